From an optimization exercise on the open Yosys and OpenROAD flow, aimed at small area; shortcuts taken in it are not production practice. Where RTL was checked, it was by simulation tests only, not by an equivalence proof against the original. The runs stand in the order in which they began. Some may have run side by side, so a run need not build on the results above it, and the first need not be the original design. Not every run is shown, and edits may drop behaviour that the tests do not exercise. No functional check of the RTL was part of runs 1 and 2. Power and IR drop assume default switching activity.

`design/flow/run.sh`:
```
#!/bin/bash
# synth_recipe.tcl (not shown) runs the flow's synth.tcl, then flattens the netlist and writes it again
# the make line also repeats each setting of config.mk as NAME=value (left out here)
make -C /OpenROAD-flow-scripts/flow DESIGN_CONFIG=/design/flow/config.mk WORK_HOME=/design/flow/orfs CLKGATE_MAP_FILE= SYNTH_SCRIPT=/design/flow/synth_recipe.tcl finish
```
`design/flow/constraint.sdc`:
```
create_clock -name core_clock -period 8.0 [get_ports {clk}]
set_input_delay 1.6000 -clock core_clock [delete_from_list [all_inputs] [get_ports {clk}]]
set_output_delay 1.6000 -clock core_clock [all_outputs]
set_load 0.01 [all_outputs]
```
`design/flow/config.mk`:
```
export PLATFORM = sky130hd
export DESIGN_NAME = ggcodec
export DESIGN_NICKNAME = ggcodec
export VERILOG_FILES = /design/flow/design.v
export SDC_FILE = /design/flow/constraint.sdc
export NUM_CORES = 4
export LEC_CHECK = 0
export CAP_MARGIN = 20
export CORE_MARGIN = 2
export CORE_UTILIZATION = 30
export SLEW_MARGIN = 20
```
`design/flow/design.v`:
```
module gg_unscramble #(
  parameter integer W = 24,
  parameter [6*W-1:0] U = {6*W{1'b0}}
) (
  input  wire [W-1:0] cb,
  output wire [W-1:0] p
);
  genvar j;
  generate
    for (j = 0; j < W; j = j + 1) begin : g_bit
      assign p[j] = cb[U[6*j +: 6]];
    end
  endgenerate
endmodule
module gg_scramble #(
  parameter integer W = 24,
  parameter [6*W-1:0] U = {6*W{1'b0}}
) (
  input  wire [W-1:0] p,
  output wire [W-1:0] cb
);
  genvar j;
  generate
    for (j = 0; j < W; j = j + 1) begin : g_bit
      assign cb[U[6*j +: 6]] = p[j];
    end
  endgenerate
endmodule
module gg_char_decode (
  input  wire [1:0] sys,
  input  wire [7:0] ch,
  output wire [7:0] up,
  output reg  [4:0] idx,
  output reg        ok
);
  assign up = (ch >= 8'h61 && ch <= 8'h7A) ? (ch - 8'h20) : ch;
  reg [4:0] idx_a, idx_b, idx_c, idx_d;
  reg       ok_a,  ok_b,  ok_c,  ok_d;
  always @* begin
    ok_a = 1'b1;
    case (up)
      "A": idx_a = 5'd0;   "P": idx_a = 5'd1;   "Z": idx_a = 5'd2;   "L": idx_a = 5'd3;
      "G": idx_a = 5'd4;   "I": idx_a = 5'd5;   "T": idx_a = 5'd6;   "Y": idx_a = 5'd7;
      "E": idx_a = 5'd8;   "O": idx_a = 5'd9;   "X": idx_a = 5'd10;  "U": idx_a = 5'd11;
      "K": idx_a = 5'd12;  "S": idx_a = 5'd13;  "V": idx_a = 5'd14;  "N": idx_a = 5'd15;
      default: begin idx_a = 5'd0; ok_a = 1'b0; end
    endcase
  end
  always @* begin
    ok_b = 1'b1;
    case (up)
      "D": idx_b = 5'd0;   "F": idx_b = 5'd1;   "4": idx_b = 5'd2;   "7": idx_b = 5'd3;
      "0": idx_b = 5'd4;   "9": idx_b = 5'd5;   "1": idx_b = 5'd6;   "5": idx_b = 5'd7;
      "6": idx_b = 5'd8;   "B": idx_b = 5'd9;   "C": idx_b = 5'd10;  "8": idx_b = 5'd11;
      "A": idx_b = 5'd12;  "2": idx_b = 5'd13;  "3": idx_b = 5'd14;  "E": idx_b = 5'd15;
      default: begin idx_b = 5'd0; ok_b = 1'b0; end
    endcase
  end
  always @* begin
    ok_c = 1'b1;
    case (up)
      "A": idx_c = 5'd0;   "B": idx_c = 5'd1;   "C": idx_c = 5'd2;   "D": idx_c = 5'd3;
      "E": idx_c = 5'd4;   "F": idx_c = 5'd5;   "G": idx_c = 5'd6;   "H": idx_c = 5'd7;
      "J": idx_c = 5'd8;   "K": idx_c = 5'd9;   "L": idx_c = 5'd10;  "M": idx_c = 5'd11;
      "N": idx_c = 5'd12;  "P": idx_c = 5'd13;  "R": idx_c = 5'd14;  "S": idx_c = 5'd15;
      "T": idx_c = 5'd16;  "V": idx_c = 5'd17;  "W": idx_c = 5'd18;  "X": idx_c = 5'd19;
      "Y": idx_c = 5'd20;  "Z": idx_c = 5'd21;  "0": idx_c = 5'd22;  "1": idx_c = 5'd23;
      "2": idx_c = 5'd24;  "3": idx_c = 5'd25;  "4": idx_c = 5'd26;  "5": idx_c = 5'd27;
      "6": idx_c = 5'd28;  "7": idx_c = 5'd29;  "8": idx_c = 5'd30;  "9": idx_c = 5'd31;
      default: begin idx_c = 5'd0; ok_c = 1'b0; end
    endcase
  end
  always @* begin
    ok_d = 1'b1;
    case (up)
      "0": idx_d = 5'd0;   "1": idx_d = 5'd1;   "2": idx_d = 5'd2;   "3": idx_d = 5'd3;
      "4": idx_d = 5'd4;   "5": idx_d = 5'd5;   "6": idx_d = 5'd6;   "7": idx_d = 5'd7;
      "8": idx_d = 5'd8;   "9": idx_d = 5'd9;   "A": idx_d = 5'd10;  "B": idx_d = 5'd11;
      "C": idx_d = 5'd12;  "D": idx_d = 5'd13;  "E": idx_d = 5'd14;  "F": idx_d = 5'd15;
      default: begin idx_d = 5'd0; ok_d = 1'b0; end
    endcase
  end
  always @* begin
    case (sys)
      2'd0:    begin idx = idx_a; ok = ok_a; end
      2'd1:    begin idx = idx_b; ok = ok_b; end
      2'd2:    begin idx = idx_c; ok = ok_c; end
      default: begin idx = idx_d; ok = ok_d; end
    endcase
  end
endmodule
module gg_char_encode (
  input  wire [1:0] sys,
  input  wire [4:0] grp,
  output reg  [7:0] ch
);
  reg [7:0] ch_a, ch_b, ch_c, ch_d;
  always @* begin
    case (grp[3:0])
      4'd0: ch_a = "A";   4'd1: ch_a = "P";   4'd2: ch_a = "Z";   4'd3: ch_a = "L";
      4'd4: ch_a = "G";   4'd5: ch_a = "I";   4'd6: ch_a = "T";   4'd7: ch_a = "Y";
      4'd8: ch_a = "E";   4'd9: ch_a = "O";   4'd10: ch_a = "X";  4'd11: ch_a = "U";
      4'd12: ch_a = "K";  4'd13: ch_a = "S";  4'd14: ch_a = "V";  default: ch_a = "N";
    endcase
  end
  always @* begin
    case (grp[3:0])
      4'd0: ch_b = "D";   4'd1: ch_b = "F";   4'd2: ch_b = "4";   4'd3: ch_b = "7";
      4'd4: ch_b = "0";   4'd5: ch_b = "9";   4'd6: ch_b = "1";   4'd7: ch_b = "5";
      4'd8: ch_b = "6";   4'd9: ch_b = "B";   4'd10: ch_b = "C";  4'd11: ch_b = "8";
      4'd12: ch_b = "A";  4'd13: ch_b = "2";  4'd14: ch_b = "3";  default: ch_b = "E";
    endcase
  end
  always @* begin
    case (grp)
      5'd0: ch_c = "A";   5'd1: ch_c = "B";   5'd2: ch_c = "C";   5'd3: ch_c = "D";
      5'd4: ch_c = "E";   5'd5: ch_c = "F";   5'd6: ch_c = "G";   5'd7: ch_c = "H";
      5'd8: ch_c = "J";   5'd9: ch_c = "K";   5'd10: ch_c = "L";  5'd11: ch_c = "M";
      5'd12: ch_c = "N";  5'd13: ch_c = "P";  5'd14: ch_c = "R";  5'd15: ch_c = "S";
      5'd16: ch_c = "T";  5'd17: ch_c = "V";  5'd18: ch_c = "W";  5'd19: ch_c = "X";
      5'd20: ch_c = "Y";  5'd21: ch_c = "Z";  5'd22: ch_c = "0";  5'd23: ch_c = "1";
      5'd24: ch_c = "2";  5'd25: ch_c = "3";  5'd26: ch_c = "4";  5'd27: ch_c = "5";
      5'd28: ch_c = "6";  5'd29: ch_c = "7";  5'd30: ch_c = "8";  default: ch_c = "9";
    endcase
  end
  always @* begin
    case (grp[3:0])
      4'd0: ch_d = "0";   4'd1: ch_d = "1";   4'd2: ch_d = "2";   4'd3: ch_d = "3";
      4'd4: ch_d = "4";   4'd5: ch_d = "5";   4'd6: ch_d = "6";   4'd7: ch_d = "7";
      4'd8: ch_d = "8";   4'd9: ch_d = "9";   4'd10: ch_d = "A";  4'd11: ch_d = "B";
      4'd12: ch_d = "C";  4'd13: ch_d = "D";  4'd14: ch_d = "E";  default: ch_d = "F";
    endcase
  end
  always @* begin
    case (sys)
      2'd0:    ch = ch_a;
      2'd1:    ch = ch_b;
      2'd2:    ch = ch_c;
      default: ch = ch_d;
    endcase
  end
endmodule
module ggcodec (
  input  wire        clk,
  input  wire        rst,         
  input  wire        start,       
  input  wire [3:0]  cmd,         
  input  wire [71:0] code_in,     
  input  wire [3:0]  len_in,
  input  wire [31:0] addr_in,
  input  wire [31:0] val_in,
  input  wire [31:0] cmp_in,
  input  wire        cmpp_in,
  output reg  [1:0]  status,
  output reg  [23:0] r_addr,
  output reg  [15:0] r_val,
  output reg  [7:0]  r_cmp,
  output reg         r_hascmp,
  output reg  [71:0] r_code,      
  output reg  [3:0]  r_len
);
  localparam [1:0] OP_VCODE = 2'd0, OP_VRAW = 2'd1, OP_DEC = 2'd2, OP_ENC = 2'd3;
  localparam [1:0] SYS_A = 2'd0, SYS_B = 2'd1, SYS_C = 2'd2, SYS_D = 2'd3;
  localparam [1:0] ST_IDLE = 2'd0, ST_OK = 2'd1, ST_INVALID_FIELD = 2'd2, ST_INVALID_CODE = 2'd3;
  localparam [143:0] U_A6 = {6'd10, 6'd9, 6'd8, 6'd7, 6'd2, 6'd1, 6'd0, 6'd19, 6'd14, 6'd13, 6'd12, 6'd11, 6'd6, 6'd5, 6'd4, 6'd23, 6'd18, 6'd17, 6'd16, 6'd3, 6'd22, 6'd21, 6'd20, 6'd15};
  localparam [191:0] U_A8 = {6'd18, 6'd17, 6'd16, 6'd15, 6'd10, 6'd9, 6'd8, 6'd27, 6'd22, 6'd21, 6'd20, 6'd19, 6'd14, 6'd13, 6'd12, 6'd31, 6'd26, 6'd25, 6'd24, 6'd3, 6'd30, 6'd29, 6'd28, 6'd7, 6'd2, 6'd1, 6'd0, 6'd11, 6'd6, 6'd5, 6'd4, 6'd23};
  localparam [191:0] U_B8 = {6'd13, 6'd12, 6'd11, 6'd10, 6'd5, 6'd4, 6'd3, 6'd2, 6'd23, 6'd22, 6'd21, 6'd20, 6'd1, 6'd0, 6'd15, 6'd14, 6'd19, 6'd18, 6'd17, 6'd16, 6'd9, 6'd8, 6'd7, 6'd6, 6'd31, 6'd30, 6'd29, 6'd28, 6'd27, 6'd26, 6'd25, 6'd24};
  localparam [239:0] U_C8 = {6'd23, 6'd22, 6'd21, 6'd20, 6'd19, 6'd18, 6'd17, 6'd16, 6'd31, 6'd30, 6'd29, 6'd28, 6'd27, 6'd26, 6'd25, 6'd24, 6'd7, 6'd6, 6'd5, 6'd4, 6'd3, 6'd2, 6'd1, 6'd0, 6'd10, 6'd9, 6'd8, 6'd15, 6'd14, 6'd13, 6'd12, 6'd11, 6'd39, 6'd38, 6'd37, 6'd36, 6'd35, 6'd34, 6'd33, 6'd32};
  localparam [143:0] U_D6 = {6'd3, 6'd2, 6'd1, 6'd0, 6'd15, 6'd14, 6'd13, 6'd12, 6'd11, 6'd10, 6'd9, 6'd8, 6'd7, 6'd6, 6'd5, 6'd4, 6'd23, 6'd22, 6'd21, 6'd20, 6'd19, 6'd18, 6'd17, 6'd16};
  localparam [215:0] U_D9 = {6'd15, 6'd14, 6'd13, 6'd12, 6'd27, 6'd26, 6'd25, 6'd24, 6'd23, 6'd22, 6'd21, 6'd20, 6'd19, 6'd18, 6'd17, 6'd16, 6'd35, 6'd34, 6'd33, 6'd32, 6'd31, 6'd30, 6'd29, 6'd28, 6'd1, 6'd0, 6'd11, 6'd10, 6'd9, 6'd8, 6'd3, 6'd2, 6'd7, 6'd6, 6'd5, 6'd4};
  wire [1:0] op  = cmd[3:2];
  wire [1:0] sys = cmd[1:0];
  wire [7:0] up  [0:8];
  wire [4:0] grp [0:8];
  wire [8:0] ch_ok;
  genvar i;
  generate
    for (i = 0; i < 9; i = i + 1) begin : g_cdec
      gg_char_decode u_cdec (
        .sys (sys),
        .ch  (code_in[8*i +: 8]),
        .up  (up[i]),
        .idx (grp[i]),
        .ok  (ch_ok[i])
      );
    end
  endgenerate
  reg       len_ok;
  reg       txt_long;
  always @* begin
    len_ok   = 1'b0;
    txt_long = 1'b0;
    case (sys)
      SYS_A: begin
        if (len_in == 4'd6) len_ok = 1'b1;
        if (len_in == 4'd8) begin len_ok = 1'b1; txt_long = 1'b1; end
      end
      SYS_B, SYS_C: begin
        if (len_in == 4'd8) len_ok = 1'b1;
      end
      default: begin
        if (len_in == 4'd6) len_ok = 1'b1;
        if (len_in == 4'd9) begin len_ok = 1'b1; txt_long = 1'b1; end
      end
    endcase
  end
  reg chars_ok;
  integer k;
  always @* begin
    chars_ok = 1'b1;
    for (k = 0; k < 9; k = k + 1)
      if (k < len_in && !ch_ok[k]) chars_ok = 1'b0;
  end
  wire text_ok = len_ok && chars_ok;
  wire [23:0] cb_a6 = {grp[0][3:0], grp[1][3:0], grp[2][3:0], grp[3][3:0], grp[4][3:0], grp[5][3:0]};
  wire [31:0] cb_a8 = {grp[0][3:0], grp[1][3:0], grp[2][3:0], grp[3][3:0], grp[4][3:0], grp[5][3:0],
                       grp[6][3:0], grp[7][3:0]};
  wire [31:0] cb_b8 = cb_a8;
  wire [39:0] cb_c8 = {grp[0], grp[1], grp[2], grp[3], grp[4], grp[5], grp[6], grp[7]};
  wire [23:0] cb_d6 = cb_a6;
  wire [3:0]  fold7 = grp[7][3:0] ^ grp[6][3:0];
  wire [35:0] cb_d9 = {grp[0][3:0], grp[1][3:0], grp[2][3:0], grp[3][3:0], grp[4][3:0], grp[5][3:0],
                       grp[6][3:0], fold7, grp[8][3:0]};
  wire [23:0] p_a6, p_d6;
  wire [31:0] p_a8, p_b8;
  wire [39:0] p_c8;
  wire [35:0] p_d9;
  gg_unscramble #(.W(24), .U(U_A6)) u_dA6 (.cb(cb_a6), .p(p_a6));
  gg_unscramble #(.W(32), .U(U_A8)) u_dA8 (.cb(cb_a8), .p(p_a8));
  gg_unscramble #(.W(32), .U(U_B8)) u_dB8 (.cb(cb_b8), .p(p_b8));
  gg_unscramble #(.W(40), .U(U_C8)) u_dC8 (.cb(cb_c8), .p(p_c8));
  gg_unscramble #(.W(24), .U(U_D6)) u_dD6 (.cb(cb_d6), .p(p_d6));
  gg_unscramble #(.W(36), .U(U_D9)) u_dD9 (.cb(cb_d9), .p(p_d9));
  wire [23:0] fr_a6 = p_a6;
  wire [31:0] fr_a8 = p_a8;
  wire [31:0] fr_b8 = p_b8;
  wire [39:0] fr_c8 = p_c8;
  wire [23:0] fr_d6 = p_d6 ^ 24'hF00000;
  wire [35:0] fr_d9 = p_d9 ^ 36'hF00000BA0;
  reg [23:0] dec_addr;
  reg [15:0] dec_val;
  reg [7:0]  dec_cmp;
  reg        tag_ok;
  always @* begin
    dec_addr = 24'd0;
    dec_val  = 16'd0;
    dec_cmp  = 8'd0;
    tag_ok   = 1'b1;
    case (sys)
      SYS_A: begin
        if (txt_long) begin
          dec_addr = {9'd0, fr_a8[31:17]};
          dec_val  = {8'd0, fr_a8[16:9]};
          dec_cmp  = fr_a8[8:1];
          tag_ok   = (fr_a8[0] == 1'b1);
        end else begin
          dec_addr = {9'd0, fr_a6[23:9]};
          dec_val  = {8'd0, fr_a6[8:1]};
          tag_ok   = (fr_a6[0] == 1'b0);
        end
      end
      SYS_B: begin
        dec_addr = fr_b8[31:8];
        dec_val  = {8'd0, fr_b8[7:0]};
      end
      SYS_C: begin
        dec_addr = fr_c8[39:16];
        dec_val  = fr_c8[15:0];
      end
      default: begin
        if (txt_long) begin
          dec_addr = {8'd0, fr_d9[35:20]};
          dec_val  = {8'd0, fr_d9[19:12]};
          dec_cmp  = fr_d9[11:4];
          tag_ok   = (fr_d9[3:0] == 4'h8);
        end else begin
          dec_addr = {8'd0, fr_d6[23:8]};
          dec_val  = {8'd0, fr_d6[7:0]};
        end
      end
    endcase
  end
  reg raw_ok;
  always @* begin
    raw_ok = 1'b1;
    case (sys)
      SYS_A: begin
        if (addr_in > 32'h7FFF) raw_ok = 1'b0;
        if (val_in  > 32'hFF)   raw_ok = 1'b0;
        if (cmpp_in && cmp_in > 32'hFF) raw_ok = 1'b0;
      end
      SYS_B: begin
        if (cmpp_in) raw_ok = 1'b0;
        if (addr_in > 32'hFFFFFF) raw_ok = 1'b0;
        if (val_in  > 32'hFF)     raw_ok = 1'b0;
      end
      SYS_C: begin
        if (cmpp_in) raw_ok = 1'b0;
        if (addr_in > 32'hFFFFFF) raw_ok = 1'b0;
        if (val_in  > 32'hFFFF)   raw_ok = 1'b0;
      end
      default: begin
        if (addr_in > 32'hFFFF) raw_ok = 1'b0;
        if (val_in  > 32'hFF)   raw_ok = 1'b0;
        if (cmpp_in && cmp_in > 32'hFF) raw_ok = 1'b0;
      end
    endcase
  end
  wire [23:0] fr_e_a6 = {addr_in[14:0], val_in[7:0], 1'b0};
  wire [31:0] fr_e_a8 = {addr_in[14:0], val_in[7:0], cmp_in[7:0], 1'b1};
  wire [31:0] fr_e_b8 = {addr_in[23:0], val_in[7:0]};
  wire [39:0] fr_e_c8 = {addr_in[23:0], val_in[15:0]};
  wire [23:0] fr_e_d6 = {addr_in[15:0], val_in[7:0]};
  wire [35:0] fr_e_d9 = {addr_in[15:0], val_in[7:0], cmp_in[7:0], 4'h8};
  wire [23:0] cb_e_a6, cb_e_d6;
  wire [31:0] cb_e_a8, cb_e_b8;
  wire [39:0] cb_e_c8;
  wire [35:0] cb_e_d9;
  gg_scramble #(.W(24), .U(U_A6)) u_eA6 (.p(fr_e_a6),                  .cb(cb_e_a6));
  gg_scramble #(.W(32), .U(U_A8)) u_eA8 (.p(fr_e_a8),                  .cb(cb_e_a8));
  gg_scramble #(.W(32), .U(U_B8)) u_eB8 (.p(fr_e_b8),                  .cb(cb_e_b8));
  gg_scramble #(.W(40), .U(U_C8)) u_eC8 (.p(fr_e_c8),                  .cb(cb_e_c8));
  gg_scramble #(.W(24), .U(U_D6)) u_eD6 (.p(fr_e_d6 ^ 24'hF00000),      .cb(cb_e_d6));
  gg_scramble #(.W(36), .U(U_D9)) u_eD9 (.p(fr_e_d9 ^ 36'hF00000BA0),   .cb(cb_e_d9));
  reg [4:0] enc_grp [0:8];
  reg       enc_long;
  integer m;
  always @* begin
    for (m = 0; m < 9; m = m + 1) enc_grp[m] = 5'd0;
    enc_long = cmpp_in;
    case (sys)
      SYS_A: begin
        if (cmpp_in) begin
          for (m = 0; m < 8; m = m + 1) enc_grp[m] = {1'b0, cb_e_a8[4*(7-m) +: 4]};
        end else begin
          for (m = 0; m < 6; m = m + 1) enc_grp[m] = {1'b0, cb_e_a6[4*(5-m) +: 4]};
        end
      end
      SYS_B: begin
        for (m = 0; m < 8; m = m + 1) enc_grp[m] = {1'b0, cb_e_b8[4*(7-m) +: 4]};
      end
      SYS_C: begin
        for (m = 0; m < 8; m = m + 1) enc_grp[m] = cb_e_c8[5*(7-m) +: 5];
      end
      default: begin
        if (cmpp_in) begin
          for (m = 0; m < 9; m = m + 1) enc_grp[m] = {1'b0, cb_e_d9[4*(8-m) +: 4]};
          enc_grp[7] = enc_grp[7] ^ enc_grp[6];
        end else begin
          for (m = 0; m < 6; m = m + 1) enc_grp[m] = {1'b0, cb_e_d6[4*(5-m) +: 4]};
        end
      end
    endcase
  end
  reg [3:0] enc_len;
  always @* begin
    case (sys)
      SYS_A:   enc_len = cmpp_in ? 4'd8 : 4'd6;
      SYS_B:   enc_len = 4'd8;
      SYS_C:   enc_len = 4'd8;
      default: enc_len = cmpp_in ? 4'd9 : 4'd6;
    endcase
  end
  wire [7:0] enc_ch [0:8];
  generate
    for (i = 0; i < 9; i = i + 1) begin : g_cenc
      gg_char_encode u_cenc (
        .sys (sys),
        .grp (enc_grp[i]),
        .ch  (enc_ch[i])
      );
    end
  endgenerate
  reg [1:0]  nx_status;
  reg [23:0] nx_addr;
  reg [15:0] nx_val;
  reg [7:0]  nx_cmp;
  reg        nx_hascmp;
  reg [71:0] nx_code;
  reg [3:0]  nx_len;
  integer n;
  always @* begin
    nx_status = ST_OK;
    nx_addr   = 24'd0;
    nx_val    = 16'd0;
    nx_cmp    = 8'd0;
    nx_hascmp = 1'b0;
    nx_code   = 72'd0;
    nx_len    = 4'd0;
    case (op)
      OP_VCODE: begin
        if (text_ok) begin
          nx_hascmp = txt_long;
          nx_len    = len_in;
          for (n = 0; n < 9; n = n + 1)
            if (n < len_in) nx_code[8*n +: 8] = up[n];
        end else begin
          nx_status = ST_INVALID_CODE;
        end
      end
      OP_VRAW: begin
        if (raw_ok) begin
          nx_addr   = addr_in[23:0];
          nx_val    = val_in[15:0];
          nx_cmp    = cmpp_in ? cmp_in[7:0] : 8'd0;
          nx_hascmp = cmpp_in;
        end else begin
          nx_status = ST_INVALID_FIELD;
        end
      end
      OP_DEC: begin
        if (text_ok && tag_ok) begin
          nx_addr   = dec_addr;
          nx_val    = dec_val;
          nx_cmp    = dec_cmp;
          nx_hascmp = txt_long;
        end else begin
          nx_status = ST_INVALID_CODE;
        end
      end
      default: begin  
        if (raw_ok) begin
          nx_hascmp = enc_long;
          nx_len    = enc_len;
          for (n = 0; n < 9; n = n + 1)
            if (n < enc_len) nx_code[8*n +: 8] = enc_ch[n];
        end else begin
          nx_status = ST_INVALID_FIELD;
        end
      end
    endcase
  end
  always @(posedge clk) begin
    if (rst) begin
      status   <= ST_IDLE;
      r_addr   <= 24'd0;
      r_val    <= 16'd0;
      r_cmp    <= 8'd0;
      r_hascmp <= 1'b0;
      r_code   <= 72'd0;
      r_len    <= 4'd0;
    end else if (start) begin
      status   <= nx_status;
      r_addr   <= nx_addr;
      r_val    <= nx_val;
      r_cmp    <= nx_cmp;
      r_hascmp <= nx_hascmp;
      r_code   <= nx_code;
      r_len    <= nx_len;
    end
  end
endmodule
```
==> flow_summary.json, run 1 <==
{
  "muxShareOfSynthArea_pct": 2.52,
  "cts_tree": "built",
  "track_usage_pct": 28.4,
  "drive_above_1_share_pct": 5.64,
  "cpMostUsedCell": "o31ai_1",
  "synth_flop_cell": "dfxtp_1",
  "drc": 0,
  "routed_wirelength_um": 126000,
  "path_buf_inv": 3,
  "critPathMaxStageDelay_ps": 820,
  "yosysTopAreaCell": "dfxtp_1",
  "cp.required_ps": 8350,
  "pin_count": 307,
  "synthSimpleGateAreaFrac_pct": 26.7,
  "clockBufferDepth": 2,
  "dp_cells": 4820,
  "cts.clk_slew.worst_paths_ps": 60,
  "floorplan.initialDensity_pct": 30.3,
  "drv_cap": 0,
  "drt-pass1-iter-count": 6,
  "synth_top_area_share_pct": 10.4,
  "synth_comb_area_leader": "compound AO/OA/AOI/OAI gates",
  "ant_nets": 0,
  "skew_ps": 0,
  "die_area_um2": 83700,
  "cp-start-kind": "input port",
  "swShare_pct": 43.5,
  "min_path_type": "reg2reg",
  "avgSynthCellArea_um2": 6.56,
  "synth_seq_cells": 127,
  "sequentialPowerShare_pct": 21.0,
  "synth.distinct_cells": 110,
  "grt_setup_unrepaired": "no",
  "dp_hpwl_um": 93200,
  "synth_compound_area_share_pct": 43.1,
  "p_leak_uw": 0.00996,
  "fin_crit_ps": 6590,
  "critPathSlowestCell": "ha_1",
  "finalHoldViolCount": 0,
  "rows": 104,
  "nets": 4130,
  "power_density_nw_per_um2": 111,
  "ys_top_cells_by_area": "dfxtp_1 10%, ha_1 8.8%, a21oi_1 6.8%",
  "cp_top_family": "compound AO/OA/AOI/OAI gates",
  "intPower_uw": 1810,
  "max_slew_margin_pct": 25.1,
  "drtIter0Drc": 5572,
  "cts_resized": 0,
  "syn_inst": 3726,
  "clock-root-buffer": "clkbuf_16",
  "critPathMaxFanout": 24,
  "finalCritPeriodShare_pct": 82.4,
  "antenna_found_initial": 3,
  "hold_depth": 1,
  "vdd_drop_max_uv": 127,
  "grt.overflow.total": 0,
  "tns_ps": 0,
  "reg2reg_depth": 4,
  "dieWidth_um": 289,
  "cts_made_buffers": 17,
  "drv_slew": 0,
  "p_clk_share_pct": 29.7,
  "htree_levels": 4,
  "comb_power_share_pct": 49.3,
  "routedWlPerCell_um": 25.9,
  "synth-edff-count": 0,
  "syn_to_final_growth_pct": 17.7,
  "viasPerCell": 6.61,
  "yosysSeqAreaShare_pct": 10.4,
  "grt_pass1_wl_um": 184000,
  "cp-end-kind": "flip-flop",
  "timing.fmax_ghz": 0.152,
  "critPathKind": "in2reg",
  "fin_util_pct": 35.7,
  "synth-adder-area-share_pct": 8.76,
  "insertion_delay_ps": 450,
  "dieHeight_um": 289,
  "synth.cell_area_um2": 24400,
  "run_status": "finished clean",
  "synthXorXnorAreaFrac_pct": 0.681,
  "core_um2": 80500,
  "port_buffers": 306,
  "p_sw_uw": 1390,
  "cts_hold_buf": 0,
  "synthArstFlopShare_pct": 0,
  "finalPower_uw": 3200,
  "num_vias": 32100,
  "tightestPinTransition_ps": 1120,
  "fillers": 8661,
  "r2r_slack_ps": 6620,
  "post_cts_buffers": 0,
  "instances_no_fill": 4856,
  "finalSetupViolCount": 0,
  "ys_warn_count": 5,
  "first_global_vias": 28300,
  "crit_chain": "clkdlybuf4s50_1, inv_1, ha_1, nor4b_1, o31ai_1, o21ai_1, a21oi_1, a211oi_1, a22oi_1, nand3_2, a2111oi_4, buf_4, nand3_1, o31ai_1",
  "cts_num_sinks": 127,
  "gp_congestion": 1.02,
  "worst-path-stages": 14,
  "grt_max_degree": 77,
  "critPathArrivalTime_ps": 6940
}
==> power by group through the flow <==
stage	clock, uW	sequential [uW]	combinational (uW)
after floorplan	0	680	983
after detailed placement	0	683	1520
after global placement	0	684	1520
after CTS	948	670	1520
final	950	671	1580
after global routing	973	671	1690
==> cells in the mapped netlist (14+ instances only) <==
| cell | number |
|---|---|
| a211o_1 | 15 |
| a211oi_1 | 71 |
| a21boi_0 | 19 |
| a21o_1 | 37 |
| a21oi_1 | 331 |
| a221o_1 | 28 |
| a221oi_1 | 36 |
| a22o_1 | 25 |
| a22oi_1 | 51 |
| a311oi_1 | 49 |
| a31oi_1 | 83 |
| a32oi_1 | 33 |
| and2_1 | 33 |
| and3_1 | 25 |
| buf_1 | 29 |
| buf_2 | 71 |
| clkbuf_1 | 245 |
| dfxtp_1 | 127 |
| ha_1 | 171 |
| inv_1 | 110 |
| mux2i_1 | 24 |
| nand2_1 | 372 |
| nand2b_1 | 71 |
| nand3_1 | 112 |
| nand3b_1 | 22 |
| nand4_1 | 33 |
| nor2_1 | 368 |
| nor2b_1 | 59 |
| nor3_1 | 113 |
| nor3b_1 | 20 |
| nor4_1 | 27 |
| o2111ai_1 | 14 |
| o211ai_1 | 74 |
| o21a_1 | 29 |
| o21ai_0 | 328 |
| o221ai_1 | 25 |
| o22ai_1 | 44 |
| o311ai_0 | 28 |
| o31ai_1 | 46 |
| or2_2 | 16 |
| or3_1 | 23 |
==> final timing paths <==
kind	from	endpoint
worst min register to register	r_code[31]	r_code[31]
worst max-delay path	code_in[17]	r_val[13]
worst min-delay path	r_code[31]	r_code[31]
worst max register to register	r_addr[9]	r_addr[9]
==> stage by stage <==
stage | setup slack, ps | area, um2 | hold slack, ps
finish | 1410 | 28800 | 464
global route | 1160 | 28700 | 477
CTS | 1600 | 28700 | 464
detailed placement | 1140 | 28000 | 445
global placement | 1170 | 28000 | 442
floorplan | 2900 | 24400 | 485
==> worst register-to-register path: cells and delay by family (launching register included) <==
family / cells / cell delay [ps]
AO/OA/AOI/OAI: 2 / 290
flip-flops: 1 / 480
AND/OR/NAND/NOR: 2 / 520
==> kinds of logic after synthesis <==
group,Yosys count
AOI/OAI and AO/OA,1541
and+or+nand+nor,1345
buffers and inverters,475
adders and majority gates,171
DFF,127
muxes,48
xor gates and xnor gates,19
==> registers in the layout (all words and copies together) (netlist names) <==
register,flops
r_addr,24
r_code,72
r_hascmp,1
status,2
r_len,4
r_val,16
r_cmp,8
==> per-layer routing <==
| layer | routed length (um) | track usage [%] | vias up | share of wire [%] |
|---|---|---|---|---|
| li1 | - | - | 14300 | - |
| met5 | 0 | 0 | - | 0 |
| met1 | 49700 | 38.1 | 15100 | 40 |
| met2 | 53600 | 43.2 | 2308 | 43 |
| met3 | 15700 | 6.71 | 382 | 12 |
| met4 | 6690 | 12.4 | 0 | 5.3 |
==> area by class of cell <==
cell class              instances  area [um2]  area share, %
clock inverters                12         230          0.801
multi-input cells            3124       20000           69.7
flip-flops and latches        127        2540           8.84
diodes                          4        10.0         0.0348
repair buffers                387        3680           12.8
well taps                    1060        1330           4.61
inverters                     122         460           1.60
clock buffers                  20         457           1.59
==> layout by cell type (no fill, tap or decap), drive strengths merged, types with 18 or more instances in the layout <==
cell type	instances
a2111oi	18
a211oi	71
a21boi	19
a21o	37
a21oi	331
a221o	28
a221oi	36
a22o	25
a22oi	51
a311oi	49
a31oi	84
a32oi	34
and2	34
and3	25
buf	83
clkbuf	20
clkdlybuf4s50	304
dfxtp	127
ha	171
inv	115
mux2i	25
nand2	372
nand2b	71
nand3	113
nand3b	22
nand4	33
nor2	370
nor2b	59
nor3	117
nor3b	21
nor4	27
o211ai	76
o21a	29
o21ai	333
o221ai	25
o22ai	44
o311ai	28
o31ai	46
or3	23
==> inputs of run 2 (changes only) <==
==> design/flow/design.v (replaced) <==
module gg_scramble (
  input  wire [1:0]  sys,
  input  wire        long,
  input  wire [23:0] a,
  input  wire [15:0] v,
  input  wire [7:0]  c,
  output wire [39:0] s
);
  wire [3:0] a0 = {v[7], v[2:0]};
  wire [3:0] a1 = {a[7], v[6:4]};
  wire [3:0] a2 = {long, a[6:4]};
  wire [3:0] a3 = {a[3], a[14:12]};
  wire [3:0] a4 = {a[11], a[2:0]};
  wire [3:0] a5 = {long ? c[3] : v[3], a[10:8]};
  wire [3:0] a6 = {c[7], c[2:0]};
  wire [3:0] a7 = {v[3], c[6:4]};
  wire [3:0] b0 = v[7:4];
  wire [3:0] b1 = v[3:0];
  wire [3:0] b2 = a[15:12];
  wire [3:0] b3 = a[7:4];
  wire [3:0] b4 = {a[9:8], a[23:22]};
  wire [3:0] b5 = {a[21:20], a[3:2]};
  wire [3:0] b6 = {a[1:0], a[19:18]};
  wire [3:0] b7 = {a[17:16], a[11:10]};
  wire [4:0] c0 = v[7:3];
  wire [4:0] c1 = {v[2:0], a[15:14]};
  wire [4:0] c2 = a[13:9];
  wire [4:0] c3 = {a[8], a[23:20]};
  wire [4:0] c4 = {a[19:16], v[12]};
  wire [4:0] c5 = {v[11:8], v[15]};
  wire [4:0] c6 = {v[14:13], a[7:5]};
  wire [4:0] c7 = a[4:0];
  wire [3:0] d0 = v[7:4];
  wire [3:0] d1 = v[3:0];
  wire [3:0] d2 = a[11:8];
  wire [3:0] d3 = a[7:4];
  wire [3:0] d4 = a[3:0];
  wire [3:0] d5 = ~a[15:12];
  wire [7:0] dx = c ^ 8'hBA;
  wire [7:0] dr = {dx[5:0], dx[7:6]};    
  wire [3:0] d6 = dr[7:4];
  wire [3:0] d7 = dr[7:4] ^ 4'h8;
  wire [3:0] d8 = dr[3:0];
  reg [3:0] n [0:7];
  integer i;
  always @* begin
    case (sys)
      2'd0: begin n[0]=a0; n[1]=a1; n[2]=a2; n[3]=a3; n[4]=a4; n[5]=a5; n[6]=a6; n[7]=a7; end
      2'd1: begin n[0]=b0; n[1]=b1; n[2]=b2; n[3]=b3; n[4]=b4; n[5]=b5; n[6]=b6; n[7]=b7; end
      2'd2: begin n[0]=c0[3:0]; n[1]=c1[3:0]; n[2]=c2[3:0]; n[3]=c3[3:0];
                  n[4]=c4[3:0]; n[5]=c5[3:0]; n[6]=c6[3:0]; n[7]=c7[3:0]; end
      default: begin n[0]=d0; n[1]=d1; n[2]=d2; n[3]=d3; n[4]=d4; n[5]=d5; n[6]=d6; n[7]=d7; end
    endcase
  end
  wire [7:0] hi_c = {c7[4], c6[4], c5[4], c4[4], c3[4], c2[4], c1[4], c0[4]};
  wire [7:0] hi   = sys[0] ? {4'd0, d8} : hi_c;
  genvar k;
  generate
    for (k = 0; k < 8; k = k + 1) begin : g_slot
      assign s[5*k +: 5] = {hi[k], n[k]};
    end
  endgenerate
endmodule
module gg_unscramble (
  input  wire [1:0]  sys,
  input  wire        long,
  input  wire [39:0] s,
  output reg  [23:0] a,
  output reg  [15:0] v,
  output reg  [7:0]  c
);
  wire [3:0] n0 = s[3:0],   n1 = s[8:5],   n2 = s[13:10], n3 = s[18:15];
  wire [3:0] n4 = s[23:20], n5 = s[28:25], n6 = s[33:30], n7 = s[38:35];
  wire [4:0] N0 = s[4:0],   N1 = s[9:5],   N2 = s[14:10], N3 = s[19:15];
  wire [4:0] N4 = s[24:20], N5 = s[29:25], N6 = s[34:30], N7 = s[39:35];
  wire [3:0] n8 = {s[19], s[14], s[9], s[4]};
  wire [7:0] dr = {n8[1:0], n6, n8[3:2]} ^ 8'hBA;
  always @* begin
    case (sys)
      2'd0: begin
        a = {9'd0, n3[2:0], n4[3], n5[2:0], n1[3], n2[2:0], n3[3], n4[2:0]};
        v = {8'd0, n0[3], n1[2:0], long ? n7[3] : n5[3], n0[2:0]};
        c = long ? {n6[3], n7[2:0], n5[3], n6[2:0]} : 8'd0;
      end
      2'd1: begin
        a = {n4[1:0], n5[3:2], n6[1:0], n7[3:2], n2, n7[1:0], n4[3:2], n3, n5[1:0], n6[3:2]};
        v = {8'd0, n0, n1};
        c = 8'd0;
      end
      2'd2: begin
        a = {N3[3:0], N4[4:1], N1[1:0], N2, N3[4], N6[2:0], N7};
        v = {N5[0], N6[4:3], N4[0], N5[4:1], N0, N1[4:2]};
        c = 8'd0;
      end
      default: begin
        a = {8'd0, ~n5, n2, n3, n4};
        v = {8'd0, n0, n1};
        c = long ? dr : 8'd0;
      end
    endcase
  end
endmodule
module gg_char_decode (
  input  wire [1:0] sys,
  input  wire [7:0] ch,
  output wire [4:0] idx,
  output wire       ok
);
  localparam [767:0] LET = 768'h2fbadb2ba80000000035d33cb1030bee02d02caeaa680279a59238a1800000000000000000000000000000000000000021be0aa9b000000000229ea02eae6b40021a6f023b00940900a00000800;
  localparam [383:0] DIG = 384'ha689e69648e2860000000000ffef7cefae78df600000000096b8e89e2bad9a4000000000000000000000000;
  wire is_let = (ch[7:6] == 2'b01);
  wire is_dig = (ch[7:4] == 4'b0011);
  wire [5:0] e_let = LET >> (6 * {sys, ch[4:0]});
  wire [5:0] e_dig = DIG >> (6 * {sys, ch[3:0]});
  wire [5:0] e = is_let ? e_let : is_dig ? e_dig : 6'd0;
  assign ok  = e[5];
  assign idx = e[4:0];
endmodule
module gg_char_encode (
  input  wire [1:0] sys,
  input  wire [4:0] grp,
  output wire [7:0] ch
);
  localparam [895:0] ENC = 896'h8d162438505cb86ed9ab466c98b08d162438505cb86ed9ab466c98b072e1bb66ad19b262c2d59b15eb54a74a84e9b325ca911e345890e1418acd941710e1366ac5cb06ed23448acd941710e1366ac5cb06ed23449d5a9cbab627c5b3524c7996a8419d5a9cbab627c5b3524c7996a841;
  wire [4:0] g = (sys == 2'd2) ? grp : {1'b0, grp[3:0]};
  wire [6:0] c = ENC >> (7 * {sys, g});
  assign ch = {1'b0, c};
endmodule
module ggcodec (
  input  wire        clk,
  input  wire        rst,         
  input  wire        start,       
  input  wire [3:0]  cmd,         
  input  wire [71:0] code_in,     
  input  wire [3:0]  len_in,
  input  wire [31:0] addr_in,
  input  wire [31:0] val_in,
  input  wire [31:0] cmp_in,
  input  wire        cmpp_in,
  output reg  [1:0]  status,
  output wire [23:0] r_addr,
  output wire [15:0] r_val,
  output wire [7:0]  r_cmp,
  output wire        r_hascmp,
  output wire [71:0] r_code,      
  output wire [3:0]  r_len
);
  localparam [1:0] SYS_A = 2'd0, SYS_B = 2'd1, SYS_C = 2'd2, SYS_D = 2'd3;
  wire [1:0] op  = cmd[3:2];
  wire [1:0] sys = cmd[1:0];
  wire text_in   = ~op[0];           
  wire [4:0] grp [0:8];
  wire [8:0] ch_ok;
  genvar i;
  generate
    for (i = 0; i < 9; i = i + 1) begin : g_cdec
      gg_char_decode u_cdec (
        .sys (sys),
        .ch  (code_in[8*i +: 8]),
        .idx (grp[i]),
        .ok  (ch_ok[i])
      );
    end
  endgenerate
  reg len_ok, txt_long;
  always @* begin
    len_ok   = 1'b0;
    txt_long = 1'b0;
    case (sys)
      SYS_A: begin
        if (len_in == 4'd6) len_ok = 1'b1;
        if (len_in == 4'd8) begin len_ok = 1'b1; txt_long = 1'b1; end
      end
      SYS_B, SYS_C: begin
        if (len_in == 4'd8) len_ok = 1'b1;
      end
      default: begin
        if (len_in == 4'd6) len_ok = 1'b1;
        if (len_in == 4'd9) begin len_ok = 1'b1; txt_long = 1'b1; end
      end
    endcase
  end
  wire chars_ok = (&ch_ok[5:0]) && (len_in[2:0] == 3'd6 || (ch_ok[6] && ch_ok[7])) &&
                  (len_in != 4'd9 || ch_ok[8]);
  wire text_ok  = len_ok && chars_ok;
  reg tag_ok;
  always @* begin
    case (sys)
      SYS_A:   tag_ok = (grp[2][3] == txt_long);
      SYS_D:   tag_ok = !txt_long || (grp[7][3:0] == (grp[6][3:0] ^ 4'h8));
      default: tag_ok = 1'b1;
    endcase
  end
  wire [39:0] s_txt;
  generate
    for (i = 0; i < 8; i = i + 1) begin : g_tslot
      if (i < 4) begin : g_lo
        assign s_txt[5*i +: 5] = {sys[0] ? grp[8][i] : grp[i][4], grp[i][3:0]};
      end else begin : g_hi
        assign s_txt[5*i +: 5] = grp[i];
      end
    end
  endgenerate
  wire a_hi0 = (addr_in[31:24] == 8'd0);
  wire v_hi0 = (val_in[31:16] == 16'd0);
  wire v_b0  = (val_in[15:8] == 8'd0);
  wire c_ok  = !cmpp_in || (cmp_in[31:8] == 24'd0);
  reg raw_ok;
  always @* begin
    case (sys)
      SYS_A:   raw_ok = a_hi0 && addr_in[23:15] == 9'd0 && v_hi0 && v_b0 && c_ok;
      SYS_B:   raw_ok = !cmpp_in && a_hi0 && v_hi0 && v_b0;
      SYS_C:   raw_ok = !cmpp_in && a_hi0 && v_hi0;
      default: raw_ok = a_hi0 && addr_in[23:16] == 8'd0 && v_hi0 && v_b0 && c_ok;
    endcase
  end
  wire [39:0] s_raw;
  gg_scramble u_scr (
    .sys (sys), .long (cmpp_in),
    .a (addr_in[23:0]), .v (val_in[15:0]), .c (cmp_in[7:0]),
    .s (s_raw)
  );
  wire valid = text_in ? (text_ok && (op[1] ? tag_ok : 1'b1)) : raw_ok;
  reg [39:0] s_q;
  reg [1:0]  sys_q;
  reg        long_q;
  reg        text_q;        
  always @(posedge clk) begin
    if (rst)
      status <= 2'd0;
    else if (start)
      status <= {~valid, valid | text_in};
  end
  always @(posedge clk) begin
    if (start) begin
      s_q    <= text_in ? s_txt : s_raw;
      sys_q  <= sys;
      long_q <= text_in ? txt_long : cmpp_in;
      text_q <= ~(op[1] ^ op[0]);
    end
  end
  wire ok     = status == 2'd1;
  wire txt_en = ok && text_q;
  wire raw_en = ok && !text_q;
  wire [23:0] u_a;
  wire [15:0] u_v;
  wire [7:0]  u_c;
  gg_unscramble u_uns (.sys (sys_q), .long (long_q), .s (s_q), .a (u_a), .v (u_v), .c (u_c));
  assign r_addr   = raw_en ? u_a : 24'd0;
  assign r_val    = raw_en ? u_v : 16'd0;
  assign r_cmp    = raw_en ? u_c : 8'd0;
  assign r_hascmp = ok && long_q;
  reg [3:0] t_len;
  always @* begin
    case (sys_q)
      SYS_A:   t_len = long_q ? 4'd8 : 4'd6;
      SYS_B:   t_len = 4'd8;
      SYS_C:   t_len = 4'd8;
      default: t_len = long_q ? 4'd9 : 4'd6;
    endcase
  end
  assign r_len = txt_en ? t_len : 4'd0;
  wire en8 = txt_en && (t_len != 4'd6);
  wire en9 = txt_en && (t_len == 4'd9);
  generate
    for (i = 0; i < 9; i = i + 1) begin : g_cenc
      wire [4:0] g = (i == 8) ? {1'b0, s_q[19], s_q[14], s_q[9], s_q[4]} : s_q[5*(i%8) +: 5];
      wire [1:0] gs = (i == 8) ? SYS_D : sys_q;
      wire [7:0] ch;
      gg_char_encode u_cenc (.sys (gs), .grp (g), .ch (ch));
      wire en = (i < 6) ? txt_en : (i < 8) ? en8 : en9;
      assign r_code[8*i +: 8] = en ? ch : 8'd0;
    end
  endgenerate
endmodule
--- a/design/flow/config.mk
+++ b/design/flow/config.mk
@@ -6,6 +6,7 @@
 export NUM_CORES = 4
 export LEC_CHECK = 0
+export ABC_AREA = 1
 export CAP_MARGIN = 20
 export CORE_MARGIN = 2
-export CORE_UTILIZATION = 30
+export CORE_UTILIZATION = 45
 export SLEW_MARGIN = 20
==> flow_summary.json, run 2 <==
{
  "pre_cts_ws_ps": 2120,
  "cts_made_buffers": 5,
  "power_density_nw_per_um2": 88.9,
  "min_path_type": "reg2reg",
  "routed-wl-met3_um": 10100,
  "cts_tree": "built",
  "max_slew_margin_pct": 30.7,
  "largest_reg_flops": 40,
  "synth.distinct_cells": 62,
  "grt_pass1_wl_um": 120000,
  "viasPerCell": 6.45,
  "met1Wirelength_um": 30800,
  "r2r-start": "status[0]",
  "core_um2": 37800,
  "synth_common_cells": "684 x nand2_1, 341 x nor2_1, 330 x o21ai_0",
  "yosysTopAreaCell": "nand2_1",
  "cts_num_sinks": 46,
  "avgSynthCellArea_um2": 5.62,
  "finalHoldViolCount": 0,
  "htree_levels": 2,
  "dp_hpwl_um": 58800,
  "clock-root-buffer": "clkbuf_16",
  "dieHeight_um": 200,
  "floorplan.initialDensity_pct": 45.9,
  "timing.fmax_ghz": 0.158,
  "largestRegisters": "s_q: 40 flops, status: 2 flops, sys_q: 2 flops",
  "drt-pass1-iter-count": 9,
  "grt_max_degree": 59,
  "yosysSeqAreaShare_pct": 7.86,
  "post_cts_buffers": 0,
  "finalPower_uw": 1810,
  "synth_flop_cell": "edfxtp_1",
  "synth-edff-count": 44,
  "track_usage_pct": 36.3,
  "finalSetupViolCount": 0,
  "synth_seq_cells": 46,
  "layout_common_cells": "684 x nand2_1, 340 x nor2_1, 330 x o21ai_0, 303 x inv_1, 293 x clkdlybuf4s50_1",
  "antenna_found_initial": 2,
  "vdd_drop_max_uv": 89.5,
  "num_vias": 24000,
  "mostFrequentLayoutCell": "nand2_1",
  "worst_slack_ps": 1670,
  "nets": 3573,
  "drv_slew": 0,
  "fin_util_pct": 53.9,
  "startpoint": "sys_q[0]",
  "tightestPinTransition_ps": 1040,
  "grt.overflow.total": 0,
  "syn_to_final_growth_pct": 17.4,
  "drive_above_1_share_pct": 2.27,
  "dp_cells": 3714,
  "drc": 0,
  "skew_ps": 0,
  "holdCritStartpoint": "status[1]",
  "drtIter0Drc": 3529,
  "port_buffers": 297,
  "synth.cell_area_um2": 17300,
  "ys_warn_count": 4,
  "critPathKind": "reg2out",
  "fin_crit_ps": 6340,
  "ys_top_cells_by_area": "nand2_1 15%, ha_1 13%, o21ai_0 9.5%",
  "critPathMaxFanout": 50,
  "wl_met2_um": 33900,
  "dieWidth_um": 200,
  "synth_top_area_share_pct": 14.8,
  "ant_nets": 0,
  "die_area_um2": 40100,
  "cp-end-kind": "primary output",
  "cts_resized": 0,
  "drv_cap": 0,
  "cts_hold_buf": 0,
  "rows": 71,
  "insertion_delay_ps": 290,
  "syn_inst": 3082,
  "tns_ps": 0,
  "instances_no_fill": 3725,
  "p_leak_uw": 0.00866,
  "cp.required_ps": 6400,
  "routedWlPerCell_um": 21.0,
  "routed_wirelength_um": 78200,
  "clockBufferDepth": 2,
  "grt_setup_unrepaired": "no",
  "cts.clk_slew.worst_paths_ps": 60,
  "pin_count": 307,
  "gp_congestion": 1.10,
  "top_layer_used": "met4",
  "fillers": 3925,
  "finalCritPeriodShare_pct": 79.2,
  "cp-start-kind": "flip-flop",
  "first_global_vias": 21700,
  "synthArstFlopShare_pct": 0,
  "run_status": "finished clean",
  "regMostFlops": "s_q",
  "yosysMostFrequentCell": "nand2_1",
  "critPathArrivalTime_ps": 4740
}
-- run 2: per-stage QoR --
stage | hold WS, ps | area [um2]
2_1_floorplan | 574 | 17300
3_3_place_gp | 545 | 20200
3_5_place_dp | 567 | 20200
4_1_cts | 576 | 20300
5_1_grt | 599 | 20300
6_report | 573 | 20300
-- run 2: layout make-up --
type / instances / area, um2 / area share, %
clock buffer: 5 / 125 / 0.615
clock inverter: 3 / 21.3 / 0.105
multi-input combinational: 2511 / 13800 / 68.0
antenna: 2 / 5.00 / 0.0246
inverter: 328 / 1230 / 6.05
tap: 511 / 639 / 3.14
sequential: 46 / 1360 / 6.69
timing repair buffer: 319 / 3120 / 15.4
-- run 2: worst paths after layout --
check / to / slack (ps) / cells after the start
min reg2reg: status[1] / 570 / 2
max reg2reg: status[0] / 7320 / 4
max: r_code[50] / 1670 / 10
min: status[1] / 570 / 2
-- run 2: metal layers --
metal	track usage (%)	vias to the layer above
li1	-	11000
met1	48.5	10900
met2	56.6	1889
met3	6.92	265
met4	15.9	0
met5	0	-
-- run 2: cell families after synthesis --
| logic type | Yosys count | synth area share (%) |
|---|---|---|
| simple gates | 1372 | 32.9 |
| compound gates | 947 | 33.6 |
| buf+inv | 533 | 12.5 |
| fa+ha+maj | 182 | 13.2 |
| flops | 46 | 7.86 |
| xor+xnor | 1 | 0.0506 |
| other cells | 1 | 0.0217 |
-- run 2: worst max-delay path: stages (launching register included) --
cell and delay (ps):
edfxtp_1 360, buf_4 330, inv_1 630, ha_1 930, nand2_1 300, inv_1 220
a21oi_1 60, nand2_1 70, a31oi_1 80, a2111oi_0 750, clkdlybuf4s50_1 700
-- run 2: power breakdown --
part / total [uW] / leakage (uW) / internal [uW] / switching [uW]
Combinational: 1210 / 0.00814 / 417 / 794
Sequential: 388 / 0.000443 / 294 / 94.1
Clock: 208 / 0.0000698 / 116 / 92.5
Total: 1810 / 0.00866 / 827 / 981
==> inputs of run 3 (changes only) <==
--- a/design/flow/design.v
+++ b/design/flow/design.v
@@ -101,29 +101,323 @@
   end
 endmodule
-module gg_char_decode (
-  input  wire [1:0] sys,
-  input  wire [7:0] ch,
-  output wire [4:0] idx,
-  output wire       ok
-);
-  localparam [767:0] LET = 768'h2fbadb2ba80000000035d33cb1030bee02d02caeaa680279a59238a1800000000000000000000000000000000000000021be0aa9b000000000229ea02eae6b40021a6f023b00940900a00000800;
-  localparam [383:0] DIG = 384'ha689e69648e2860000000000ffef7cefae78df600000000096b8e89e2bad9a4000000000000000000000000;
-  wire is_let = (ch[7:6] == 2'b01);
-  wire is_dig = (ch[7:4] == 4'b0011);
-  wire [5:0] e_let = LET >> (6 * {sys, ch[4:0]});
-  wire [5:0] e_dig = DIG >> (6 * {sys, ch[3:0]});
-  wire [5:0] e = is_let ? e_let : is_dig ? e_dig : 6'd0;
-  assign ok  = e[5];
-  assign idx = e[4:0];
-endmodule
-module gg_char_encode (
-  input  wire [1:0] sys,
-  input  wire [4:0] grp,
-  output wire [7:0] ch
-);
-  localparam [895:0] ENC = 896'h8d162438505cb86ed9ab466c98b08d162438505cb86ed9ab466c98b072e1bb66ad19b262c2d59b15eb54a74a84e9b325ca911e345890e1418acd941710e1366ac5cb06ed23448acd941710e1366ac5cb06ed23449d5a9cbab627c5b3524c7996a8419d5a9cbab627c5b3524c7996a841;
-  wire [4:0] g = (sys == 2'd2) ? grp : {1'b0, grp[3:0]};
-  wire [6:0] c = ENC >> (7 * {sys, g});
-  assign ch = {1'b0, c};
+module gg_char_decode (input wire [1:0] sys, input wire [7:0] ch, output wire [4:0] idx, output wire ok);
+  wire new_n17, new_n18, new_n19, new_n20, new_n21, new_n22, new_n23, new_n24, new_n25, new_n26, new_n27, new_n28, new_n29, new_n30, new_n31, new_n32, new_n33, new_n34, new_n35, new_n36, new_n37, new_n38, new_n39, new_n40, new_n41, new_n42, new_n43, new_n44, new_n45, new_n46, new_n47, new_n48, new_n49, new_n50, new_n51, new_n52, new_n53, new_n54, new_n55, new_n56, new_n57, new_n58, new_n59, new_n60, new_n61, new_n62, new_n63, new_n64, new_n65, new_n66, new_n67, new_n68, new_n69, new_n70, new_n71, new_n72, new_n73, new_n74, new_n75, new_n76, new_n77, new_n78, new_n79, new_n80, new_n81, new_n82, new_n83, new_n84, new_n85, new_n86, new_n87, new_n88, new_n90, new_n91, new_n92, new_n93, new_n94, new_n95, new_n96, new_n97, new_n98, new_n99, new_n100, new_n101, new_n102, new_n103, new_n104, new_n105, new_n106, new_n107, new_n108, new_n109, new_n110, new_n111, new_n112, new_n113, new_n114, new_n116, new_n117, new_n118, new_n119, new_n120, new_n121, new_n122, new_n123, new_n124, new_n125, new_n126, new_n127, new_n128, new_n129, new_n130, new_n131, new_n132, new_n133, new_n135, new_n136, new_n137, new_n138, new_n139, new_n140, new_n141, new_n142, new_n143, new_n144, new_n145, new_n146, new_n147, new_n148, new_n150;
+  assign new_n17 = ch[0] & ~ch[1];
+  assign new_n18 = ~ch[2] & ~ch[4];
+  assign new_n19 = ~ch[1] & new_n18;
+  assign new_n20 = ~ch[3] & ~ch[4];
+  assign new_n21 = ~new_n19 & ~new_n20;
+  assign new_n22 = ~sys[0] & ~new_n21;
+  assign new_n23 = ~ch[2] & ~ch[3];
+  assign new_n24 = ch[4] & ~new_n23;
+  assign new_n25 = ch[6] & ~new_n24;
+  assign new_n26 = ~ch[1] & ~ch[2];
+  assign new_n27 = ~sys[0] & ~new_n26;
+  assign new_n28 = ~ch[3] & ~new_n27;
+  assign new_n29 = ~ch[6] & ~new_n28;
+  assign new_n30 = ~new_n25 & ~new_n29;
+  assign new_n31 = ~new_n22 & ~new_n30;
+  assign new_n32 = new_n17 & new_n31;
+  assign new_n33 = ch[2] & ch[3];
+  assign new_n34 = ch[4] & ~new_n33;
+  assign new_n35 = ~new_n25 & ~new_n34;
+  assign new_n36 = ~ch[7] & ~new_n35;
+  assign new_n37 = ch[0] & ch[4];
+  assign new_n38 = new_n23 & new_n37;
+  assign new_n39 = ~new_n23 & ~new_n37;
+  assign new_n40 = ch[1] & ~new_n39;
+  assign new_n41 = ~new_n38 & new_n40;
+  assign new_n42 = ~ch[0] & ~ch[4];
+  assign new_n43 = ~new_n33 & new_n42;
+  assign new_n44 = ~sys[0] & ch[6];
+  assign new_n45 = ~sys[1] & new_n44;
+  assign new_n46 = ~new_n43 & new_n45;
+  assign new_n47 = ~new_n41 & new_n46;
+  assign new_n48 = new_n36 & new_n47;
+  assign new_n49 = ~new_n32 & new_n48;
+  assign new_n50 = ~new_n23 & ~new_n33;
+  assign new_n51 = ~new_n17 & new_n50;
+  assign new_n52 = ~new_n20 & ~new_n51;
+  assign new_n53 = new_n49 & new_n52;
+  assign new_n54 = ch[1] & ~new_n18;
+  assign new_n55 = ~new_n19 & ~new_n54;
+  assign new_n56 = sys[0] & ch[2];
+  assign new_n57 = ~ch[4] & new_n56;
+  assign new_n58 = ~ch[3] & ~new_n57;
+  assign new_n59 = ~new_n55 & ~new_n58;
+  assign new_n60 = ~ch[0] & ch[1];
+  assign new_n61 = new_n23 & ~new_n60;
+  assign new_n62 = ~ch[0] & ch[2];
+  assign new_n63 = ~new_n61 & ~new_n62;
+  assign new_n64 = ~new_n59 & ~new_n63;
+  assign new_n65 = ~ch[0] & ch[6];
+  assign new_n66 = new_n59 & ~new_n65;
+  assign new_n67 = new_n42 & new_n61;
+  assign new_n68 = ~ch[3] & new_n17;
+  assign new_n69 = new_n44 & ~new_n68;
+  assign new_n70 = ch[5] & ~ch[6];
+  assign new_n71 = ~new_n20 & ~new_n70;
+  assign new_n72 = ~new_n69 & new_n71;
+  assign new_n73 = ~new_n67 & ~new_n72;
+  assign new_n74 = ~new_n66 & new_n73;
+  assign new_n75 = new_n36 & new_n74;
+  assign new_n76 = sys[0] & ~sys[1];
+  assign new_n77 = new_n75 & new_n76;
+  assign new_n78 = ~new_n64 & new_n77;
+  assign new_n79 = sys[1] & new_n75;
+  assign new_n80 = ch[1] & new_n24;
+  assign new_n81 = ~new_n20 & ~new_n26;
+  assign new_n82 = ~new_n80 & new_n81;
+  assign new_n83 = ch[6] & ~new_n82;
+  assign new_n84 = ~ch[0] & ~new_n83;
+  assign new_n85 = ch[0] & new_n83;
+  assign new_n86 = ~new_n84 & ~new_n85;
+  assign new_n87 = new_n79 & new_n86;
+  assign new_n88 = ~new_n78 & ~new_n87;
+  assign idx[0] = new_n53 | ~new_n88;
+  assign new_n90 = ch[0] & ~ch[3];
+  assign new_n91 = ~new_n26 & new_n90;
+  assign new_n92 = ~ch[0] & ch[3];
+  assign new_n93 = ~new_n90 & ~new_n92;
+  assign new_n94 = ~new_n62 & new_n93;
+  assign new_n95 = ~ch[6] & ~new_n60;
+  assign new_n96 = ~new_n94 & new_n95;
+  assign new_n97 = ~new_n91 & ~new_n96;
+  assign new_n98 = new_n77 & ~new_n97;
+  assign new_n99 = ~new_n24 & ~new_n62;
+  assign new_n100 = new_n49 & ~new_n99;
+  assign new_n101 = ~sys[0] & ~ch[1];
+  assign new_n102 = sys[0] & ch[1];
+  assign new_n103 = ~new_n101 & ~new_n102;
+  assign new_n104 = ch[0] & new_n20;
+  assign new_n105 = ch[4] & ch[6];
+  assign new_n106 = ~new_n92 & new_n105;
+  assign new_n107 = ~new_n104 & ~new_n106;
+  assign new_n108 = ~new_n103 & new_n107;
+  assign new_n109 = ~new_n102 & ~new_n107;
+  assign new_n110 = ~new_n62 & ~new_n101;
+  assign new_n111 = new_n109 & new_n110;
+  assign new_n112 = ~new_n108 & ~new_n111;
+  assign new_n113 = new_n79 & ~new_n112;
+  assign new_n114 = ~new_n100 & ~new_n113;
+  assign idx[1] = new_n98 | ~new_n114;
+  assign new_n116 = ~new_n101 & new_n107;
+  assign new_n117 = ~new_n109 & ~new_n116;
+  assign new_n118 = ch[2] & ~new_n117;
+  assign new_n119 = ~ch[2] & new_n117;
+  assign new_n120 = ~new_n118 & ~new_n119;
+  assign new_n121 = new_n105 & ~new_n120;
+  assign new_n122 = ~new_n105 & new_n120;
+  assign new_n123 = new_n79 & ~new_n122;
+  assign new_n124 = ~new_n121 & new_n123;
+  assign new_n125 = ch[3] & ~new_n62;
+  assign new_n126 = ch[1] & ~new_n125;
+  assign new_n127 = new_n50 & new_n93;
+  assign new_n128 = ~new_n126 & ~new_n127;
+  assign new_n129 = new_n49 & ~new_n128;
+  assign new_n130 = ~ch[4] & ~new_n17;
+  assign new_n131 = ~new_n51 & ~new_n130;
+  assign new_n132 = new_n77 & new_n131;
+  assign new_n133 = ~new_n129 & ~new_n132;
+  assign idx[2] = new_n124 | ~new_n133;
+  assign new_n135 = new_n31 & new_n79;
+  assign new_n136 = ~new_n49 & ~new_n77;
+  assign new_n137 = ~sys[0] & new_n62;
+  assign new_n138 = ~new_n65 & ~new_n90;
+  assign new_n139 = ~new_n23 & ~new_n138;
+  assign new_n140 = ~new_n137 & new_n139;
+  assign new_n141 = ch[1] & ~new_n140;
+  assign new_n142 = new_n26 & new_n92;
+  assign new_n143 = ~sys[0] & ~ch[2];
+  assign new_n144 = ch[6] & new_n17;
+  assign new_n145 = ~new_n143 & new_n144;
+  assign new_n146 = ~new_n142 & ~new_n145;
+  assign new_n147 = ~new_n141 & new_n146;
+  assign new_n148 = ~new_n136 & ~new_n147;
+  assign idx[3] = new_n135 | new_n148;
+  assign new_n150 = ~sys[0] & ~new_n25;
+  assign idx[4] = new_n79 & new_n150;
+  assign ok = new_n79 | ~new_n136;
+endmodule
+module gg_hex_decode (input wire [7:0] ch, output wire [3:0] idx, output wire ok);
+  wire new_n14, new_n15, new_n16, new_n17, new_n18, new_n19, new_n20, new_n21, new_n22, new_n23, new_n24, new_n25, new_n26, new_n27, new_n29, new_n30, new_n32, new_n33, new_n34, new_n36, new_n38;
+  assign new_n14 = ~ch[1] & ~ch[2];
+  assign new_n15 = ~ch[6] & new_n14;
+  assign new_n16 = ~ch[0] & new_n14;
+  assign new_n17 = ~ch[3] & ~new_n16;
+  assign new_n18 = ~new_n15 & ~new_n17;
+  assign new_n19 = ch[0] & ch[6];
+  assign new_n20 = ch[1] & new_n19;
+  assign new_n21 = ch[2] & new_n20;
+  assign new_n22 = ch[4] & ch[5];
+  assign new_n23 = ~ch[6] & ~new_n22;
+  assign new_n24 = ch[4] & ch[6];
+  assign new_n25 = ~ch[7] & ~new_n24;
+  assign new_n26 = ~new_n23 & new_n25;
+  assign new_n27 = ~new_n21 & new_n26;
+  assign ok = ~new_n18 & new_n27;
+  assign new_n29 = ~ch[0] & ~ch[6];
+  assign new_n30 = ~new_n19 & ~new_n29;
+  assign idx[0] = ok & new_n30;
+  assign new_n32 = ~ch[1] & ~new_n19;
+  assign new_n33 = ~ch[3] & ~new_n20;
+  assign new_n34 = ~new_n32 & new_n33;
+  assign idx[1] = new_n26 & new_n34;
+  assign new_n36 = ~ch[2] & ~new_n20;
+  assign idx[2] = ok & ~new_n36;
+  assign new_n38 = ~ch[3] & ~ch[6];
+  assign idx[3] = ok & ~new_n38;
+endmodule
+module gg_char_encode (input wire [1:0] sys, input wire en, input wire [4:0] grp, output wire [6:0] ch);
+  wire new_n16, new_n17, new_n18, new_n19, new_n20, new_n21, new_n22, new_n23, new_n24, new_n25, new_n26, new_n27, new_n28, new_n29, new_n30, new_n31, new_n32, new_n33, new_n34, new_n35, new_n36, new_n37, new_n38, new_n39, new_n40, new_n41, new_n42, new_n43, new_n44, new_n45, new_n46, new_n47, new_n48, new_n49, new_n50, new_n51, new_n52, new_n53, new_n54, new_n55, new_n56, new_n57, new_n58, new_n59, new_n60, new_n62, new_n63, new_n64, new_n65, new_n66, new_n67, new_n68, new_n69, new_n70, new_n71, new_n72, new_n73, new_n74, new_n75, new_n76, new_n77, new_n78, new_n79, new_n80, new_n81, new_n82, new_n83, new_n84, new_n85, new_n86, new_n87, new_n88, new_n89, new_n90, new_n91, new_n92, new_n93, new_n94, new_n95, new_n96, new_n98, new_n99, new_n100, new_n101, new_n102, new_n103, new_n104, new_n105, new_n106, new_n107, new_n108, new_n109, new_n110, new_n111, new_n112, new_n113, new_n114, new_n115, new_n116, new_n117, new_n119, new_n120, new_n121, new_n122, new_n123, new_n124, new_n125, new_n126, new_n127, new_n128, new_n129, new_n130, new_n131, new_n132, new_n133, new_n134, new_n135, new_n136, new_n137, new_n138, new_n139, new_n142;
+  assign new_n16 = sys[0] & en;
+  assign new_n17 = sys[1] & ~grp[1];
+  assign new_n18 = grp[3] & ~new_n17;
+  assign new_n19 = grp[0] & ~new_n18;
+  assign new_n20 = ~sys[1] & grp[1];
+  assign new_n21 = grp[2] & new_n20;
+  assign new_n22 = ~grp[1] & ~grp[2];
+  assign new_n23 = ~grp[0] & grp[3];
+  assign new_n24 = ~new_n22 & new_n23;
+  assign new_n25 = ~new_n21 & ~new_n24;
+  assign new_n26 = ~new_n19 & new_n25;
+  assign new_n27 = new_n16 & ~new_n26;
+  assign new_n28 = ~sys[0] & en;
+  assign new_n29 = grp[2] & grp[3];
+  assign new_n30 = new_n20 & new_n29;
+  assign new_n31 = grp[0] & ~new_n30;
+  assign new_n32 = grp[1] & grp[2];
+  assign new_n33 = ~new_n22 & ~new_n32;
+  assign new_n34 = sys[1] & grp[4];
+  assign new_n35 = ~new_n33 & new_n34;
+  assign new_n36 = sys[1] & grp[3];
+  assign new_n37 = ~new_n20 & ~new_n36;
+  assign new_n38 = ~new_n35 & new_n37;
+  assign new_n39 = ~new_n31 & ~new_n38;
+  assign new_n40 = new_n28 & ~new_n39;
+  assign new_n41 = ~new_n27 & ~new_n40;
+  assign new_n42 = new_n23 & new_n33;
+  assign new_n43 = grp[2] & ~grp[3];
+  assign new_n44 = ~new_n23 & ~new_n43;
+  assign new_n45 = ~new_n33 & new_n44;
+  assign new_n46 = ~new_n42 & ~new_n45;
+  assign new_n47 = ~sys[1] & ~new_n46;
+  assign new_n48 = ~new_n22 & new_n36;
+  assign new_n49 = sys[0] & ~new_n48;
+  assign new_n50 = ~sys[0] & grp[3];
+  assign new_n51 = ~grp[3] & new_n32;
+  assign new_n52 = ~new_n50 & ~new_n51;
+  assign new_n53 = new_n34 & ~new_n52;
+  assign new_n54 = ~new_n49 & ~new_n53;
+  assign new_n55 = ~new_n47 & ~new_n54;
+  assign new_n56 = ~grp[2] & grp[3];
+  assign new_n57 = ~sys[1] & grp[2];
+  assign new_n58 = ~new_n56 & ~new_n57;
+  assign new_n59 = new_n19 & new_n58;
+  assign new_n60 = ~new_n55 & new_n59;
+  assign ch[0] = ~new_n41 & ~new_n60;
+  assign new_n62 = ~grp[1] & new_n58;
+  assign new_n63 = new_n26 & new_n62;
+  assign new_n64 = grp[0] & new_n29;
+  assign new_n65 = ~grp[1] & ~grp[4];
+  assign new_n66 = new_n64 & new_n65;
+  assign new_n67 = new_n28 & ~new_n66;
+  assign new_n68 = grp[1] & ~new_n29;
+  assign new_n69 = ~new_n58 & new_n68;
+  assign new_n70 = ~sys[1] & ~grp[2];
+  assign new_n71 = new_n23 & new_n70;
+  assign new_n72 = new_n32 & new_n34;
+  assign new_n73 = grp[0] & ~grp[3];
+  assign new_n74 = ~new_n17 & new_n73;
+  assign new_n75 = ~new_n72 & ~new_n74;
+  assign new_n76 = ~new_n71 & new_n75;
+  assign new_n77 = ~new_n69 & new_n76;
+  assign new_n78 = new_n67 & new_n77;
+  assign new_n79 = ~new_n63 & new_n78;
+  assign new_n80 = ~new_n33 & new_n36;
+  assign new_n81 = ~sys[1] & ~grp[1];
+  assign new_n82 = new_n29 & new_n81;
+  assign new_n83 = ~new_n80 & ~new_n82;
+  assign new_n84 = sys[1] & ~grp[2];
+  assign new_n85 = new_n24 & ~new_n84;
+  assign new_n86 = new_n83 & new_n85;
+  assign new_n87 = grp[3] & new_n81;
+  assign new_n88 = ~new_n24 & new_n87;
+  assign new_n89 = sys[1] & grp[1];
+  assign new_n90 = ~new_n23 & new_n89;
+  assign new_n91 = new_n70 & new_n73;
+  assign new_n92 = ~new_n90 & ~new_n91;
+  assign new_n93 = ~new_n88 & new_n92;
+  assign new_n94 = ~new_n86 & new_n93;
+  assign new_n95 = en & ~new_n67;
+  assign new_n96 = ~new_n94 & new_n95;
+  assign ch[1] = new_n79 | new_n96;
+  assign new_n98 = ~new_n42 & ~new_n56;
+  assign new_n99 = ~grp[0] & ~grp[2];
+  assign new_n100 = ~new_n98 & ~new_n99;
+  assign new_n101 = grp[0] & grp[1];
+  assign new_n102 = new_n57 & ~new_n101;
+  assign new_n103 = new_n16 & ~new_n84;
+  assign new_n104 = ~new_n102 & new_n103;
+  assign new_n105 = ~new_n100 & new_n104;
+  assign new_n106 = ~new_n67 & ~new_n105;
+  assign new_n107 = grp[3] & ~new_n20;
+  assign new_n108 = ~grp[2] & ~new_n34;
+  assign new_n109 = ~new_n107 & new_n108;
+  assign new_n110 = new_n101 & new_n109;
+  assign new_n111 = new_n34 & new_n43;
+  assign new_n112 = ~new_n74 & ~new_n111;
+  assign new_n113 = ~new_n109 & new_n112;
+  assign new_n114 = ~new_n110 & ~new_n113;
+  assign new_n115 = new_n83 & ~new_n114;
+  assign new_n116 = ~new_n106 & new_n115;
+  assign new_n117 = new_n98 & new_n105;
+  assign ch[2] = new_n116 | new_n117;
+  assign new_n119 = new_n47 & new_n73;
+  assign new_n120 = new_n98 & new_n107;
+  assign new_n121 = new_n20 & ~new_n64;
+  assign new_n122 = ~new_n91 & new_n121;
+  assign new_n123 = ~new_n34 & ~new_n122;
+  assign new_n124 = ~new_n120 & new_n123;
+  assign new_n125 = ~new_n119 & new_n124;
+  assign new_n126 = grp[2] & new_n125;
+  assign new_n127 = ~grp[4] & new_n84;
+  assign new_n128 = ~sys[0] & ~new_n72;
+  assign new_n129 = ~new_n127 & new_n128;
+  assign new_n130 = ~new_n47 & new_n129;
+  assign new_n131 = grp[3] & ~new_n130;
+  assign new_n132 = ~grp[3] & new_n130;
+  assign new_n133 = ~new_n131 & ~new_n132;
+  assign new_n134 = ~new_n126 & new_n133;
+  assign new_n135 = ~new_n105 & ~new_n113;
+  assign new_n136 = new_n22 & new_n36;
+  assign new_n137 = ~new_n50 & ~new_n136;
+  assign new_n138 = ~new_n135 & new_n137;
+  assign new_n139 = en & ~new_n138;
+  assign ch[3] = ~new_n134 & new_n139;
+  assign ch[5] = en & new_n55;
+  assign new_n142 = new_n28 & ~new_n125;
+  assign ch[4] = ch[5] | new_n142;
+  assign ch[6] = en & ~new_n55;
+endmodule
+module gg_hex_encode (input wire en, input wire [3:0] grp, output wire [6:0] ch);
+  wire new_n13, new_n14, new_n16, new_n18, new_n20, new_n21, new_n22, new_n23, new_n24, new_n26;
+  assign new_n13 = ~grp[1] & ~grp[2];
+  assign new_n14 = en & grp[3];
+  assign ch[6] = ~new_n13 & new_n14;
+  assign new_n16 = ~grp[0] & ~ch[6];
+  assign ch[4] = en & ~ch[6];
+  assign new_n18 = grp[0] & ~ch[4];
+  assign ch[0] = ~new_n16 & ~new_n18;
+  assign new_n20 = ~grp[0] & grp[3];
+  assign new_n21 = grp[1] & ~new_n20;
+  assign new_n22 = ~grp[1] & new_n20;
+  assign new_n23 = grp[2] & new_n22;
+  assign new_n24 = ~new_n21 & ~new_n23;
+  assign ch[1] = en & ~new_n24;
+  assign new_n26 = en & grp[2];
+  assign ch[2] = ~new_n22 & new_n26;
+  assign ch[3] = new_n13 & new_n14;
+  assign ch[5] = ch[4];
 endmodule
 module ggcodec (
@@ -154,5 +448,5 @@
   genvar i;
   generate
-    for (i = 0; i < 9; i = i + 1) begin : g_cdec
+    for (i = 0; i < 8; i = i + 1) begin : g_cdec
       gg_char_decode u_cdec (
         .sys (sys),
@@ -163,4 +457,7 @@
     end
   endgenerate
+  wire [3:0] grp8;
+  gg_hex_decode u_cdec8 (.ch (code_in[71:64]), .idx (grp8), .ok (ch_ok[8]));
+  assign grp[8] = {1'b0, grp8};
   reg len_ok, txt_long;
   always @* begin
@@ -197,6 +494,8 @@
       if (i < 4) begin : g_lo
         assign s_txt[5*i +: 5] = {sys[0] ? grp[8][i] : grp[i][4], grp[i][3:0]};
-      end else begin : g_hi
+      end else if (i < 7) begin : g_hi
         assign s_txt[5*i +: 5] = grp[i];
+      end else begin : g_7
+        assign s_txt[5*i +: 5] = {(sys == SYS_C) ? grp[i][4] : txt_long, grp[i][3:0]};
       end
     end
@@ -215,14 +514,14 @@
     endcase
   end
-  wire [39:0] s_raw;
+  wire [39:0] s_scr;
   gg_scramble u_scr (
     .sys (sys), .long (cmpp_in),
     .a (addr_in[23:0]), .v (val_in[15:0]), .c (cmp_in[7:0]),
-    .s (s_raw)
+    .s (s_scr)
   );
+  wire [39:0] s_raw = {(sys == SYS_C) ? s_scr[39] : cmpp_in, s_scr[38:0]};
   wire valid = text_in ? (text_ok && (op[1] ? tag_ok : 1'b1)) : raw_ok;
   reg [39:0] s_q;
   reg [1:0]  sys_q;
-  reg        long_q;
   reg        text_q;        
   always @(posedge clk) begin
@@ -236,8 +535,8 @@
       s_q    <= text_in ? s_txt : s_raw;
       sys_q  <= sys;
-      long_q <= text_in ? txt_long : cmpp_in;
       text_q <= ~(op[1] ^ op[0]);
     end
   end
+  wire long_q = (sys_q != SYS_C) && s_q[39];
   wire ok     = status == 2'd1;
   wire txt_en = ok && text_q;
@@ -264,12 +563,13 @@
   wire en9 = txt_en && (t_len == 4'd9);
   generate
-    for (i = 0; i < 9; i = i + 1) begin : g_cenc
-      wire [4:0] g = (i == 8) ? {1'b0, s_q[19], s_q[14], s_q[9], s_q[4]} : s_q[5*(i%8) +: 5];
-      wire [1:0] gs = (i == 8) ? SYS_D : sys_q;
-      wire [7:0] ch;
-      gg_char_encode u_cenc (.sys (gs), .grp (g), .ch (ch));
-      wire en = (i < 6) ? txt_en : (i < 8) ? en8 : en9;
-      assign r_code[8*i +: 8] = en ? ch : 8'd0;
+    for (i = 0; i < 8; i = i + 1) begin : g_cenc
+      wire [6:0] ch;
+      wire en = (i < 6) ? txt_en : en8;
+      gg_char_encode u_cenc (.sys (sys_q), .en (en), .grp (s_q[5*i +: 5]), .ch (ch));
+      assign r_code[8*i +: 8] = en ? {1'b0, ch} : 8'd0;
     end
   endgenerate
+  wire [6:0] ch8;
+  gg_hex_encode u_cenc8 (.en (en9), .grp ({s_q[19], s_q[14], s_q[9], s_q[4]}), .ch (ch8));
+  assign r_code[71:64] = en9 ? {1'b0, ch8} : 8'd0;
 endmodule
==> design/flow/flow/run.sh (new file) <==
#!/bin/bash
# Own layout flow: the standard layout, except that synthesis maps the
# logic with an area-only ABC script (flow/synth.tcl, flow/area.abc) and
# the port buffers are the smallest buffer. Each step's full output goes
# to a log file of its own in the work folder.
set -euo pipefail
W=$(pwd)
export AREA_ABC_SCRIPT=$W/flow/area.abc
# The synthesis script must be synth_recipe.tcl's, with only abc changed.
diff <(tail -n +2 synth_recipe.tcl) <(grep -v '^#' flow/synth.tcl | sed -n '/^source/,$p') > diff_synth.log 2>&1 || true
bash standard.sh SYNTH_SCRIPT=$W/flow/synth.tcl ADDER_MAP_FILE= synth > synth.log 2>&1
bash standard.sh SYNTH_SCRIPT=$W/flow/synth.tcl ADDER_MAP_FILE= \
  "BUFFER_PORTS_ARGS=-buffer_cell sky130_fd_sc_hd__buf_1" finish > layout.log 2>&1
==> design/flow/flow/area.abc (new file) <==
strash
dch -f
amap
strash
dch -f
amap
topo
==> design/flow/flow/synth.tcl (new file) <==
# synth_recipe.tcl with an area-only ABC mapping: every abc call of ORFS's
# synthesis script gets flow/area.abc as its script (no buffering or
# sizing for delay; the placer repairs slew and capacitance).
proc synth {args} { yosys synth -nofsm -noshare {*}$args }
proc abc {args} {
  set i [lsearch -exact $args -script]
  if { $i >= 0 } { lset args [expr {$i + 1}] $::env(AREA_ABC_SCRIPT) }
  set j [lsearch -exact $args -D]
  if { $j >= 0 } { set args [lreplace $args $j [expr {$j + 1}]] }
  set k [lsearch -exact $args -constr]
  if { $k >= 0 } { set args [lreplace $args $k [expr {$k + 1}]] }
  yosys abc {*}$args
}
source $::env(SCRIPTS_DIR)/synth.tcl
# left out here: clear keep_hierarchy, flatten, clean up, hide names made inside functions, write 1_2_yosys.v
==> design/flow/standard.sh (new file) <==
#!/bin/bash
# synth_recipe.tcl (not shown) runs the flow's synth.tcl, then flattens the netlist and writes it again
# the make line also repeats each setting of config.mk as NAME=value (left out here)
make -C /OpenROAD-flow-scripts/flow DESIGN_CONFIG=/design/flow/config.mk WORK_HOME=/design/flow/orfs CLKGATE_MAP_FILE= SYNTH_SCRIPT=/design/flow/synth_recipe.tcl "${@:-finish}"
--- a/design/flow/config.mk
+++ b/design/flow/config.mk
@@ -6,7 +6,6 @@
 export NUM_CORES = 4
 export LEC_CHECK = 0
-export ABC_AREA = 1
 export CAP_MARGIN = 20
 export CORE_MARGIN = 2
-export CORE_UTILIZATION = 45
+export CORE_UTILIZATION = 35
 export SLEW_MARGIN = 20
removed: design/flow/run.sh
==> flow_summary.json, run 3 <==
{
  "drive_above_1_share_pct": 1.35,
  "r2r-start": "status[0]",
  "cts_tree": "built",
  "clock-root-buffer": "clkbuf_16",
  "cts_made_buffers": 5,
  "drt-pass1-iter-count": 9,
  "first_global_vias": 14700,
  "cts.clk_slew.worst_paths_ps": 60,
  "fin_crit_ps": 6500,
  "synth-edff-count": 43,
  "grt_pass1_wl_um": 82300,
  "yosysTopAreaCell": "nor2_1",
  "drc": 0,
  "synth.distinct_cells": 51,
  "power_density_nw_per_um2": 107,
  "grt_setup_unrepaired": "no",
  "startpoint": "status[0]",
  "timing.fmax_ghz": 0.154,
  "dieHeight_um": 177,
  "drv_slew": 0,
  "yosysSeqAreaShare_pct": 12.6,
  "routed_wirelength_um": 54100,
  "largestRegisters": "s_q: 40 flops, status: 2 flops, sys_q: 2 flops",
  "pre_cts_ws_ps": 1950,
  "cts_num_sinks": 45,
  "clockBufferDepth": 2,
  "nets": 2332,
  "worst_slack_ps": 1500,
  "synth_top_area_share_pct": 18.3,
  "cp-start-kind": "flip-flop",
  "skew_ps": 0,
  "port_buffers": 297,
  "synth-adder-area-share_pct": 0,
  "gp_congestion": 1.03,
  "avgSynthCellArea_um2": 5.74,
  "largest_reg_flops": 40,
  "ys_top_cells_by_area": "nor2_1 18%, edfxtp_1 12%, clkinv_1 9.1%",
  "htree_levels": 2,
  "num_vias": 16400,
  "vdd_drop_max_uv": 72.6,
  "dp_hpwl_um": 42400,
  "mostFrequentLayoutCell": "nor2_1",
  "synth_comb_area_leader": "compound AO/OA/AOI/OAI gates",
  "min_path_type": "reg2reg",
  "ys_warn_count": 4,
  "synthArstFlopShare_pct": 0,
  "synth_seq_cells": 45,
  "dieWidth_um": 177,
  "finalHoldViolCount": 0,
  "muxShareOfSynthArea_pct": 0,
  "grt.overflow.total": 0,
  "drtIter0Drc": 2384,
  "cp.required_ps": 6400,
  "layout_common_cells": "513 x nor2_1, 294 x buf_1, 254 x clkinv_1, 133 x nor3_1, 115 x o21ai_0",
  "cts_resized": 0,
  "die_area_um2": 31500,
  "synthSimpleGateAreaFrac_pct": 34.6,
  "cts_hold_buf": 0,
  "viasPerCell": 6.46,
  "drv_cap": 0,
  "rows": 63,
  "multi_input_area_um2": 8190,
  "cp-end-kind": "primary output",
  "insertion_delay_ps": 280,
  "finalCritPeriodShare_pct": 81.2,
  "grt_max_degree": 66,
  "synthXorXnorAreaFrac_pct": 0,
  "run_status": "finished clean",
  "critPathArrivalTime_ps": 4900,
  "critPathKind": "reg2out",
  "yosysMostFrequentCell": "nor2_1",
  "pin_count": 307,
  "regArea_um2": 1330,
  "finalSetupViolCount": 0,
  "core_um2": 29600,
  "synth_common_cells": "514 x nor2_1, 254 x clkinv_1, 133 x nor3_1",
  "tns_ps": 0,
  "p_leak_uw": 0.00385,
  "track_usage_pct": 32.8,
  "antenna_found_initial": 2,
  "synth_flop_cell": "edfxtp_1",
  "critPathMaxFanout": 24,
  "synth_compound_area_share_pct": 42.9,
  "syn_inst": 1834,
  "post_cts_buffers": 0,
  "hold_ws_ps": 522,
  "max_slew_margin_pct": 34.9,
  "floorplan.initialDensity_pct": 35.5,
  "synth.cell_area_um2": 10500,
  "routedWlPerCell_um": 21.3,
  "regMostFlops": "s_q",
  "holdCritStartpoint": "status[1]",
  "syn_to_final_growth_pct": 17.4,
  "fillers": 3270,
  "ant_nets": 0,
  "tightestPinTransition_ps": 951
}
[run 3: cell count changes after synthesis, sizes merged, moves of 182 or more]
cell and delta:
nand2 -574, inv -309, clkinv +235, nand3 -221, o21ai -221, ha -182
[run 3: worst paths after layout]
check               end  slack (ps)  cells past startpoint
min           status[1]         520                      2
max reg2reg   status[0]        7310                      3
min reg2reg   status[1]         520                      2
max          r_code[43]        1500                     13
[run 3: through the flow]
step           instance area [um2]  instances  utilization [%]  power, uW
2_1_floorplan                10600       1842                -        816
6_report                     12400       2544             41.7       1330
3_3_place_gp                 12200       2535             41.2       1110
5_1_grt                      12400       2544             41.7       1410
3_5_place_dp                 12200       2535             41.2       1100
4_1_cts                      12400       2543             41.7       1300
[run 3: final cells by class]
cell class / count / share of cell area (%)
antenna: 1 / 0.0202
clock buffer: 5 / 1.01
clock inverter: 3 / 0.182
inverter: 254 / 7.71
multi-input combinational: 1532 / 66.3
sequential: 45 / 10.8
tap: 390 / 3.95
timing repair buffer: 314 / 10.1
[run 3: per-layer routing]
layer | track usage (%) | up-vias | wire length (um)
li1 | - | 7549 | -
met1 | 44.2 | 7393 | 21600
met2 | 52.7 | 1344 | 23900
met3 | 4.39 | 157 | 6360
met4 | 12.8 | 0 | 2180
met5 | 0 | - | 0
[run 3: power breakdown]
part | switching (uW) | internal, uW
clock | 82.9 | 116
sequential | 53.0 | 287
combinational | 548 | 240
[run 3: worst max-delay path, stage by stage (launching register included)]
cell      delay [ps]
dfxtp_1          330
clkinv_1          70
or2_0            280
nor2b_1          500
buf_4            290
clkinv_1         740
nor2_1           380
clkinv_1         570
or3_1            610
o32ai_1          310
nor2_1            70
a211oi_1         230
nor3_1            80
buf_1            160
[run 3: kinds of logic after synthesis]
logic type / after synthesis
AO/OA/AOI/OAI: 665
buffers and inverters: 265
flip-flops: 45
other: 1
AND/OR/NAND/NOR: 858
==> inputs of run 4 (changes only) <==
--- a/design/flow/design.v
+++ b/design/flow/design.v
@@ -2,4 +2,5 @@
   input  wire [1:0]  sys,
   input  wire        long,
+  input  wire        en,
   input  wire [23:0] a,
   input  wire [15:0] v,
@@ -42,31 +43,22 @@
   wire [3:0] d7 = dr[7:4] ^ 4'h8;
   wire [3:0] d8 = dr[3:0];
-  reg [3:0] n [0:7];
-  integer i;
-  always @* begin
-    case (sys)
-      2'd0: begin n[0]=a0; n[1]=a1; n[2]=a2; n[3]=a3; n[4]=a4; n[5]=a5; n[6]=a6; n[7]=a7; end
-      2'd1: begin n[0]=b0; n[1]=b1; n[2]=b2; n[3]=b3; n[4]=b4; n[5]=b5; n[6]=b6; n[7]=b7; end
-      2'd2: begin n[0]=c0[3:0]; n[1]=c1[3:0]; n[2]=c2[3:0]; n[3]=c3[3:0];
-                  n[4]=c4[3:0]; n[5]=c5[3:0]; n[6]=c6[3:0]; n[7]=c7[3:0]; end
-      default: begin n[0]=d0; n[1]=d1; n[2]=d2; n[3]=d3; n[4]=d4; n[5]=d5; n[6]=d6; n[7]=d7; end
-    endcase
-  end
-  wire [7:0] hi_c = {c7[4], c6[4], c5[4], c4[4], c3[4], c2[4], c1[4], c0[4]};
-  wire [7:0] hi   = sys[0] ? {4'd0, d8} : hi_c;
-  genvar k;
-  generate
-    for (k = 0; k < 8; k = k + 1) begin : g_slot
-      assign s[5*k +: 5] = {hi[k], n[k]};
-    end
-  endgenerate
+  wire sa = en && sys == 2'd0;
+  wire sb = en && sys == 2'd1;
+  wire sc = en && sys == 2'd2;
+  wire sd = en && sys == 2'd3;
+  wire [39:0] s_a = {long, a7, 1'b0, a6, 1'b0, a5, 1'b0, a4, 1'b0, a3, 1'b0, a2, 1'b0, a1, 1'b0, a0};
+  wire [39:0] s_b = {long, b7, 1'b0, b6, 1'b0, b5, 1'b0, b4, 1'b0, b3, 1'b0, b2, 1'b0, b1, 1'b0, b0};
+  wire [39:0] s_c = {c7, c6, c5, c4, c3, c2, c1, c0};
+  wire [39:0] s_d = {long, d7, 1'b0, d6, 1'b0, d5, 1'b0, d4, d8[3], d3, d8[2], d2, d8[1], d1, d8[0], d0};
+  assign s = ({40{sa}} & s_a) | ({40{sb}} & s_b) | ({40{sc}} & s_c) | ({40{sd}} & s_d);
 endmodule
 module gg_unscramble (
   input  wire [1:0]  sys,
   input  wire        long,
+  input  wire        en,
   input  wire [39:0] s,
-  output reg  [23:0] a,
-  output reg  [15:0] v,
-  output reg  [7:0]  c
+  output wire [23:0] a,
+  output wire [15:0] v,
+  output wire [7:0]  c
 );
   wire [3:0] n0 = s[3:0],   n1 = s[8:5],   n2 = s[13:10], n3 = s[18:15];
@@ -76,28 +68,23 @@
   wire [3:0] n8 = {s[19], s[14], s[9], s[4]};
   wire [7:0] dr = {n8[1:0], n6, n8[3:2]} ^ 8'hBA;
-  always @* begin
-    case (sys)
-      2'd0: begin
-        a = {9'd0, n3[2:0], n4[3], n5[2:0], n1[3], n2[2:0], n3[3], n4[2:0]};
-        v = {8'd0, n0[3], n1[2:0], long ? n7[3] : n5[3], n0[2:0]};
-        c = long ? {n6[3], n7[2:0], n5[3], n6[2:0]} : 8'd0;
-      end
-      2'd1: begin
-        a = {n4[1:0], n5[3:2], n6[1:0], n7[3:2], n2, n7[1:0], n4[3:2], n3, n5[1:0], n6[3:2]};
-        v = {8'd0, n0, n1};
-        c = 8'd0;
-      end
-      2'd2: begin
-        a = {N3[3:0], N4[4:1], N1[1:0], N2, N3[4], N6[2:0], N7};
-        v = {N5[0], N6[4:3], N4[0], N5[4:1], N0, N1[4:2]};
-        c = 8'd0;
-      end
-      default: begin
-        a = {8'd0, ~n5, n2, n3, n4};
-        v = {8'd0, n0, n1};
-        c = long ? dr : 8'd0;
-      end
-    endcase
-  end
+  wire sa  = en && sys == 2'd0;
+  wire sb  = en && sys == 2'd1;
+  wire sc  = en && sys == 2'd2;
+  wire sd  = en && sys == 2'd3;
+  wire sa8 = sa && long;
+  wire sa6 = sa && !long;
+  wire sd9 = sd && long;
+  wire [23:0] a_a = {9'd0, n3[2:0], n4[3], n5[2:0], n1[3], n2[2:0], n3[3], n4[2:0]};
+  wire [23:0] a_b = {n4[1:0], n5[3:2], n6[1:0], n7[3:2], n2, n7[1:0], n4[3:2], n3, n5[1:0], n6[3:2]};
+  wire [23:0] a_c = {N3[3:0], N4[4:1], N1[1:0], N2, N3[4], N6[2:0], N7};
+  wire [23:0] a_d = {8'd0, ~n5, n2, n3, n4};
+  wire [15:0] v_a = {8'd0, n0[3], n1[2:0], 1'b0, n0[2:0]};
+  wire [15:0] v_bd = {8'd0, n0, n1};
+  wire [15:0] v_c = {N5[0], N6[4:3], N4[0], N5[4:1], N0, N1[4:2]};
+  wire [7:0]  c_a = {n6[3], n7[2:0], n5[3], n6[2:0]};
+  assign a = ({24{sa}} & a_a) | ({24{sb}} & a_b) | ({24{sc}} & a_c) | ({24{sd}} & a_d);
+  assign v = ({16{sa}} & v_a) | ({16{sb || sd}} & v_bd) | ({16{sc}} & v_c) |
+             {12'd0, (sa8 && n7[3]) || (sa6 && n5[3]), 3'd0};
+  assign c = ({8{sa8}} & c_a) | ({8{sd9}} & dr);
 endmodule
 module gg_char_decode (input wire [1:0] sys, input wire [7:0] ch, output wire [4:0] idx, output wire ok);
@@ -514,11 +501,10 @@
     endcase
   end
-  wire [39:0] s_scr;
+  wire [39:0] s_raw;
   gg_scramble u_scr (
-    .sys (sys), .long (cmpp_in),
+    .sys (sys), .long (cmpp_in), .en (!text_in),
     .a (addr_in[23:0]), .v (val_in[15:0]), .c (cmp_in[7:0]),
-    .s (s_scr)
+    .s (s_raw)
   );
-  wire [39:0] s_raw = {(sys == SYS_C) ? s_scr[39] : cmpp_in, s_scr[38:0]};
   wire valid = text_in ? (text_ok && (op[1] ? tag_ok : 1'b1)) : raw_ok;
   reg [39:0] s_q;
@@ -533,5 +519,5 @@
   always @(posedge clk) begin
     if (start) begin
-      s_q    <= text_in ? s_txt : s_raw;
+      s_q    <= ({40{text_in}} & s_txt) | s_raw;
       sys_q  <= sys;
       text_q <= ~(op[1] ^ op[0]);
@@ -545,8 +531,8 @@
   wire [15:0] u_v;
   wire [7:0]  u_c;
-  gg_unscramble u_uns (.sys (sys_q), .long (long_q), .s (s_q), .a (u_a), .v (u_v), .c (u_c));
-  assign r_addr   = raw_en ? u_a : 24'd0;
-  assign r_val    = raw_en ? u_v : 16'd0;
-  assign r_cmp    = raw_en ? u_c : 8'd0;
+  gg_unscramble u_uns (.sys (sys_q), .long (long_q), .en (raw_en), .s (s_q), .a (u_a), .v (u_v), .c (u_c));
+  assign r_addr   = u_a;
+  assign r_val    = u_v;
+  assign r_cmp    = u_c;
   assign r_hascmp = ok && long_q;
   reg [3:0] t_len;
==> flow_summary.json, run 4 <==
{
  "viasPerCell": 6.47,
  "sequentialPowerShare_pct": 26.1,
  "critPathKind": "reg2out",
  "gp_congestion": 1.01,
  "worst_slack_ps": 2130,
  "hold_depth": 2,
  "finalHoldViolCount": 0,
  "drv_slew": 0,
  "pin_count": 307,
  "synth_top_area_share_pct": 17.9,
  "synth_seq_cells": 45,
  "largest_reg_flops": 40,
  "mostFrequentLayoutCell": "nor2_1",
  "p_leak_uw": 0.00383,
  "tns_ps": 0,
  "run_status": "finished clean",
  "num_vias": 16200,
  "comb_power_share_pct": 56.2,
  "holdCritStartpoint": "status[1]",
  "routed_wirelength_um": 54000,
  "reg2reg_depth": 4,
  "cpMostUsedCell": "clkinv_1",
  "drt-pass1-iter-count": 7,
  "cts_tree": "built",
  "drc": 0,
  "max_slew_margin_pct": 32.2,
  "cp.required_ps": 6400,
  "port_buffers": 297,
  "syn_to_final_growth_pct": 17.7,
  "holdPathEnd": "status[1]",
  "drtIter0Drc": 2248,
  "ant_nets": 0,
  "grt_max_degree": 61,
  "r2r-start": "status[0]",
  "cts_resized": 0,
  "die_area_um2": 31000,
  "power_density_nw_per_um2": 110,
  "clockBufferDepth": 2,
  "clock-root-buffer": "clkbuf_16",
  "track_usage_pct": 33.0,
  "p_clk_share_pct": 17.7,
  "r2r_slack_ps": 7300,
  "fin_util_pct": 42.1,
  "ys_warn_count": 1,
  "critPathMaxFanout": 30,
  "critPathArrivalTime_ps": 4270,
  "floorplan.initialDensity_pct": 35.8,
  "post_cts_buffers": 0,
  "synthArstFlopShare_pct": 0,
  "ys_top_cells_by_area": "nor2_1 18%, edfxtp_1 12%, clkinv_1 9.9%",
  "fin_crit_ps": 5870,
  "routedWlPerCell_um": 21.5,
  "dieHeight_um": 176,
  "cp-start-kind": "flip-flop",
  "cp-end-kind": "primary output",
  "skew_ps": 0,
  "timing.fmax_ghz": 0.170,
  "htree_levels": 2,
  "insertion_delay_ps": 290,
  "finalCritPeriodShare_pct": 73.4,
  "cts.clk_slew.worst_paths_ps": 60,
  "core_um2": 28900,
  "dieWidth_um": 176,
  "regToRegEndpoint": "status[0]",
  "finalSetupViolCount": 0,
  "pre_cts_ws_ps": 2640,
  "cts_made_buffers": 5,
  "min_path_type": "reg2reg",
  "antenna_cells": 0,
  "antenna_found_initial": 0,
  "critPathMaxStageDelay_ps": 890,
  "synth_flop_cell": "edfxtp_1",
  "regMostFlops": "s_q",
  "synth.distinct_cells": 50,
  "swShare_pct": 50.7,
  "first_global_vias": 14800,
  "drive_above_1_share_pct": 1.22,
  "yosysTopAreaCell": "nor2_1",
  "critPathSlowestCell": "nor2_1",
  "p_sw_uw": 683,
  "tightestPinTransition_ps": 992,
  "dp_hpwl_um": 42900,
  "synth.cell_area_um2": 10400,
  "synth_common_cells": "493 x nor2_1, 272 x clkinv_1, 150 x o21ai_0",
  "rows": 62,
  "avgSynthCellArea_um2": 5.72,
  "grt_pass1_wl_um": 82000,
  "synth-edff-count": 43,
  "nets": 2306,
  "grt_setup_unrepaired": "no",
  "cts_num_sinks": 45,
  "vdd_drop_max_uv": 79.1,
  "yosysMostFrequentCell": "nor2_1",
  "layout_common_cells": "492 x nor2_1, 295 x buf_1, 272 x clkinv_1, 150 x o21ai_0, 128 x nor3_1",
  "syn_inst": 1810,
  "drv_cap": 0,
  "cts_hold_buf": 0,
  "intPower_uw": 663,
  "yosysSeqAreaShare_pct": 12.9,
  "grt.overflow.total": 0,
  "crit_chain": "buf_4, clkinv_1, nor2_1, clkinv_1, nor2_1, clkinv_1, o22ai_1, buf_1",
  "largestRegisters": "s_q: 40 flops, status: 2 flops, sys_q: 2 flops"
}
==> run 4: changes by cell type in the layout (fill, tap and decap cells not counted), moves of 13 or more <==
cell,previous run,this run
clkinv_1,254,272
o22ai_1,84,64
a222oi_1,18,31
a31oi_1,67,46
o221ai_1,2,27
nand3_1,13,26
o21ai_0,115,150
nor2_1,513,492
==> run 4: power groups by stage <==
stage	clock network [uW]	logic, uW	registers (uW)
2_1_floorplan	0	468	326
3_3_place_gp	0	734	351
3_5_place_dp	0	724	351
4_1_cts	241	727	346
5_1_grt	250	821	352
6_report	239	757	351
==> run 4: cell type report <==
cell class	count	area, um2
inverters	272	1020
clock inverters	3	50.0
fillers	3212	16700
well taps	384	480
multi-input cells	1490	7950
repair buffers	312	1230
clock buffers	5	125
flip-flops and latches	45	1330
==> run 4: how the worst max path moves through the flow <==
stage | startpoint | endpoint | slack, ps | depth (start not counted)
global placement | sys_q[0] | r_code[64] | 2620 | 10
CTS | sys_q[0] | r_code[64] | 2310 | 10
finish | sys_q[0] | r_addr[17] | 2130 | 8
floorplan | sys_q[1] | r_code[59] | 2020 | 13
detailed placement | cmd[0] | s_q[23] | 2640 | 10
global route | sys_q[0] | r_addr[22] | 1930 | 8
==> run 4: cells by family (layout without fill, tap and decap cells) <==
group	Yosys count	count (layout)	synth area share [%]
flip-flops	45	45	12.9
other	1	9	0.0362
buffers and inverters	283	592	10.7
AO/OA/AOI/OAI	651	651	42.6
AND/OR/NAND/NOR	830	830	33.9
==> run 4: worst max-delay path, delay by kind of cell, from the launching register on <==
kind / cells / cell delay [ps]
buffers and inverters: 5 / 1910
AND/OR/NAND/NOR: 2 / 1500
AO/OA/AOI/OAI: 1 / 220
flip-flops: 1 / 320
==> run 4: metal layers <==
| metal | wire, um | global-route usage, % |
|---|---|---|
| met1 | 21000 | 43.5 |
| met2 | 23900 | 54.5 |
| met3 | 6850 | 5.38 |
| met4 | 2130 | 12.1 |
| met5 | 0 | 0 |
==> run 4: through the flow <==
step	hold WS, ps	power, uW	instances	area, um2
2_1_floorplan	524	794	1818	10400
3_3_place_gp	511	1090	2503	12000
3_5_place_dp	522	1070	2503	12000
4_1_cts	531	1310	2511	12200
5_1_grt	570	1420	2511	12200
6_report	530	1350	2511	12200
==> inputs of run 5 (changes only) <==
==> design/flow/flow/area.abc (replaced) <==
strash
dch -f
amap -F 16 -A 64 -C 4000
strash
dch -f
amap -F 16 -A 64 -C 4000
topo
--- a/design/flow/config.mk
+++ b/design/flow/config.mk
@@ -9,3 +9,4 @@
 export CORE_MARGIN = 2
 export CORE_UTILIZATION = 35
+export CTS_BUF_LIST = sky130_fd_sc_hd__clkbuf_8
 export SLEW_MARGIN = 20
==> flow_summary.json, run 5 <==
{
  "max_slew_margin_pct": 31.0,
  "port_buffers": 297,
  "timing.fmax_ghz": 0.175,
  "largestRegisters": "s_q: 40 flops, status: 2 flops, sys_q: 2 flops",
  "drc": 0,
  "critPathSlowestCell": "clkinv_1",
  "synth_common_cells": "304 x nor2_1, 246 x clkinv_1, 205 x o21ai_0",
  "ys_top_cells_by_area": "edfxtp_1 13%, nor2_1 11%, o21ai_0 10%",
  "gp_congestion": 1.04,
  "drtIter0Drc": 3418,
  "drive_above_1_share_pct": 1.43,
  "first_global_vias": 13900,
  "track_usage_pct": 32.8,
  "synth-adder-area-share_pct": 0,
  "synthSimpleGateAreaFrac_pct": 22.7,
  "dieWidth_um": 174,
  "synth_comb_area_leader": "compound AO/OA/AOI/OAI gates",
  "fin_crit_ps": 5700,
  "cpMostUsedCell": "clkinv_1",
  "largest_reg_flops": 40,
  "vdd_drop_max_uv": 59.8,
  "fillers": 3177,
  "tightestPinTransition_ps": 1020,
  "post_cts_buffers": 0,
  "routed_wirelength_um": 52600,
  "drv_slew": 0,
  "synth_compound_area_share_pct": 54.1,
  "skew_ps": 0,
  "cts_num_sinks": 45,
  "r2r_slack_ps": 7130,
  "drt-pass1-iter-count": 12,
  "grt_max_degree": 46,
  "synthArstFlopShare_pct": 0,
  "synth.distinct_cells": 48,
  "htree_levels": 2,
  "mostFrequentLayoutCell": "nor2_1",
  "muxShareOfSynthArea_pct": 0,
  "num_vias": 15900,
  "cts_hold_buf": 0,
  "antenna_found_initial": 5,
  "p_leak_uw": 0.00340,
  "syn_inst": 1641,
  "yosysMostFrequentCell": "nor2_1",
  "synth_top_area_share_pct": 12.8,
  "swShare_pct": 51.9,
  "drv_cap": 0,
  "dp_hpwl_um": 41600,
  "hold_ws_ps": 609,
  "synthXorXnorAreaFrac_pct": 0,
  "synth-edff-count": 43,
  "insertion_delay_ps": 290,
  "cts_made_buffers": 5,
  "floorplan.initialDensity_pct": 35.3,
  "comb_power_share_pct": 58.6,
  "rows": 62,
  "layout_common_cells": "304 x nor2_1, 295 x buf_1, 246 x clkinv_1, 205 x o21ai_0, 113 x a21oi_1",
  "critPathMaxFanout": 33,
  "cts_resized": 0,
  "cp.required_ps": 6400,
  "power_density_nw_per_um2": 107,
  "finalHoldViolCount": 0,
  "p_sw_uw": 658,
  "die_area_um2": 30100,
  "grt.overflow.total": 0,
  "critPathArrivalTime_ps": 4100,
  "ys_warn_count": 1,
  "intPower_uw": 609,
  "synth_seq_cells": 45,
  "yosysSeqAreaShare_pct": 13.2,
  "clockBufferDepth": 2,
  "clock-root-buffer": "clkbuf_8",
  "avgSynthCellArea_um2": 6.13,
  "run_status": "finished clean",
  "tns_ps": 0,
  "cts_tree": "built",
  "p_clk_share_pct": 13.0,
  "critPathKind": "reg2out",
  "ant_nets": 0,
  "synth.cell_area_um2": 10100,
  "yosysTopAreaCell": "edfxtp_1",
  "nets": 2141,
  "syn_to_final_growth_pct": 18.0,
  "synth_flop_cell": "edfxtp_1",
  "dieHeight_um": 174,
  "core_um2": 28500,
  "cp-end-kind": "primary output",
  "min_path_type": "reg2reg",
  "pin_count": 307,
  "critPathMaxStageDelay_ps": 550,
  "finalCritPeriodShare_pct": 71.3,
  "cts.clk_slew.worst_paths_ps": 80,
  "routedWlPerCell_um": 22.4,
  "finalSetupViolCount": 0,
  "regMostFlops": "s_q",
  "viasPerCell": 6.79,
  "sequentialPowerShare_pct": 28.4,
  "grt_pass1_wl_um": 79700,
  "cp-start-kind": "flip-flop",
  "grt_setup_unrepaired": "no",
  "crit_chain": "buf_4, clkinv_1, nor2_1, clkinv_1, o21ai_0, o21ai_0, buf_4, nor2_1, o211ai_1, o32ai_1, clkinv_1, a222oi_1, nor3_1, buf_1"
}
-- run 5: changes by cell type after synthesis, sizes merged, moves of 23 or more --
cell and change:
o32ai +24, o22ai +23, clkinv -26, a222oi +43
nor3 -64, nor2 -189, a211oi -37, o21ai +55
-- run 5: cell type report --
cell class	instances	area, um2	area share (%)
diodes	3	7.51	0.0633
clock buffers	5	68.8	0.580
clock inverters	3	42.5	0.359
inverters	246	923	7.78
multi-input cells	1347	7750	65.3
flip-flops and latches	45	1330	11.2
well taps	384	480	4.05
repair buffers	316	1260	10.6
-- run 5: final timing paths --
check                           depth (start not counted)          to       from
worst min register to register                          2   status[0]  status[0]
worst min-delay path                                    2   status[0]  status[0]
worst max-delay path                                   14  r_code[59]   sys_q[1]
worst max register to register                          2   status[1]  status[1]
-- run 5: power by group through the flow --
stage	Combinational (uW)	Clock, uW	Sequential [uW]
global placement	722	0	361
detailed placement	709	0	360
finish	743	164	360
CTS	713	168	354
global route	804	176	362
floorplan	456	0	335
-- run 5: worst max-delay path: cells and delay by family (launching register included) --
kind / cells / cell delay [ps]
buffers and inverters: 6 / 1530
AOI/OAI and AO/OA: 5 / 1180
and+or+nand+nor: 3 / 740
DFF: 1 / 330
-- run 5: per-layer routing --
layer  track usage (%)  up-vias  share of wire [%]
met5                 0        -              0.046
met4              12.0        4                3.8
met3              6.05      172                 13
met2              52.6     1401                 44
met1              43.9     7205                 39
li1                  -     7164                  -
-- run 5: cell families after synthesis --
family	after synthesis
AOI/OAI and AO/OA	800
and+or+nand+nor	538
buffers and inverters	257
DFF	45
other	1
-- run 5: stage by stage --
stage | std cells | total power, uW | worst slack (ps) | area (um2) | utilization [%]
4_1_cts | 2346 | 1240 | 2490 | 11900 | 41.6
3_5_place_dp | 2338 | 1070 | 2830 | 11700 | 41.3
3_3_place_gp | 2338 | 1080 | 2900 | 11700 | 41.3
5_1_grt | 2348 | 1340 | 1990 | 11900 | 41.7
6_report | 2349 | 1270 | 2300 | 11900 | 41.7
2_1_floorplan | 1649 | 791 | 1390 | 10100 | -
==> inputs of run 6 (changes only) <==
--- a/design/flow/config.mk
+++ b/design/flow/config.mk
@@ -9,4 +9,3 @@
 export CORE_MARGIN = 2
 export CORE_UTILIZATION = 35
-export CTS_BUF_LIST = sky130_fd_sc_hd__clkbuf_8
 export SLEW_MARGIN = 20
==> flow_summary.json, run 6 <==
{
  "regMostFlops": "s_q",
  "fillers": 3166,
  "path_buf_inv": 6,
  "floorplan.initialDensity_pct": 35.3,
  "drtIter0Drc": 3361,
  "fin_crit_ps": 5680,
  "clock-root-buffer": "clkbuf_16",
  "max_slew_margin_pct": 32.8,
  "worst-path-stages": 14,
  "power_density_nw_per_um2": 112,
  "tns_ps": 0,
  "die_area_um2": 30100,
  "largestRegisters": "s_q: 40 flops, status: 2 flops, sys_q: 2 flops",
  "skew_ps": 0,
  "largest_reg_flops": 40,
  "clockBufferDepth": 2,
  "critPathMaxStageDelay_ps": 560,
  "yosysTopAreaCell": "edfxtp_1",
  "tightestPinTransition_ps": 983,
  "syn_to_final_growth_pct": 18.5,
  "core_um2": 28500,
  "min_path_type": "reg2reg",
  "cp-start-kind": "flip-flop",
  "p_leak_uw": 0.00342,
  "cp.required_ps": 6400,
  "finalPower_uw": 1330,
  "comb_power_share_pct": 55.9,
  "yosysSeqAreaShare_pct": 13.2,
  "reg2reg_depth": 2,
  "rows": 62,
  "swShare_pct": 50.0,
  "critPathKind": "reg2out",
  "mostFrequentLayoutCell": "nor2_1",
  "viasPerCell": 6.83,
  "design_area_um2": 11900,
  "yosysMostFrequentCell": "nor2_1",
  "p_sw_uw": 666,
  "hold_ws_ps": 603,
  "first_global_vias": 13900,
  "intPower_uw": 665,
  "sequentialPowerShare_pct": 27.1,
  "cp-end-kind": "primary output",
  "synth_flop_cell": "edfxtp_1",
  "r2r_slack_ps": 7120,
  "vdd_drop_max_uv": 70.1,
  "finalCritPeriodShare_pct": 71.1,
  "critPathArrivalTime_ps": 4080,
  "cts.clk_slew.worst_paths_ps": 60,
  "finalHoldViolCount": 0,
  "grt_max_degree": 46,
  "antenna_found_initial": 5,
  "pin_count": 307,
  "ys_top_cells_by_area": "edfxtp_1 13%, nor2_1 11%, o21ai_0 10%",
  "wl_met2_um": 23300,
  "dieHeight_um": 174,
  "drt-pass1-iter-count": 13,
  "num_vias": 16000,
  "crit_chain": "buf_4, clkinv_1, nor2_1, clkinv_1, o21ai_0, o21ai_0, buf_4, nor2_1, o211ai_1, o32ai_1, clkinv_1, a222oi_1, nor3_1, buf_1",
  "grt_pass1_wl_um": 79700,
  "cts_resized": 0,
  "synthArstFlopShare_pct": 0,
  "insertion_delay_ps": 280,
  "finalSetupViolCount": 0,
  "synth_common_cells": "304 x nor2_1, 246 x clkinv_1, 205 x o21ai_0",
  "synth-edff-count": 43,
  "cp_top_family": "buffers and inverters",
  "dp_hpwl_um": 41600,
  "grt.overflow.total": 0,
  "ant_nets": 0,
  "critPathMaxFanout": 33,
  "port_buffers": 297,
  "drv_slew": 0,
  "avgSynthCellArea_um2": 6.13,
  "drc": 0,
  "synth.cell_area_um2": 10100,
  "routedWlPerCell_um": 22.5,
  "p_clk_share_pct": 17.0,
  "timing.fmax_ghz": 0.176,
  "hold_depth": 2,
  "cts_hold_buf": 0,
  "synth.distinct_cells": 48,
  "cpMostUsedCell": "clkinv_1",
  "cts_made_buffers": 5,
  "routed_wirelength_um": 52800,
  "syn_inst": 1641,
  "nets": 2141,
  "drv_cap": 0,
  "synth_seq_cells": 45,
  "cts_tree": "built",
  "cts_num_sinks": 45,
  "critPathSlowestCell": "clkinv_1",
  "dieWidth_um": 174,
  "htree_levels": 2,
  "met1Wirelength_um": 20600,
  "run_status": "finished clean",
  "synth_top_area_share_pct": 12.8,
  "ys_warn_count": 1,
  "track_usage_pct": 32.8,
  "routed-wl-met3_um": 6850,
  "placed_area_um2": 11700,
  "grt_setup_unrepaired": "no",
  "drive_above_1_share_pct": 1.43,
  "layout_common_cells": "304 x nor2_1, 295 x buf_1, 246 x clkinv_1, 205 x o21ai_0, 113 x a21oi_1",
  "gp_congestion": 1.04,
  "top_layer_used": "met5",
  "post_cts_buffers": 0
}
run 6: changes by cell type in the layout (fill, tap and decap cells not counted):
cell,delta
inv_1,-1
clkbuf_16,+5
clkbuf_8,-5
clkbuf_1,+1
run 6: final timing paths:
path / from / to
max: sys_q[1] / r_code[59]
min: status[0] / status[0]
max reg2reg: status[1] / status[1]
min reg2reg: status[0] / status[0]
run 6: cell families after synthesis:
family                 Yosys count  share of synthesized area, %
other                            1                        0.0373
flip-flops                      45                          13.2
AND/OR/NAND/NOR                538                          22.7
buffers and inverters          257                          10.0
AO/OA/AOI/OAI                  800                          54.1
run 6: metal layers:
metal	track usage, %	up-vias
met4	12.0	4
met2	52.6	1420
li1	-	7169
met1	43.9	7267
met3	6.05	175
met5	0	-
run 6: power groups by stage:
stage	clock network (uW)	registers (uW)	logic [uW]
final	226	361	744
after detailed placement	0	360	709
after CTS	231	355	713
after global routing	239	362	804
after floorplan	0	335	456
after global placement	0	361	722
run 6: worst reg2reg max path, cell delays in order, from the launching register on:
cell,delay (ps)
dfxtp_1,500
nor2_1,90
a311oi_1,200
run 6: area by class of cell:
class                           count  area (um2)  area share, %
Antenna cell                        3        7.51         0.0630
Tap cell                          384         480           4.03
Sequential cell                    45        1330           11.2
Inverter                          246         923           7.75
Clock buffer                        6         129           1.08
Multi-Input combinational cell   1347        7750           65.0
Clock inverter                      2        38.8          0.325
Timing Repair Buffer              316        1260           10.6
run 6: per-stage QoR:
step                util [%]  std cells  setup slack, ps
finish                  41.9       2349             2320
global route            41.9       2348             2020
CTS                     41.8       2346             2510
detailed placement      41.3       2338             2830
global placement        41.3       2338             2900
floorplan                  -       1649             1390
==> inputs of run 7 (changes only) <==
--- a/design/flow/flow/run.sh
+++ b/design/flow/flow/run.sh
@@ -1,5 +1,5 @@
 #!/bin/bash
 # Own layout flow: the standard layout, except that synthesis maps the
-# logic with an area-only ABC script (flow/synth.tcl, flow/area.abc) and
+# logic with an area-oriented ABC script (flow/synth.tcl, flow/area.abc) and
 # the port buffers are the smallest buffer. Each step's full output goes
 # to a log file of its own in the work folder.
==> design/flow/flow/area.abc (replaced) <==
strash
dch -f
amap -F 16 -A 64 -C 4000
mfs -a
mfs2
strash
dch -f
amap -F 16 -A 64 -C 4000
mfs -a
mfs2
strash
dch -f
amap -F 16 -A 64 -C 4000
topo
--- a/design/flow/config.mk
+++ b/design/flow/config.mk
@@ -8,4 +8,5 @@
 export CAP_MARGIN = 20
 export CORE_MARGIN = 2
-export CORE_UTILIZATION = 35
+export CORE_UTILIZATION = 30
+export CTS_BUF_LIST = sky130_fd_sc_hd__clkbuf_8
 export SLEW_MARGIN = 20
==> flow_summary.json, run 7 <==
{
  "synth-edff-count": 43,
  "drt-pass1-iter-count": 10,
  "syn_to_final_growth_pct": 18.7,
  "dieHeight_um": 186,
  "instances_no_fill": 2419,
  "layout_common_cells": "340 x nor2_1, 295 x buf_1, 236 x o21ai_0, 235 x clkinv_1, 108 x nand2_1",
  "largestRegisters": "s_q: 40 flops, status: 2 flops, sys_q: 2 flops",
  "cts_tree": "built",
  "cp-end-kind": "primary output",
  "r2r_slack_ps": 7210,
  "cp-start-kind": "flip-flop",
  "design_area_um2": 11800,
  "regToRegEndpoint": "status[0]",
  "gp_congestion": 1.06,
  "min_path_type": "reg2reg",
  "skew_ps": 0,
  "regMostFlops": "s_q",
  "drtIter0Drc": 2711,
  "setup.worst_path.end": "r_code[57]",
  "grt.overflow.total": 0,
  "nets": 2153,
  "htree_levels": 2,
  "p_leak_uw": 0.00349,
  "rows": 66,
  "tns_ps": 0,
  "drive_above_1_share_pct": 1.37,
  "core_um2": 32600,
  "die_area_um2": 34700,
  "fin_crit_ps": 5470,
  "cp.required_ps": 6400,
  "yosysTopAreaCell": "edfxtp_1",
  "grt_max_degree": 59,
  "finalCritPeriodShare_pct": 68.4,
  "vdd_drop_max_uv": 81.7,
  "critPathMaxFanout": 30,
  "dieWidth_um": 186,
  "grt_setup_unrepaired": "no",
  "first_global_vias": 14000,
  "power_density_nw_per_um2": 105,
  "grt_pass1_wl_um": 78400,
  "placed_area_um2": 11700,
  "mostFrequentLayoutCell": "nor2_1",
  "floorplan.initialDensity_pct": 30.6,
  "finalSetupViolCount": 0,
  "clock-root-buffer": "clkbuf_8",
  "ant_nets": 0,
  "clockBufferDepth": 2,
  "cts_num_sinks": 45,
  "track_usage_pct": 27.5,
  "synth_common_cells": "340 x nor2_1, 236 x o21ai_0, 235 x clkinv_1",
  "routedWlPerCell_um": 21.4,
  "drv_cap": 0,
  "port_buffers": 297,
  "dp_hpwl_um": 40700,
  "synth_seq_cells": 45,
  "pin_count": 307,
  "avgSynthCellArea_um2": 6.03,
  "cts_hold_buf": 0,
  "synthArstFlopShare_pct": 0,
  "r2r-start": "status[0]",
  "drv_slew": 0,
  "yosysMostFrequentCell": "nor2_1",
  "ys_top_cells_by_area": "edfxtp_1 13%, nor2_1 13%, o21ai_0 12%",
  "synth.cell_area_um2": 9970,
  "syn_inst": 1655,
  "cts_made_buffers": 5,
  "critPathArrivalTime_ps": 3870,
  "finalHoldViolCount": 0,
  "insertion_delay_ps": 290,
  "cts_resized": 0,
  "post_cts_buffers": 0,
  "ys_warn_count": 1,
  "yosysSeqAreaShare_pct": 13.3,
  "antenna_found_initial": 8,
  "tightestPinTransition_ps": 1030,
  "num_vias": 15800,
  "max_slew_margin_pct": 29.2,
  "run_status": "finished clean",
  "viasPerCell": 6.53,
  "routed_wirelength_um": 51600,
  "cts.clk_slew.worst_paths_ps": 80,
  "timing.fmax_ghz": 0.183,
  "startpoint": "sys_q[1]",
  "critPathKind": "reg2out",
  "largest_reg_flops": 40,
  "dp_cells": 2408,
  "reg2reg_depth": 4,
  "synth_top_area_share_pct": 12.9,
  "drc": 0,
  "synth.distinct_cells": 52,
  "synth_flop_cell": "edfxtp_1"
}
[run 7: changes by cell type after synthesis, moves of 5 or more]
cell,before,now
o22a_1,14,9
a31oi_1,66,54
a21oi_1,113,93
o22ai_1,87,70
a22oi_1,16,9
clkinv_1,246,235
nand2_1,88,108
a21o_1,2,9
a31o_1,12,7
o31ai_1,22,16
o311ai_0,24,19
o21ai_0,205,236
nor2_1,304,340
[run 7: critical path: stages, from the launching register on]
cell and delay, ps:
edfxtp_1 350, clkinv_1 690, nor2_1 440, clkinv_1 170, o21ai_0 170, o21ai_0 130
buf_4 190, nor2_1 260, clkinv_1 190, a31oi_1 260, nor2_1 70, a221oi_1 430
buf_1 220
[run 7: worst min path at each step]
stage / from / to / slack, ps / cells after the start
CTS: status[1] / status[1] / 590 / 2
detailed placement: status[1] / status[1] / 580 / 2
global placement: status[1] / status[1] / 590 / 2
finish: status[1] / status[1] / 600 / 2
floorplan: status[1] / status[1] / 540 / 2
global route: status[1] / status[1] / 640 / 2
[run 7: cell families after synthesis]
logic type | share of synthesized area (%)
buffers and inverters | 9.67
flip-flops | 13.3
AO/OA/AOI/OAI | 51.6
AND/OR/NAND/NOR | 25.1
XOR/XNOR | 0.176
other | 0.0376
[run 7: area by class of cell]
type                       instances  area, um2
inverter                         235        882
clock buffer                       5       68.8
timing repair buffer             314       1240
sequential                        45       1330
antenna                            3       7.51
fill                            3641      20800
tap                              442        553
multi-input combinational       1372       7710
clock inverter                     3       46.3
[run 7: power by group]
part	switching (uW)	total (uW)	internal, uW
Clock	75.1	168	93.4
Sequential	68.2	355	287
Combinational	500	723	223
[run 7: per-layer routing]
metal | up-vias | wire length, um | track usage (%)
li1 | 7130 | - | -
met1 | 7077 | 20000 | 36.6
met2 | 1382 | 22000 | 42.9
met3 | 206 | 7370 | 7.18
met4 | 10 | 2200 | 10.0
met5 | - | 60 | 0
[run 7: per-stage QoR]
stage	worst slack, ps	power (uW)	hold slack (ps)	utilization, %
after CTS	2610	1220	595	36.3
final	2530	1250	601	36.3
after global placement	2570	1050	590	35.9
after detailed placement	2490	1040	581	35.9
after floorplan	1960	777	545	-
after global routing	2200	1320	643	36.3

afterwards: timing with drivers on the ports:
How much do the figures lean on ideal ports? The routed layouts below were timed once more, with nothing changed but the port constraints.
Step 1 (the two cells are an assumption about what drives the block):
set clk [get_ports {clk}]
set_driving_cell -lib_cell sky130_fd_sc_hd__clkbuf_16 $clk
set_driving_cell -lib_cell sky130_fd_sc_hd__buf_2 [delete_from_list [all_inputs] $clk]
Step 2, shift: input delay + t, output delay - t, t = (earliest + latest rising clock arrival at the registers) / 2. This alone moves slack from input paths to output paths.
Slacks: ideal ports / drivers / drivers and shift; pairs: ideal ports / drivers.
run | t (ns) | setup slack, ns | slew at the worst register clock pin (ns) | cell pins on the clock port's net
run 1 | 0.509 | 1.409 / 1.429 / 0.920 | 0.07 / 0.07 | 1
run 2 | 0.336 | 1.665 / 1.618 / 1.954 | 0.07 / 0.07 | 1
run 3 | 0.323 | 1.502 / 1.461 / 1.784 | 0.06 / 0.06 | 1
run 4 | 0.323 | 2.130 / 2.095 / 2.418 | 0.07 / 0.07 | 1
run 5 | 0.326 | 2.296 / 2.260 / 2.585 | 0.08 / 0.08 | 1
run 6 | 0.319 | 2.315 / 2.275 / 2.593 | 0.06 / 0.06 | 1
run 7 | 0.326 | 2.529 / 2.492 / 2.331 | 0.08 / 0.08 | 1
After both steps every run listed still meets setup and hold. The setup slack of run 1, which loses most, moves by +0.020 ns with the drivers and by -0.489 ns with both steps.
